From an optimization exercise on the open Yosys and OpenROAD flow, aimed at small area, a short achievable clock period and few clock cycles; shortcuts taken in it are not production practice. Only simulation tests tie the RTL to the original design; equivalence was not proved. The runs stand in the order in which they began. Some may have run side by side, so a run need not build on the results above it, and the first need not be the original design. Not every run is shown, and edits may drop behaviour that the tests do not exercise.

### flow/design.v
module fce_hdr (
    input             clk,
    input             rst,
    input             bus_req,
    input             bus_we,
    input      [12:0] bus_addr,
    input      [1:0]  bus_size,
    input      [31:0] bus_wdata,
    output            bus_ack,
    output reg        bus_err,
    output reg [31:0] bus_rdata
);
    localparam [15:0]  RECOG_MGMT = 16'h2533;
    localparam [15:0]  RECOG_CTRL = 16'h3B04;
    localparam [15:0]  RECOG_DATA = 16'h0101;
    localparam [3:0] E_OK      = 4'd0;
    localparam [3:0] E_SHORT   = 4'd1;
    localparam [3:0] E_UNKNOWN = 4'd2;
    localparam [3:0] E_BOUNDS  = 4'd4;
    localparam [3:0] E_BADCMD  = 4'd7;
    localparam [3:0] E_REFUSED = 4'd8;
    localparam [3:0] E_NOTDATA = 4'd9;
    localparam [3:0] E_FATAL   = 4'd10;
    localparam [3:0] C_ADDR4    = 4'd1;
    localparam [3:0] C_HDR_ENUM = 4'd2;
    localparam [2:0] M_IDLE  = 3'd0;
    localparam [2:0] M_ENC   = 3'd1;    
    localparam [2:0] M_DCHK1 = 3'd2;    
    localparam [2:0] M_DCHK2 = 3'd3;    
    localparam [2:0] M_DFILL = 3'd4;    
    reg [3:0]  st_err;
    reg        st_fatal;
    reg [3:0]  st_fcause;
    reg [7:0]  st_last_opc;
    reg [11:0] buf_off;
    reg [12:0] in_len;
    reg [5:0]  result_len;      
    reg [15:0] hdr_fc;
    reg [15:0] hdr_dur;
    reg [47:0] hdr_a1;
    reg [47:0] hdr_a2;
    reg [47:0] hdr_a3;
    reg [47:0] hdr_a4;
    reg [15:0] hdr_seq;
    reg [15:0] hdr_qos;
    reg [31:0] hdr_htc;
    reg        res_ok;
    reg        res_is4;
    reg [47:0] res_da;
    reg [47:0] res_sa;
    reg [47:0] res_x;
    reg [47:0] res_ta;
    reg [1023:0] fbuf;          
    reg [2:0]  mv;
    reg [4:0]  mv_ptr;          
    reg [1:0]  mv_ph;           
    reg [3:0]  mv_cnt;          
    reg [5:0]  mv_size;
    reg        mv_h4;
    reg [31:0] mv_prev;         
    function recognized(input [15:0] fc);
        begin
            case (fc[3:2])
                2'd0:    recognized = RECOG_MGMT[fc[7:4]];
                2'd1:    recognized = RECOG_CTRL[fc[7:4]];
                2'd2:    recognized = RECOG_DATA[fc[7:4]];
                default: recognized = 1'b0;
            endcase
        end
    endfunction
    function has4(input [15:0] fc);
        has4 = (fc[3:2] == 2'd2) && fc[8] && fc[9];
    endfunction
    function [5:0] hdr_size(input [15:0] fc);
        reg is_short, qos, htc;
        begin
            is_short = (fc[3:2] == 2'd1) && (fc[7:4] == 4'd12 || fc[7:4] == 4'd13);
            qos      = (fc[3:2] == 2'd2) && fc[7];
            htc      = qos && fc[15];
            if (fc[3:2] == 2'd0)
                hdr_size = 6'd24;
            else if (fc[3:2] == 2'd1)
                hdr_size = is_short ? 6'd10 : 6'd16;
            else
                hdr_size = 6'd24 + (has4(fc) ? 6'd6 : 6'd0)
                                 + (qos ? 6'd2 : 6'd0)
                                 + (htc ? 6'd4 : 6'd0);
        end
    endfunction
    wire       is_buf = bus_addr[12];
    wire [5:0] ridx   = bus_addr[7:2];       
    wire [4:0] bword  = bus_addr[6:2];       
    reg reg_mapped;
    always @(*) begin
        case (ridx)
            6'h00, 6'h01, 6'h02, 6'h03, 6'h04, 6'h05, 6'h06, 6'h07, 6'h08,
            6'h10, 6'h11, 6'h12, 6'h13, 6'h14, 6'h15, 6'h16, 6'h17, 6'h18,
            6'h19, 6'h1A, 6'h1B, 6'h1C,
            6'h20, 6'h21, 6'h22, 6'h23, 6'h24, 6'h25, 6'h26, 6'h27, 6'h28,
            6'h29, 6'h2A:
                reg_mapped = 1'b1;
            default:
                reg_mapped = 1'b0;
        endcase
    end
    wire buf_aligned = (bus_size == 2'd0) ||
                       (bus_size == 2'd1 && bus_addr[0] == 1'b0) ||
                       (bus_size == 2'd2 && bus_addr[1:0] == 2'b00);
    wire buf_legal = (bus_size != 2'd3) && buf_aligned && (bus_addr[11:7] == 5'd0);
    wire reg_legal = (bus_size == 2'd2) && (bus_addr[1:0] == 2'b00) &&
                     (bus_addr[11:8] == 4'd0) && reg_mapped;
    wire acc_legal = is_buf ? buf_legal : reg_legal;
    wire mv_busy = (mv != M_IDLE);
    wire mv_dec  = (mv == M_DCHK1) || (mv == M_DCHK2) || (mv == M_DFILL);
    wire mv_chk  = (mv == M_DCHK1) || (mv == M_DCHK2);
    wire is_hdr  = (ridx[5:4] == 2'b01);
    reg [3:0] hdr_last;
    always @(*) begin
        case (ridx[3:0])
            4'h0, 4'h1: hdr_last = 4'd0;
            4'h2:       hdr_last = 4'd1;
            4'h3:       hdr_last = 4'd2;
            4'h4, 4'h5: hdr_last = 4'd3;
            4'h6:       hdr_last = 4'd4;
            4'h7, 4'hA: hdr_last = 4'd5;
            4'h8:       hdr_last = 4'd6;
            4'h9:       hdr_last = 4'd7;
            4'hB:       hdr_last = mv_h4 ? 4'd7 : 4'd6;
            default:    hdr_last = mv_h4 ? 4'd8 : 4'd7;
        endcase
    end
    reg stall;
    always @(*) begin
        stall = 1'b0;
        if (mv_busy) begin
            if (bus_we)
                stall = 1'b1;
            else if (is_buf)
                stall = mv_dec || (bword >= mv_ptr);
            else if (mv_chk)
                stall = is_hdr || ridx == 6'h05 || ridx == 6'h08;
            else if (mv == M_DFILL)
                stall = is_hdr && (hdr_last >= mv_cnt);
        end
    end
    assign bus_ack = bus_req && !stall;
    wire   fire    = bus_req && !stall && acc_legal;
    wire   reg_wr  = fire && bus_we && !is_buf;
    wire   buf_wr  = fire && bus_we && is_buf;
    wire [4:0]  rsel  = mv_dec ? mv_ptr : bword;
    wire [31:0] rword = fbuf[rsel*32 +: 32];
    reg [31:0] buf_rval;
    always @(*) begin
        case (bus_size)
            2'd0: case (bus_addr[1:0])
                2'd0:    buf_rval = {24'd0, rword[7:0]};
                2'd1:    buf_rval = {24'd0, rword[15:8]};
                2'd2:    buf_rval = {24'd0, rword[23:16]};
                default: buf_rval = {24'd0, rword[31:24]};
            endcase
            2'd1:    buf_rval = {16'd0, bus_addr[1] ? rword[31:16] : rword[15:0]};
            default: buf_rval = rword;
        endcase
    end
    reg [31:0] reg_rval;
    always @(*) begin
        case (ridx)
            6'h00: reg_rval = 32'h46434501;
            6'h01: reg_rval = {RECOG_CTRL, RECOG_MGMT};
            6'h02: reg_rval = {16'd0, RECOG_DATA};
            6'h03: reg_rval = 32'd128;
            6'h05: reg_rval = {8'd0, st_last_opc, st_fcause, 3'd0, st_fatal, 4'd0, st_err};
            6'h06: reg_rval = {20'd0, buf_off};
            6'h07: reg_rval = {19'd0, in_len};
            6'h08: reg_rval = {26'd0, result_len};
            6'h10: reg_rval = {16'd0, hdr_fc};
            6'h11: reg_rval = {16'd0, hdr_dur};
            6'h12: reg_rval = hdr_a1[31:0];
            6'h13: reg_rval = {16'd0, hdr_a1[47:32]};
            6'h14: reg_rval = hdr_a2[31:0];
            6'h15: reg_rval = {16'd0, hdr_a2[47:32]};
            6'h16: reg_rval = hdr_a3[31:0];
            6'h17: reg_rval = {16'd0, hdr_a3[47:32]};
            6'h18: reg_rval = hdr_a4[31:0];
            6'h19: reg_rval = {16'd0, hdr_a4[47:32]};
            6'h1A: reg_rval = {16'd0, hdr_seq};
            6'h1B: reg_rval = {16'd0, hdr_qos};
            6'h1C: reg_rval = hdr_htc;
            6'h20: reg_rval = {27'd0, res_ok & res_is4, res_ok & res_is4, res_ok & !res_is4, res_ok, res_ok};
            6'h21: reg_rval = res_ok ? res_da[31:0] : 32'd0;
            6'h22: reg_rval = res_ok ? {16'd0, res_da[47:32]} : 32'd0;
            6'h23: reg_rval = res_ok ? res_sa[31:0] : 32'd0;
            6'h24: reg_rval = res_ok ? {16'd0, res_sa[47:32]} : 32'd0;
            6'h25: reg_rval = (res_ok & !res_is4) ? res_x[31:0] : 32'd0;
            6'h26: reg_rval = (res_ok & !res_is4) ? {16'd0, res_x[47:32]} : 32'd0;
            6'h27: reg_rval = (res_ok & res_is4) ? res_x[31:0] : 32'd0;
            6'h28: reg_rval = (res_ok & res_is4) ? {16'd0, res_x[47:32]} : 32'd0;
            6'h29: reg_rval = (res_ok & res_is4) ? res_ta[31:0] : 32'd0;
            6'h2A: reg_rval = (res_ok & res_is4) ? {16'd0, res_ta[47:32]} : 32'd0;
            default: reg_rval = 32'd0;    
        endcase
    end
    always @(*) begin
        bus_err   = !acc_legal;
        bus_rdata = is_buf ? buf_rval : reg_rval;
    end
    wire [7:0]  w_opc     = bus_wdata[7:0];
    wire        w_illegal = (w_opc > 8'h05) || (bus_wdata[31:8] != 24'd0);
    wire        fc_recog = recognized(hdr_fc);
    wire [5:0]  fc_size  = hdr_size(hdr_fc);
    wire        fc_data  = (hdr_fc[3:2] == 2'd2);
    wire [12:0] enc_end  = {1'b0, buf_off} + {7'd0, fc_size};
    wire [13:0] dec_end  = {2'd0, buf_off} + {1'b0, in_len};
    wire [15:0] d_fc   = (mv == M_DCHK2) ? {rword[7:0], mv_prev[31:24]} :
                         (mv_ph == 2'd0) ? rword[15:0] :
                         (mv_ph == 2'd1) ? rword[23:8] : rword[31:16];
    wire        d_rec  = recognized(d_fc);
    wire        d_h4   = has4(d_fc);
    wire [5:0]  d_size = hdr_size(d_fc);
    reg [31:0] hword;
    always @(*) begin
        case (mv_cnt)
            4'd0:    hword = {hdr_dur, hdr_fc};
            4'd1:    hword = hdr_a1[31:0];
            4'd2:    hword = {hdr_a2[15:0], hdr_a1[47:32]};
            4'd3:    hword = hdr_a2[47:16];
            4'd4:    hword = hdr_a3[31:0];
            4'd5:    hword = {hdr_seq, hdr_a3[47:32]};
            4'd6:    hword = mv_h4 ? hdr_a4[31:0] : {hdr_htc[15:0], hdr_qos};
            4'd7:    hword = mv_h4 ? {hdr_qos, hdr_a4[47:32]} : {16'd0, hdr_htc[31:16]};
            4'd8:    hword = hdr_htc;
            default: hword = 32'd0;
        endcase
    end
    wire [63:0] enc_pair  = {hword, mv_prev};
    wire [31:0] enc_lanes = enc_pair[(6'd32 - {mv_ph, 3'd0}) +: 32];
    wire [6:0] enc_k4 = {1'b0, mv_cnt, 2'b00} + 7'd4 - {5'd0, mv_ph};
    reg  [3:0] enc_mask;
    integer b;
    always @(*) begin
        for (b = 0; b < 4; b = b + 1)
            enc_mask[b] = (enc_k4 + b >= 7'd4) && (enc_k4 + b < {1'b0, mv_size} + 7'd4);
    end
    wire enc_last = (enc_k4 >= {1'b0, mv_size});
    wire [63:0] dec_pair  = {rword, mv_prev};
    wire [31:0] dec_word  = dec_pair[{mv_ph, 3'd0} +: 32];
    wire [6:0]  dec_k     = {1'b0, mv_cnt, 2'b00};
    wire        dec_last  = (dec_k + 7'd4 >= {1'b0, mv_size});
    reg [35:0] wen;
    integer k;
    always @(*) begin
        for (k = 0; k < 36; k = k + 1)
            wen[k] = (mv == M_DFILL) && (mv_cnt == k / 4) && (k < mv_size);
    end
    wire        enc_on = (mv == M_ENC);
    wire [4:0]  wsel   = enc_on ? mv_ptr : bword;
    reg  [3:0]  bmask;
    always @(*) begin
        case (bus_size)
            2'd0:    bmask = 4'b0001 << bus_addr[1:0];
            2'd1:    bmask = bus_addr[1] ? 4'b1100 : 4'b0011;
            default: bmask = 4'b1111;
        endcase
    end
    wire [3:0]  wmask  = enc_on ? enc_mask : (buf_wr ? bmask : 4'b0000);
    wire [31:0] blanes = {(bus_size == 2'd0) ? bus_wdata[7:0] :
                          (bus_size == 2'd1) ? bus_wdata[15:8] : bus_wdata[31:24],
                          (bus_size == 2'd2) ? bus_wdata[23:16] : bus_wdata[7:0],
                          (bus_size == 2'd0) ? bus_wdata[7:0] : bus_wdata[15:8],
                          bus_wdata[7:0]};
    wire [31:0] wlanes = enc_on ? enc_lanes : blanes;
    integer wi, li;
    always @(posedge clk) begin
        for (wi = 0; wi < 32; wi = wi + 1)
            for (li = 0; li < 4; li = li + 1)
                if (!rst && wsel == wi && wmask[li])
                    fbuf[wi*32 + li*8 +: 8] <= wlanes[li*8 +: 8];
    end
    task clear_header;
        begin
            hdr_fc  <= 16'd0;
            hdr_dur <= 16'd0;
            hdr_a1  <= 48'd0;
            hdr_a2  <= 48'd0;
            hdr_a3  <= 48'd0;
            hdr_a4  <= 48'd0;
            hdr_seq <= 16'd0;
            hdr_qos <= 16'd0;
            hdr_htc <= 32'd0;
        end
    endtask
    task finish_cmd(input [3:0] err, input [5:0] rlen);
        begin
            st_err     <= err;
            result_len <= rlen;
        end
    endtask
    task raise_fatal(input [3:0] cause);
        begin
            st_err     <= E_FATAL;
            st_fatal   <= 1'b1;
            st_fcause  <= cause;
            result_len <= 6'd0;
        end
    endtask
    integer i;
    always @(posedge clk) begin
        if (rst) begin
            st_err      <= E_OK;
            st_fatal    <= 1'b0;
            st_fcause   <= 4'd0;
            st_last_opc <= 8'd0;
            buf_off     <= 12'd0;
            in_len      <= 13'd0;
            result_len  <= 6'd0;
            clear_header;
            res_ok      <= 1'b0;
            res_is4     <= 1'b0;
            mv          <= M_IDLE;
        end else begin
            if (reg_wr) begin
                case (ridx)
                6'h06: buf_off <= bus_wdata[11:0];
                6'h07: in_len  <= bus_wdata[12:0];
                6'h10: hdr_fc  <= bus_wdata[15:0];
                6'h11: hdr_dur <= bus_wdata[15:0];
                6'h12: hdr_a1[31:0]  <= bus_wdata;
                6'h13: hdr_a1[47:32] <= bus_wdata[15:0];
                6'h14: hdr_a2[31:0]  <= bus_wdata;
                6'h15: hdr_a2[47:32] <= bus_wdata[15:0];
                6'h16: hdr_a3[31:0]  <= bus_wdata;
                6'h17: hdr_a3[47:32] <= bus_wdata[15:0];
                6'h18: hdr_a4[31:0]  <= bus_wdata;
                6'h19: hdr_a4[47:32] <= bus_wdata[15:0];
                6'h1A: hdr_seq <= bus_wdata[15:0];
                6'h1B: hdr_qos <= bus_wdata[15:0];
                6'h1C: hdr_htc <= bus_wdata;
                6'h04: begin
                    st_last_opc <= w_opc;
                    if (st_fatal)
                        finish_cmd(E_REFUSED, 6'd0);
                    else if (w_illegal)
                        finish_cmd(E_BADCMD, 6'd0);
                    else begin
                        case (w_opc[2:0])
                        3'd0:
                            finish_cmd(E_OK, 6'd0);
                        3'd1:
                            if (!fc_recog) raise_fatal(C_HDR_ENUM);
                            else finish_cmd(E_OK, fc_size);
                        3'd2:
                            if (!fc_recog) raise_fatal(C_HDR_ENUM);
                            else if (enc_end > 13'd128) finish_cmd(E_BOUNDS, 6'd0);
                            else begin
                                finish_cmd(E_OK, fc_size);
                                mv      <= M_ENC;
                                mv_ptr  <= buf_off[6:2];
                                mv_ph   <= buf_off[1:0];
                                mv_cnt  <= 4'd0;
                                mv_size <= fc_size;
                                mv_h4   <= has4(hdr_fc);
                            end
                        3'd3:
                            if (dec_end > 14'd128) finish_cmd(E_BOUNDS, 6'd0);
                            else if (in_len < 13'd2) finish_cmd(E_SHORT, 6'd0);
                            else begin
                                mv      <= M_DCHK1;
                                mv_ptr  <= buf_off[6:2];
                                mv_ph   <= buf_off[1:0];
                                mv_cnt  <= 4'd0;
                            end
                        3'd4:
                            if (!fc_recog) raise_fatal(C_HDR_ENUM);
                            else if (!fc_data) finish_cmd(E_NOTDATA, 6'd0);
                            else begin
                                finish_cmd(E_OK, 6'd0);
                                res_ok  <= 1'b1;
                                res_is4 <= hdr_fc[8] & hdr_fc[9];
                            end
                        default: begin    
                            finish_cmd(E_OK, 6'd0);
                            clear_header;
                        end
                        endcase
                    end
                end
                default: ;    
                endcase
            end
            case (mv)
            M_ENC: begin
                mv_prev <= hword;
                mv_ptr  <= mv_ptr + 5'd1;
                mv_cnt  <= mv_cnt + 4'd1;
                if (enc_last) mv <= M_IDLE;
            end
            M_DCHK1, M_DCHK2: begin
                if (mv == M_DCHK1) begin
                    mv_prev <= rword;
                    mv_ptr  <= mv_ptr + 5'd1;
                end
                if (mv == M_DCHK1 && mv_ph == 2'd3)
                    mv <= M_DCHK2;
                else if (!d_rec) begin
                    finish_cmd(E_UNKNOWN, 6'd0);
                    mv <= M_IDLE;
                end else if (d_h4 && in_len < 13'd30) begin
                    raise_fatal(C_ADDR4);
                    mv <= M_IDLE;
                end else if (in_len < {7'd0, d_size}) begin
                    finish_cmd(E_SHORT, 6'd0);
                    mv <= M_IDLE;
                end else begin
                    finish_cmd(E_OK, d_size);
                    clear_header;
                    mv      <= M_DFILL;
                    mv_size <= d_size;
                    mv_h4   <= d_h4;
                end
            end
            M_DFILL: begin
                mv_prev <= rword;
                mv_ptr  <= mv_ptr + 5'd1;
                mv_cnt  <= mv_cnt + 4'd1;
                if (dec_last) mv <= M_IDLE;
                if (wen[0])  hdr_fc[7:0]   <= dec_word[((0) % 4) * 8 +: 8];
                if (wen[1])  hdr_fc[15:8]  <= dec_word[((1) % 4) * 8 +: 8];
                if (wen[2])  hdr_dur[7:0]  <= dec_word[((2) % 4) * 8 +: 8];
                if (wen[3])  hdr_dur[15:8] <= dec_word[((3) % 4) * 8 +: 8];
                for (i = 0; i < 6; i = i + 1) begin
                    if (wen[4 + i])  hdr_a1[i*8 +: 8] <= dec_word[((4 + i) % 4) * 8 +: 8];
                    if (wen[10 + i]) hdr_a2[i*8 +: 8] <= dec_word[((10 + i) % 4) * 8 +: 8];
                    if (wen[16 + i]) hdr_a3[i*8 +: 8] <= dec_word[((16 + i) % 4) * 8 +: 8];
                    if (mv_h4 && wen[24 + i]) hdr_a4[i*8 +: 8] <= dec_word[((24 + i) % 4) * 8 +: 8];
                end
                if (wen[22]) hdr_seq[7:0]  <= dec_word[((22) % 4) * 8 +: 8];
                if (wen[23]) hdr_seq[15:8] <= dec_word[((23) % 4) * 8 +: 8];
                for (i = 0; i < 2; i = i + 1) begin
                    if (mv_h4 ? wen[30 + i] : wen[24 + i])
                        hdr_qos[i*8 +: 8] <= mv_h4 ? dec_word[((30 + i) % 4) * 8 +: 8] : dec_word[((24 + i) % 4) * 8 +: 8];
                end
                for (i = 0; i < 4; i = i + 1) begin
                    if (mv_h4 ? wen[32 + i] : wen[26 + i])
                        hdr_htc[i*8 +: 8] <= mv_h4 ? dec_word[((32 + i) % 4) * 8 +: 8] : dec_word[((26 + i) % 4) * 8 +: 8];
                end
            end
            default: ;
            endcase
        end
    end
    always @(posedge clk) begin
        if (!rst && reg_wr && ridx == 6'h04 && !st_fatal && !w_illegal &&
            w_opc[2:0] == 3'd4 && fc_recog && fc_data) begin
            res_da <= hdr_fc[8] ? hdr_a3 : hdr_a1;
            res_sa <= (hdr_fc[8] & hdr_fc[9]) ? hdr_a4 : hdr_fc[9] ? hdr_a3 : hdr_a2;
            res_x  <= hdr_fc[8] ? hdr_a1 : hdr_fc[9] ? hdr_a2 : hdr_a3;
            res_ta <= hdr_a2;
        end
    end
endmodule
### flow/run.sh
#!/bin/bash
# synth_recipe.tcl (not shown) runs the flow's synth.tcl, then flattens the netlist and writes it again
# the make line also repeats each setting of config.mk as NAME=value (left out here)
make -C /OpenROAD-flow-scripts/flow DESIGN_CONFIG=/design/flow/config.mk WORK_HOME=/design/flow/orfs CLKGATE_MAP_FILE= SYNTH_SCRIPT=/design/flow/synth_recipe.tcl finish
### flow/config.mk
export PLATFORM = sky130hd
export DESIGN_NAME = fce_hdr
export DESIGN_NICKNAME = fce_hdr
export VERILOG_FILES = /design/flow/design.v
export SDC_FILE = /design/flow/constraint.sdc
export NUM_CORES = 4
export LEC_CHECK = 0
export CAP_MARGIN = 20
export CORE_MARGIN = 2
export CORE_UTILIZATION = 25
export PLACE_DENSITY = 0.35
export SLEW_MARGIN = 20
### flow/constraint.sdc
create_clock -name core_clock -period 8.0 [get_ports {clk}]
set_input_delay 1.6000 -clock core_clock [delete_from_list [all_inputs] [get_ports {clk}]]
set_output_delay 1.6000 -clock core_clock [all_outputs]
set_load 0.01 [all_outputs]
==> out/qor.yml, run 1 <==
routing:
  routed_wl_um: 420000
  wl_per_cell_um: 36.3
  dr.first_iter.drc_count: 7480
  ant_nets: 0
  vias: 65500
  drc: 0
  vias_per_cell: 5.67
  drtPass1Iterations: 10
global_routing:
  use_met3_pct: 3.88
  top_usage_layer: "met2"
  use_met1_pct: 31.5
  grt_util_all_layers_pct: 24.6
  grt_max_degree: 121
  antenna_found_initial: 24
  met2_usage_pct: 39.4
  grt_pass1_wl_um: 569000
  grt_pass1_vias: 63900
  grt.overflow.total: 0
sta:
  rsz0062_at_grt: "yes"
  slew_viol_final: 0
  fin_crit_sh_pct: 98.1
  setup_viol: 0
  fmax_mhz: 127
  slew_headroom_pct: 17.4
  worst-slew-pin-transition_ns: 1.24
  finalCriticalPeriod_ns: 7.85
  final-hold-violation-count: 0
  finalWorstSetupSlack_ns: 0.153
  fin_worst_skew_ns: 0.101
clock_tree:
  cts-buffers-inserted: 200
  cts_max_level: 4
  clk_latency_ns: 0.93
  cts_root_buffer: "clkbuf_16"
  clkTransAtPathRegs_ns: 0.06
  cts_num_sinks: 1607
  clk_path_buf_depth: 4
  cts_tree: "done"
setup_path:
  path_class: "input port to output pin"
  cp.arrival_ns: 6.25
  start_kind: "input port"
  required_ns: 6.40
  cp-end-kind: "output pin"
  cp_max_fo: 10
finish:
  area_growth_pct: 19.7
  layout.nets: 7193
  fin_cells: 11600
  drive_above_1_share_pct: 20.7
  post-route-util_pct: 30.0
synth:
  synthFlopType: "edfxtp_1"
  async_reset_ff_share_pct: 0
  yosys_warnings: 1
  yosys.area.top_type: "edfxtp_1"
  yosys.area.top_type_share_pct: 46.5
  yosysSeqAreaShare_pct: 54.8
  syn_area_per_cell_um2: 12.2
  synth_cell_types: 102
  syn_nets: 6880
  synth.area.top_cells: "edfxtp_1 (46%), dfxtp_1 (8.3%), mux2i_1 (6.7%)"
  synth_seq_cells: 1607
  synth_cells: 6734
  synth_area_um2: 81800
  synth_edf_count: 1266
floorplan:
  fp.dieW_um: 576
  num_rows: 210
  ios: 85
  fp.coreArea_um2: 327000
  die_h_um: 576
  start_util_pct: 25.1
  dieArea_um2: 332000
placed_design:
  dp_hpwl_um: 306000
  dp_cells: 11200
  io_buffers: 84
  preCtsSetupSlack_ns: -0.676
  gp_congestion: 0.941
hold_path:
  min_path_type: "flop to flop"
flow_run:
  maxCapViolCount: 0
outcome:
  status: "finished clean"
critical path: stages:
cell and delay, ns:
clkdlybuf4s50_1 0.51, buf_12 0.13, or3b_1 0.37, and4_4 0.25, buf_12 0.18, buf_4 0.16, buf_4 0.17, buf_8 0.16
mux4_2 0.34, mux2i_1 0.06, buf_4 0.16, mux2i_1 0.23, mux2i_1 0.12, buf_4 0.21, buf_4 0.19, o22ai_1 0.16
a22oi_2 0.11, buf_4 0.18, o22ai_2 0.30, clkdlybuf4s50_1 0.61
metrics by stage:
step | area, um2 | hold slack (ns) | TNS, ns
2_1_floorplan | 81800 | 0.436 | 0
3_3_place_gp | 91300 | 0.444 | -224.93
3_5_place_dp | 91300 | 0.450 | -156.62
4_1_cts | 97700 | 0.457 | -0.00300
5_1_grt | 97900 | 0.481 | -0.00833
6_report | 98000 | 0.455 | 0
cells in the final DEF, fill, tap and decap left out, types with 61 or more instances in the layout:
cell / count
mux2_2: 61
buf_4: 559
a221oi_1: 183
nor2b_1: 63
a211oi_1: 82
inv_1: 82
a22oi_1: 343
o21ai_0: 269
a222oi_1: 161
mux2i_1: 538
edfxtp_1: 1266
a21oi_1: 346
buf_12: 64
mux4_2: 160
clkdlybuf4s50_1: 76
nand2_1: 403
a22o_1: 85
ha_1: 92
nand3_1: 165
nor2_1: 509
a31oi_1: 72
a211oi_2: 134
a311oi_1: 66
dfxtp_1: 339
clkbuf_16: 203
repair_timing:
item	4_1_cts	5_1_grt
hold buffers	0	0
resized for setup	29	23
setup buffers	3	2
endpoints found under the setup margin	12	40
pin swaps	1	2
registers in the layout, summed over array words and instances, names as in the netlist, 32 cells and up:
name / count
res_sa: 48
fbuf: 1024
res_x: 48
mv_prev: 32
res_ta: 48
hdr_a3: 48
res_da: 48
hdr_htc: 32
hdr_a2: 48
hdr_a1: 48
hdr_a4: 48
per-layer routing:
metal	share of wire, %	up-vias
li1	-	27700
met3	6.3	777
met5	0.012	-
met1	41	34000
met2	46	3036
met4	6.4	8
Yosys cell counts, types with 160 or more instances:
cell type / count
mux4_2: 160
nand2_1: 406
a21oi_1: 357
mux2i_1: 545
o21ai_0: 299
nand3_1: 167
edfxtp_1: 1266
dfxtp_1: 341
a221oi_1: 184
a22oi_1: 347
a222oi_1: 161
nor2_1: 528
clkbuf_1: 443
layout make-up:
class / count / area [um2]
well taps: 4346 / 5440
inverters: 86 / 323
fillers: 33100 / 229000
multi-input cells: 4436 / 34700
flip-flops and latches: 1607 / 44900
diodes: 10 / 25.0
clock inverters: 91 / 761
repair buffers: 716 / 6470
clock buffers: 266 / 5420
cells by family (layout without fill, tap and decap cells):
family / after synthesis / after routing / synth area share (%)
buffers and inverters: 691 / 1159 / 3.73
other: 0 / 10 / 0
adders and majority gates: 95 / 95 / 1.47
muxes: 766 / 766 / 11.9
DFF: 1607 / 1607 / 54.8
and+or+nand+nor: 1430 / 1430 / 7.96
xor gates and xnor gates: 32 / 32 / 0.342
AOI/OAI and AO/OA: 2113 / 2113 / 19.8
final timing paths:
check / cells past startpoint / endpoint / slack, ns / start
worst max-delay path: 20 / bus_rdata[11] / 0.15 / bus_addr[2]
worst min-delay path: 2 / st_last_opc[5] / 0.46 / st_last_opc[5]
worst max register to register: 33 / hdr_htc[10] / 0.65 / mv[1]
worst min register to register: 2 / st_last_opc[5] / 0.46 / st_last_opc[5]
Testbench counts, summed over its fixed seeds: cycles 21,419.
Power of run 1 is not shown: the default activity estimate is doubtful for this run.
==> inputs of run 2 (changes only) <==
--- a/flow/design.v
+++ b/flow/design.v
@@ -28,4 +28,5 @@
     localparam [2:0] M_DCHK1 = 3'd2;    
     localparam [2:0] M_DCHK2 = 3'd3;    
+    localparam [2:0] M_DCHK3 = 3'd5;    
     localparam [2:0] M_DFILL = 3'd4;    
     reg [3:0]  st_err;
@@ -46,9 +47,10 @@
     reg [31:0] hdr_htc;
     reg        res_ok;
-    reg        res_is4;
-    reg [47:0] res_da;
-    reg [47:0] res_sa;
-    reg [47:0] res_x;
-    reg [47:0] res_ta;
+    reg        res_tods;
+    reg        res_fromds;
+    reg [47:0] res_s1;
+    reg [47:0] res_s2;
+    reg [47:0] res_s3;
+    reg [47:0] res_s4;
     reg [1023:0] fbuf;          
     reg [2:0]  mv;
@@ -111,7 +113,9 @@
                      (bus_addr[11:8] == 4'd0) && reg_mapped;
     wire acc_legal = is_buf ? buf_legal : reg_legal;
+    wire [7:0]  w_opc     = bus_wdata[7:0];
+    wire        w_illegal = (w_opc > 8'h05) || (bus_wdata[31:8] != 24'd0);
     wire mv_busy = (mv != M_IDLE);
-    wire mv_dec  = (mv == M_DCHK1) || (mv == M_DCHK2) || (mv == M_DFILL);
-    wire mv_chk  = (mv == M_DCHK1) || (mv == M_DCHK2);
+    wire mv_dec  = (mv == M_DCHK1) || (mv == M_DCHK2) || (mv == M_DCHK3) || (mv == M_DFILL);
+    wire mv_chk  = (mv == M_DCHK1) || (mv == M_DCHK2) || (mv == M_DCHK3);
     wire is_hdr  = (ridx[5:4] == 2'b01);
     reg [3:0] hdr_last;
@@ -148,4 +152,5 @@
     wire   reg_wr  = fire && bus_we && !is_buf;
     wire   buf_wr  = fire && bus_we && is_buf;
+    wire   cmd_run = reg_wr && ridx == 6'h04 && !st_fatal && !w_illegal;
     wire [4:0]  rsel  = mv_dec ? mv_ptr : bword;
     wire [31:0] rword = fbuf[rsel*32 +: 32];
@@ -188,23 +193,27 @@
             6'h1C: reg_rval = hdr_htc;
             6'h20: reg_rval = {27'd0, res_ok & res_is4, res_ok & res_is4, res_ok & !res_is4, res_ok, res_ok};
-            6'h21: reg_rval = res_ok ? res_da[31:0] : 32'd0;
-            6'h22: reg_rval = res_ok ? {16'd0, res_da[47:32]} : 32'd0;
-            6'h23: reg_rval = res_ok ? res_sa[31:0] : 32'd0;
-            6'h24: reg_rval = res_ok ? {16'd0, res_sa[47:32]} : 32'd0;
-            6'h25: reg_rval = (res_ok & !res_is4) ? res_x[31:0] : 32'd0;
-            6'h26: reg_rval = (res_ok & !res_is4) ? {16'd0, res_x[47:32]} : 32'd0;
-            6'h27: reg_rval = (res_ok & res_is4) ? res_x[31:0] : 32'd0;
-            6'h28: reg_rval = (res_ok & res_is4) ? {16'd0, res_x[47:32]} : 32'd0;
-            6'h29: reg_rval = (res_ok & res_is4) ? res_ta[31:0] : 32'd0;
-            6'h2A: reg_rval = (res_ok & res_is4) ? {16'd0, res_ta[47:32]} : 32'd0;
             default: reg_rval = 32'd0;    
         endcase
     end
+    wire res_is4 = res_tods & res_fromds;
+    wire       role_da  = (ridx == 6'h21 || ridx == 6'h22);
+    wire       role_sa  = (ridx == 6'h23 || ridx == 6'h24);
+    wire       role_bs  = (ridx == 6'h25 || ridx == 6'h26);
+    wire       role_ra  = (ridx == 6'h27 || ridx == 6'h28);
+    wire       role_ta  = (ridx == 6'h29 || ridx == 6'h2A);
+    wire sel_s1 = res_ok && ((role_da && !res_tods) || (role_bs && res_tods && !res_fromds) ||
+                             (role_ra && res_is4));
+    wire sel_s2 = res_ok && ((role_sa && !res_fromds) || (role_bs && !res_tods && res_fromds) ||
+                             (role_ta && res_is4));
+    wire sel_s3 = res_ok && ((role_da && res_tods) || (role_sa && !res_tods && res_fromds) ||
+                             (role_bs && !res_tods && !res_fromds));
+    wire sel_s4 = res_ok && (role_sa && res_is4);
+    wire [47:0] res_word = ({48{sel_s1}} & res_s1) | ({48{sel_s2}} & res_s2) |
+                           ({48{sel_s3}} & res_s3) | ({48{sel_s4}} & res_s4);
+    wire [31:0] res_rval = ridx[0] ? res_word[31:0] : {16'd0, res_word[47:32]};
     always @(*) begin
         bus_err   = !acc_legal;
-        bus_rdata = is_buf ? buf_rval : reg_rval;
+        bus_rdata = is_buf ? buf_rval : (reg_rval | res_rval);
     end
-    wire [7:0]  w_opc     = bus_wdata[7:0];
-    wire        w_illegal = (w_opc > 8'h05) || (bus_wdata[31:8] != 24'd0);
     wire        fc_recog = recognized(hdr_fc);
     wire [5:0]  fc_size  = hdr_size(hdr_fc);
@@ -212,7 +221,8 @@
     wire [12:0] enc_end  = {1'b0, buf_off} + {7'd0, fc_size};
     wire [13:0] dec_end  = {2'd0, buf_off} + {1'b0, in_len};
-    wire [15:0] d_fc   = (mv == M_DCHK2) ? {rword[7:0], mv_prev[31:24]} :
-                         (mv_ph == 2'd0) ? rword[15:0] :
-                         (mv_ph == 2'd1) ? rword[23:8] : rword[31:16];
+    reg  [7:0]  d_hi;
+    wire [15:0] d_fc   = (mv_ph == 2'd0) ? mv_prev[15:0] :
+                         (mv_ph == 2'd1) ? mv_prev[23:8] :
+                         (mv_ph == 2'd2) ? mv_prev[31:16] : {d_hi, mv_prev[31:24]};
     wire        d_rec  = recognized(d_fc);
     wire        d_h4   = has4(d_fc);
@@ -277,17 +287,4 @@
                     fbuf[wi*32 + li*8 +: 8] <= wlanes[li*8 +: 8];
     end
-    task clear_header;
-        begin
-            hdr_fc  <= 16'd0;
-            hdr_dur <= 16'd0;
-            hdr_a1  <= 48'd0;
-            hdr_a2  <= 48'd0;
-            hdr_a3  <= 48'd0;
-            hdr_a4  <= 48'd0;
-            hdr_seq <= 16'd0;
-            hdr_qos <= 16'd0;
-            hdr_htc <= 32'd0;
-        end
-    endtask
     task finish_cmd(input [3:0] err, input [5:0] rlen);
         begin
@@ -314,7 +311,7 @@
             in_len      <= 13'd0;
             result_len  <= 6'd0;
-            clear_header;
             res_ok      <= 1'b0;
-            res_is4     <= 1'b0;
+            res_tods    <= 1'b0;
+            res_fromds  <= 1'b0;
             mv          <= M_IDLE;
         end else begin
@@ -323,17 +320,4 @@
                 6'h06: buf_off <= bus_wdata[11:0];
                 6'h07: in_len  <= bus_wdata[12:0];
-                6'h10: hdr_fc  <= bus_wdata[15:0];
-                6'h11: hdr_dur <= bus_wdata[15:0];
-                6'h12: hdr_a1[31:0]  <= bus_wdata;
-                6'h13: hdr_a1[47:32] <= bus_wdata[15:0];
-                6'h14: hdr_a2[31:0]  <= bus_wdata;
-                6'h15: hdr_a2[47:32] <= bus_wdata[15:0];
-                6'h16: hdr_a3[31:0]  <= bus_wdata;
-                6'h17: hdr_a3[47:32] <= bus_wdata[15:0];
-                6'h18: hdr_a4[31:0]  <= bus_wdata;
-                6'h19: hdr_a4[47:32] <= bus_wdata[15:0];
-                6'h1A: hdr_seq <= bus_wdata[15:0];
-                6'h1B: hdr_qos <= bus_wdata[15:0];
-                6'h1C: hdr_htc <= bus_wdata;
                 6'h04: begin
                     st_last_opc <= w_opc;
@@ -375,11 +359,10 @@
                             else begin
                                 finish_cmd(E_OK, 6'd0);
-                                res_ok  <= 1'b1;
-                                res_is4 <= hdr_fc[8] & hdr_fc[9];
+                                res_ok     <= 1'b1;
+                                res_tods   <= hdr_fc[8];
+                                res_fromds <= hdr_fc[9];
                             end
-                        default: begin    
+                        default:          
                             finish_cmd(E_OK, 6'd0);
-                            clear_header;
-                        end
                         endcase
                     end
@@ -395,12 +378,15 @@
                 if (enc_last) mv <= M_IDLE;
             end
-            M_DCHK1, M_DCHK2: begin
-                if (mv == M_DCHK1) begin
-                    mv_prev <= rword;
-                    mv_ptr  <= mv_ptr + 5'd1;
-                end
-                if (mv == M_DCHK1 && mv_ph == 2'd3)
-                    mv <= M_DCHK2;
-                else if (!d_rec) begin
+            M_DCHK1: begin
+                mv_prev <= rword;
+                mv_ptr  <= mv_ptr + 5'd1;
+                mv      <= (mv_ph == 2'd3) ? M_DCHK2 : M_DCHK3;
+            end
+            M_DCHK2: begin
+                d_hi <= rword[7:0];
+                mv   <= M_DCHK3;
+            end
+            M_DCHK3: begin
+                if (!d_rec) begin
                     finish_cmd(E_UNKNOWN, 6'd0);
                     mv <= M_IDLE;
@@ -413,5 +399,4 @@
                 end else begin
                     finish_cmd(E_OK, d_size);
-                    clear_header;
                     mv      <= M_DFILL;
                     mv_size <= d_size;
@@ -424,24 +409,4 @@
                 mv_cnt  <= mv_cnt + 4'd1;
                 if (dec_last) mv <= M_IDLE;
-                if (wen[0])  hdr_fc[7:0]   <= dec_word[((0) % 4) * 8 +: 8];
-                if (wen[1])  hdr_fc[15:8]  <= dec_word[((1) % 4) * 8 +: 8];
-                if (wen[2])  hdr_dur[7:0]  <= dec_word[((2) % 4) * 8 +: 8];
-                if (wen[3])  hdr_dur[15:8] <= dec_word[((3) % 4) * 8 +: 8];
-                for (i = 0; i < 6; i = i + 1) begin
-                    if (wen[4 + i])  hdr_a1[i*8 +: 8] <= dec_word[((4 + i) % 4) * 8 +: 8];
-                    if (wen[10 + i]) hdr_a2[i*8 +: 8] <= dec_word[((10 + i) % 4) * 8 +: 8];
-                    if (wen[16 + i]) hdr_a3[i*8 +: 8] <= dec_word[((16 + i) % 4) * 8 +: 8];
-                    if (mv_h4 && wen[24 + i]) hdr_a4[i*8 +: 8] <= dec_word[((24 + i) % 4) * 8 +: 8];
-                end
-                if (wen[22]) hdr_seq[7:0]  <= dec_word[((22) % 4) * 8 +: 8];
-                if (wen[23]) hdr_seq[15:8] <= dec_word[((23) % 4) * 8 +: 8];
-                for (i = 0; i < 2; i = i + 1) begin
-                    if (mv_h4 ? wen[30 + i] : wen[24 + i])
-                        hdr_qos[i*8 +: 8] <= mv_h4 ? dec_word[((30 + i) % 4) * 8 +: 8] : dec_word[((24 + i) % 4) * 8 +: 8];
-                end
-                for (i = 0; i < 4; i = i + 1) begin
-                    if (mv_h4 ? wen[32 + i] : wen[26 + i])
-                        hdr_htc[i*8 +: 8] <= mv_h4 ? dec_word[((32 + i) % 4) * 8 +: 8] : dec_word[((26 + i) % 4) * 8 +: 8];
-                end
             end
             default: ;
@@ -450,10 +415,41 @@
     end
     always @(posedge clk) begin
-        if (!rst && reg_wr && ridx == 6'h04 && !st_fatal && !w_illegal &&
-            w_opc[2:0] == 3'd4 && fc_recog && fc_data) begin
-            res_da <= hdr_fc[8] ? hdr_a3 : hdr_a1;
-            res_sa <= (hdr_fc[8] & hdr_fc[9]) ? hdr_a4 : hdr_fc[9] ? hdr_a3 : hdr_a2;
-            res_x  <= hdr_fc[8] ? hdr_a1 : hdr_fc[9] ? hdr_a2 : hdr_a3;
-            res_ta <= hdr_a2;
+        if (!rst && cmd_run && w_opc[2:0] == 3'd4 && fc_recog && fc_data) begin
+            res_s1 <= hdr_a1;
+            res_s2 <= hdr_a2;
+            res_s3 <= hdr_a3;
+            res_s4 <= hdr_a4;
+        end
+    end
+    wire dchk_pass = (mv == M_DCHK3) && d_rec &&
+                     !(d_h4 && in_len < 13'd30) && !(in_len < {7'd0, d_size});
+    wire hclr = rst || (cmd_run && w_opc[2:0] == 3'd5) || dchk_pass;
+    wire dfill = (mv == M_DFILL);
+    wire [31:0] hw_s = hclr ? 32'd0 : dfill ? dec_word : bus_wdata;
+    wire [31:0] hw_w = hclr ? 32'd0 : dfill ? {dec_word[15:0], dec_word[31:16]} : bus_wdata;
+    wire [31:0] hw_q = mv_h4 ? hw_w : hw_s;    
+    wire [31:0] hw_h = mv_h4 ? hw_s : hw_w;    
+    wire hwr = reg_wr;
+    always @(posedge clk) begin
+        for (i = 0; i < 2; i = i + 1) begin
+            if (hclr || (hwr && ridx == 6'h10) || wen[0 + i])  hdr_fc[i*8 +: 8]  <= hw_s[i*8 +: 8];
+            if (hclr || (hwr && ridx == 6'h11) || wen[2 + i])  hdr_dur[i*8 +: 8] <= hw_w[i*8 +: 8];
+            if (hclr || (hwr && ridx == 6'h1A) || wen[22 + i]) hdr_seq[i*8 +: 8] <= hw_w[i*8 +: 8];
+            if (hclr || (hwr && ridx == 6'h1B) || (mv_h4 ? wen[30 + i] : wen[24 + i]))
+                hdr_qos[i*8 +: 8] <= hw_q[i*8 +: 8];
+        end
+        for (i = 0; i < 6; i = i + 1) begin
+            if (hclr || (hwr && ridx == (i < 4 ? 6'h12 : 6'h13)) || wen[4 + i])
+                hdr_a1[i*8 +: 8] <= hw_s[(i % 4)*8 +: 8];
+            if (hclr || (hwr && ridx == (i < 4 ? 6'h14 : 6'h15)) || wen[10 + i])
+                hdr_a2[i*8 +: 8] <= hw_w[(i % 4)*8 +: 8];
+            if (hclr || (hwr && ridx == (i < 4 ? 6'h16 : 6'h17)) || wen[16 + i])
+                hdr_a3[i*8 +: 8] <= hw_s[(i % 4)*8 +: 8];
+            if (hclr || (hwr && ridx == (i < 4 ? 6'h18 : 6'h19)) || (mv_h4 && wen[24 + i]))
+                hdr_a4[i*8 +: 8] <= hw_s[(i % 4)*8 +: 8];
+        end
+        for (i = 0; i < 4; i = i + 1) begin
+            if (hclr || (hwr && ridx == 6'h1C) || (mv_h4 ? wen[32 + i] : wen[26 + i]))
+                hdr_htc[i*8 +: 8] <= hw_h[i*8 +: 8];
         end
     end
--- a/flow/config.mk
+++ b/flow/config.mk
@@ -10,3 +10,4 @@
 export CORE_UTILIZATION = 25
 export PLACE_DENSITY = 0.35
+export SETUP_SLACK_MARGIN = 2.5
 export SLEW_MARGIN = 20
==> out/qor.yml, run 2 <==
setup_path:
  required_ns: 6.40
  startpoint: "bus_addr[3]"
  cp_max_fo: 5
  cp-end-kind: "output pin"
  path_class: "input port to output pin"
  cp.arrival_ns: 4.74
  r2r-start: "mv_ph[1]"
  start_kind: "input port"
synth:
  async_reset_ff_share_pct: 0
  synthSimpleGateAreaFrac_pct: 11.2
  synth.area.top_cells: "edfxtp_1 (63%), mux2i_1 (4.3%), nand2_1 (3.9%)"
  syn_nets: 5873
  synth_compound_area_share_pct: 12.3
  synth_cell_types: 112
  synthAdderAreaFrac_pct: 1.64
  synth_area_um2: 74200
  synth_comb_area_leader: "compound AO/OA/AOI/OAI gates"
  syn_area_per_cell_um2: 13.0
  yosysSeqAreaShare_pct: 64.4
  yosys.area.top_type: "edfxtp_1"
  synthMuxAreaShare_pct: 7.36
  synthXorXnorAreaFrac_pct: 0.460
  synth_common_cells: "edfxtp_1 (1557), nand2_1 (769), nor2_1 (449)"
  yosys_warnings: 1
  synth_cells: 5726
  yosys.area.top_type_share_pct: 63.0
  yosysMostFrequentCell: "edfxtp_1"
  synth_seq_cells: 1610
  synthFlopType: "edfxtp_1"
  synth_edf_count: 1557
sta:
  rsz0062_at_grt: "yes"
  final-hold-violation-count: 0
  fin_crit_sh_pct: 79.3
  fmax_mhz: 158
  worst-slew-pin-transition_ns: 1.30
  finalWorstSetupSlack_ns: 1.66
  fin_worst_skew_ns: 0.0918
  setup_viol: 0
  slew_viol_final: 0
  slew_headroom_pct: 13.3
  finalCriticalPeriod_ns: 6.34
placed_design:
  io_buffers: 84
  preCtsSetupSlack_ns: -0.305
  dp_hpwl_um: 264000
  gp_congestion: 0.923
clock_tree:
  postCtsHoldBufs: 0
  cts_num_sinks: 1610
  cts_max_level: 4
  cts-buffers-inserted: 193
  cts_root_buffer: "clkbuf_16"
  clk_latency_ns: 0.91
  cts_tree: "done"
  clk_path_buf_depth: 4
  clkTransAtPathRegs_ns: 0.06
finish:
  final_cell_mix: "edfxtp_1 (1557), nand2_1 (742), buf_4 (504)"
  largest-register: "fbuf"
  area_growth_pct: 29.6
  final_common_cell: "edfxtp_1"
  largest_register_ffs: 1024
  layout.nets: 6551
  drive_above_1_share_pct: 26.6
floorplan:
  fp.dieW_um: 549
  die_h_um: 549
  fp.coreArea_um2: 296000
  start_util_pct: 25.1
  ios: 85
  num_rows: 200
  dieArea_um2: 301000
global_routing:
  grt.overflow.total: 0
  grt_pass1_wl_um: 506000
  grt_max_degree: 85
  antenna_found_initial: 18
  grt_util_all_layers_pct: 24.6
  grt_pass1_vias: 54100
hold_path:
  min_path_type: "flop to flop"
  hp-start: "st_last_opc[7]"
routing:
  wl_per_cell_um: 36.7
  vias_per_cell: 5.42
  vias: 56900
  drc: 0
  ant_nets: 0
  routed_wl_um: 385000
  dr.first_iter.drc_count: 7006
  drtPass1Iterations: 8
flow_run:
  maxCapViolCount: 0
outcome:
  status: "finished clean"
[run 2: changes by cell type after synthesis, moves of 65 or more]
cell,change
mux2i_1,-227
edfxtp_1,+291
a222oi_1,-117
a211oi_2,-130
a32oi_1,+65
a221oi_1,-103
a22oi_1,-168
clkbuf_1,-210
a21oi_1,-107
nor2_1,-79
dfxtp_1,-288
mux4_2,-75
o21ai_0,-136
nand2_1,+363
[run 2: worst paths after layout]
kind / to / slack [ns] / cells past startpoint
hold / removal: st_last_opc[7] / 0.45 / 2
setup reg to reg: hdr_a3[5] / 2.47 / 25
setup / recovery: bus_rdata[6] / 1.66 / 18
hold reg to reg: st_last_opc[7] / 0.45 / 2
[run 2: worst max-delay path, stage by stage]
cell       delay (ns)
buf_6            0.12
inv_4            0.06
mux2i_4          0.07
buf_12           0.15
buf_12           0.15
buf_4            0.15
bufbuf_16        0.28
nor2_4           0.19
buf_6            0.17
a32oi_2          0.10
nand3_1          0.13
nand4_1          0.12
buf_6            0.17
nand3_4          0.10
nand4_1          0.40
buf_4            0.31
o32a_1           0.23
buf_2            0.17
[run 2: layer usage]
metal | GRT usage, % | part of all wire [%] | up-vias
met5 | 0 | 0.0029 | -
met2 | 39.8 | 46 | 2703
li1 | - | - | 23800
met4 | 12.1 | 6.2 | 2
met1 | 32.1 | 41 | 29700
met3 | 3.77 | 6.8 | 693
[run 2: logic make-up after synthesis]
kind of cell	Yosys count
mux	434
compound gates	1282
simple gates	1833
flops	1610
xor+xnor	36
fa+ha+maj	96
buf+inv	435
[run 2: metrics by stage]
step                instances  cell area, um2  utilization, %  setup TNS (ns)  hold WS, ns
floorplan                5726           74500               -         -115.63        0.431
global placement         9767           82200            27.8          -0.684        0.438
detailed placement       9770           82300            27.8          -0.491        0.447
CTS                     10300           93100            31.5               0        0.453
global route            10500           96200            32.5               0        0.460
finish                  10500           96200            32.5               0        0.454
[run 2: layout make-up]
| type | count | area (um2) |
|---|---|---|
| diodes | 5 | 12.5 |
| inverters | 69 | 277 |
| well taps | 3939 | 4930 |
| fillers | 29300 | 200000 |
| clock inverters | 109 | 856 |
| clock buffers | 233 | 5030 |
| repair buffers | 844 | 9350 |
| flip-flops and latches | 1610 | 47800 |
| multi-input cells | 3686 | 27900 |
[run 2: what timing repair did]
item | 4_1_cts | 5_1_grt
endpoints found under the setup margin | 1707 | 1638
setup buffers | 185 | 138
gates resized for setup | 584 | 408
pin swaps | 97 | 79
cloned | 38 | 10
Testbench counts for the RTL of run 2, summed over its fixed seeds: cycles 21,795.
Power of run 2 is not shown: the default activity estimate is doubtful for this run.
==> inputs of run 3 (changes only) <==
--- a/flow/design.v
+++ b/flow/design.v
@@ -153,6 +153,12 @@
     wire   buf_wr  = fire && bus_we && is_buf;
     wire   cmd_run = reg_wr && ridx == 6'h04 && !st_fatal && !w_illegal;
-    wire [4:0]  rsel  = mv_dec ? mv_ptr : bword;
-    wire [31:0] rword = fbuf[rsel*32 +: 32];
+    reg  [31:0] rword;
+    integer ri;
+    always @(*) begin
+        rword = 32'd0;
+        for (ri = 0; ri < 32; ri = ri + 1)
+            if (mv_dec ? (mv_ptr == ri) : (bword == ri))
+                rword = rword | fbuf[ri*32 +: 32];
+    end
     reg [31:0] buf_rval;
     always @(*) begin
--- a/flow/config.mk
+++ b/flow/config.mk
@@ -8,6 +8,6 @@
 export CAP_MARGIN = 20
 export CORE_MARGIN = 2
-export CORE_UTILIZATION = 25
-export PLACE_DENSITY = 0.35
+export CORE_UTILIZATION = 45
+export PLACE_DENSITY = 0.6
 export SETUP_SLACK_MARGIN = 2.5
 export SLEW_MARGIN = 20
==> out/qor.yml, run 3 <==
clock_tree:
  clkTransAtPathRegs_ns: 0.07
  cts_tree: "done"
  clk_path_buf_depth: 3
  cts_num_sinks: 1610
  clk_latency_ns: 0.88
  cts_root_buffer: "clkbuf_16"
  cts-buffers-inserted: 170
  cts_max_level: 4
  postCtsHoldBufs: 0
setup_path:
  start_kind: "input port"
  reg2reg_to: "hdr_a1[33]"
  path_class: "input port to output pin"
  worstRegToRegCells: 21
  required_ns: 6.40
  regToRegSetupSlack_ns: 2.38
  cp-end-kind: "output pin"
  r2r-start: "mv_ph[1]"
  cp.arrival_ns: 5.03
  cp_max_fo: 13
global_routing:
  grt_pass1_vias: 59300
  grt_util_all_layers_pct: 44.9
  grt_pass1_wl_um: 515000
  grt_max_degree: 100
  grt.overflow.total: 0
  antenna_found_initial: 22
hold_path:
  min_path_type: "flop to flop"
  hp-start: "hdr_a2[10]"
  min_to: "res_s2[10]"
  holdPathStages: 0
synth:
  synth.area.top_cells: "edfxtp_1 (63%), a22oi_1 (3.2%), mux2i_1 (2.8%)"
  synth_cells: 5938
  syn_nets: 6086
  synth_comb_area_leader: "compound AO/OA/AOI/OAI gates"
  yosys.area.top_type_share_pct: 62.6
  yosys_warnings: 1
  yosysMostFrequentCell: "edfxtp_1"
  yosysSeqAreaShare_pct: 64.0
  synth_compound_area_share_pct: 15.0
  synth_seq_cells: 1610
  async_reset_ff_share_pct: 0
  synthFlopType: "edfxtp_1"
  synth_cell_types: 85
  synthMuxAreaShare_pct: 4.04
  synth_area_um2: 74700
  synthXorXnorAreaFrac_pct: 0.395
  synthSimpleGateAreaFrac_pct: 12.3
  synthAdderAreaFrac_pct: 1.65
  synth_common_cells: "edfxtp_1 (1557), nor2_1 (496), nand2_1 (425)"
  syn_area_per_cell_um2: 12.6
  yosys.area.top_type: "edfxtp_1"
  synth_edf_count: 1557
sta:
  slew_headroom_pct: 15.6
  fmax_mhz: 151
  finalWorstSetupSlack_ns: 1.37
  rsz0062_at_grt: "yes"
  finalCriticalPeriod_ns: 6.63
  fin_tns_setup_ns: 0
  final-hold-violation-count: 0
  fin_worst_skew_ns: 0.0490
  slew_viol_final: 0
  fin_crit_sh_pct: 82.9
  setup_viol: 0
  worst-slew-pin-transition_ns: 1.27
finish:
  post-route-util_pct: 56.1
  drive_above_1_share_pct: 24.1
  multiInputGateArea_um2: 27700
  final_cell_mix: "edfxtp_1 (1557), buf_4 (593), nor2_1 (441)"
  final_common_cell: "edfxtp_1"
  nFillCells: 13600
  layout.nets: 6699
  largest_register_ffs: 1024
  regArea_um2: 47800
  area_growth_pct: 24.0
  largest-register: "fbuf"
outcome:
  status: "finished clean"
routing:
  wl_per_cell_um: 43.7
  dr.first_iter.drc_count: 12400
  drc: 0
  ant_nets: 0
  vias_per_cell: 7.29
  vias: 64900
  drtPass1Iterations: 24
  routed_wl_um: 389000
placed_design:
  preCtsSetupSlack_ns: -0.00828
  io_buffers: 84
  gp_congestion: 1.11
  dp_hpwl_um: 263000
floorplan:
  num_rows: 149
  start_util_pct: 45.3
  die_h_um: 411
  fp.dieW_um: 411
  ios: 85
  dieArea_um2: 169000
  fp.coreArea_um2: 165000
flow_run:
  maxCapViolCount: 0
## run 3: how the worst max path moves through the flow
stage	slack (ns)	cells past startpoint	startpoint	to
3_3_place_gp	0.04	14	bus_addr[4]	bus_rdata[5]
2_1_floorplan	1.71	11	bus_addr[5]	res_s1[0]
6_report	1.37	11	bus_addr[6]	bus_rdata[7]
4_1_cts	1.60	15	bus_addr[5]	bus_rdata[7]
5_1_grt	1.44	16	bus_addr[6]	bus_rdata[7]
3_5_place_dp	-0.008	14	bus_addr[4]	bus_rdata[5]
## run 3: logic make-up (layout without fill, tap and decap cells)
group	count (synthesis)	after routing
flip-flops	1610	1610
other	0	18
AND/OR/NAND/NOR	1868	1868
XOR/XNOR	32	32
multiplexers	272	273
AO/OA/AOI/OAI	1552	1554
adder cells (fa/ha/maj)	97	97
buffers and inverters	507	1259
## run 3: area by class of cell
| class | instances | area share (%) |
|---|---|---|
| Multi-Input combinational cell | 3824 | 29.9 |
| Clock buffer | 212 | 4.85 |
| Antenna cell | 18 | 0.0486 |
| Timing Repair Buffer | 863 | 9.00 |
| Sequential cell | 1610 | 51.6 |
| Tap cell | 2189 | 2.96 |
| Clock inverter | 102 | 1.24 |
| Inverter | 82 | 0.353 |
## run 3: worst max-delay path, cell delays in order
cell       delay [ns]
buf_16           0.13
bufbuf_16        0.30
nand3b_1         0.35
o31ai_1          0.89
a21oi_1          0.14
nand4_1          0.15
or3_4            0.22
mux2i_1          0.10
o211ai_1         0.69
o31a_1           0.31
buf_2            0.15
## run 3: timing repair
action,in CTS,in global routing
cloned,16,6
gates resized for setup,420,345
setup endpoints to repair,829,1318
pin swaps,73,111
setup buffers,155,116
## run 3: metrics by stage
stage	hold slack, ns	std cells	cell area (um2)
after floorplan	0.430	5938	75500
after global placement	0.457	8271	81400
after detailed placement	0.466	8272	81400
after CTS	0.475	8757	90200
after global routing	0.494	8884	92600
final	0.480	8900	92600
## run 3: metal layers
metal / vias up / routed length (um) / share of wire (%) / global-route usage [%]
met2: 6488 / 161000 / 41 / 64.0
met5: - / 188 / 0.048 / 0.0565
met4: 18 / 43600 / 11 / 38.3
li1: 24900 / - / - / -
met3: 1923 / 58300 / 15 / 17.7
met1: 31500 / 126000 / 32 / 53.0
Testbench counts for the RTL of run 3, summed over its fixed seeds: cycles 21,795.
Power of run 3 is not shown: the default activity estimate is doubtful for this run.
==> inputs of run 4 (changes only) <==
--- a/flow/design.v
+++ b/flow/design.v
@@ -30,4 +30,6 @@
     localparam [2:0] M_DCHK3 = 3'd5;    
     localparam [2:0] M_DFILL = 3'd4;    
+    localparam [2:0] M_PF1   = 3'd6;    
+    localparam [2:0] M_PF2   = 3'd7;    
     reg [3:0]  st_err;
     reg        st_fatal;
@@ -58,5 +60,6 @@
     reg [1:0]  mv_ph;           
     reg [3:0]  mv_cnt;          
-    reg [5:0]  mv_size;
+    reg [3:0]  mv_lw;           
+    reg [1:0]  mv_ll;           
     reg        mv_h4;
     reg [31:0] mv_prev;         
@@ -75,17 +78,54 @@
     endfunction
     function [5:0] hdr_size(input [15:0] fc);
-        reg is_short, qos, htc;
         begin
-            is_short = (fc[3:2] == 2'd1) && (fc[7:4] == 4'd12 || fc[7:4] == 4'd13);
-            qos      = (fc[3:2] == 2'd2) && fc[7];
-            htc      = qos && fc[15];
             if (fc[3:2] == 2'd0)
                 hdr_size = 6'd24;
             else if (fc[3:2] == 2'd1)
-                hdr_size = is_short ? 6'd10 : 6'd16;
+                hdr_size = (fc[7:5] == 3'b110) ? 6'd10 : 6'd16;
             else
-                hdr_size = 6'd24 + (has4(fc) ? 6'd6 : 6'd0)
-                                 + (qos ? 6'd2 : 6'd0)
-                                 + (htc ? 6'd4 : 6'd0);
+                case ({fc[8] & fc[9], fc[7], fc[15]})
+                    3'b000, 3'b001: hdr_size = 6'd24;
+                    3'b010:         hdr_size = 6'd26;
+                    3'b011:         hdr_size = 6'd30;
+                    3'b100, 3'b101: hdr_size = 6'd30;
+                    3'b110:         hdr_size = 6'd32;
+                    default:        hdr_size = 6'd36;
+                endcase
+        end
+    endfunction
+    function [5:0] hdr_szm1(input [15:0] fc);
+        begin
+            if (fc[3:2] == 2'd0)
+                hdr_szm1 = 6'd23;
+            else if (fc[3:2] == 2'd1)
+                hdr_szm1 = (fc[7:5] == 3'b110) ? 6'd9 : 6'd15;
+            else
+                case ({fc[8] & fc[9], fc[7], fc[15]})
+                    3'b000, 3'b001: hdr_szm1 = 6'd23;
+                    3'b010:         hdr_szm1 = 6'd25;
+                    3'b011:         hdr_szm1 = 6'd29;
+                    3'b100, 3'b101: hdr_szm1 = 6'd29;
+                    3'b110:         hdr_szm1 = 6'd31;
+                    default:        hdr_szm1 = 6'd35;
+                endcase
+        end
+    endfunction
+    function len_short(input [12:0] len, input [15:0] fc);
+        reg hi;
+        begin
+            hi = (len[12:6] != 7'd0);
+            if (fc[3:2] == 2'd0)
+                len_short = !hi && len[5:0] < 6'd24;
+            else if (fc[3:2] == 2'd1)
+                len_short = !hi && ((fc[7:5] == 3'b110) ? len[5:0] < 6'd10 : len[5:0] < 6'd16);
+            else
+                case ({fc[8] & fc[9], fc[7], fc[15]})
+                    3'b000, 3'b001: len_short = !hi && len[5:0] < 6'd24;
+                    3'b010:         len_short = !hi && len[5:0] < 6'd26;
+                    3'b011:         len_short = !hi && len[5:0] < 6'd30;
+                    3'b100, 3'b101: len_short = !hi && len[5:0] < 6'd30;
+                    3'b110:         len_short = !hi && len[5:0] < 6'd32;
+                    default:        len_short = !hi && len[5:0] < 6'd36;
+                endcase
         end
     endfunction
@@ -115,37 +155,51 @@
     wire [7:0]  w_opc     = bus_wdata[7:0];
     wire        w_illegal = (w_opc > 8'h05) || (bus_wdata[31:8] != 24'd0);
-    wire mv_busy = (mv != M_IDLE);
-    wire mv_dec  = (mv == M_DCHK1) || (mv == M_DCHK2) || (mv == M_DCHK3) || (mv == M_DFILL);
+    wire mv_pf   = (mv == M_PF1) || (mv == M_PF2);
+    wire mv_busy = (mv != M_IDLE) && !mv_pf;
+    wire mv_dec  = (mv == M_DCHK1) || (mv == M_DCHK2) || (mv == M_DCHK3) ||
+                   (mv == M_DFILL) || mv_pf;
     wire mv_chk  = (mv == M_DCHK1) || (mv == M_DCHK2) || (mv == M_DCHK3);
     wire is_hdr  = (ridx[5:4] == 2'b01);
-    reg [3:0] hdr_last;
-    always @(*) begin
-        case (ridx[3:0])
-            4'h0, 4'h1: hdr_last = 4'd0;
-            4'h2:       hdr_last = 4'd1;
-            4'h3:       hdr_last = 4'd2;
-            4'h4, 4'h5: hdr_last = 4'd3;
-            4'h6:       hdr_last = 4'd4;
-            4'h7, 4'hA: hdr_last = 4'd5;
-            4'h8:       hdr_last = 4'd6;
-            4'h9:       hdr_last = 4'd7;
-            4'hB:       hdr_last = mv_h4 ? 4'd7 : 4'd6;
-            default:    hdr_last = mv_h4 ? 4'd8 : 4'd7;
-        endcase
-    end
-    reg stall;
+    function [3:0] hdr_lastw(input [3:0] idx, input h4);
+        begin
+            case (idx)
+                4'h0, 4'h1: hdr_lastw = 4'd0;
+                4'h2:       hdr_lastw = 4'd1;
+                4'h3:       hdr_lastw = 4'd2;
+                4'h4, 4'h5: hdr_lastw = 4'd3;
+                4'h6:       hdr_lastw = 4'd4;
+                4'h7, 4'hA: hdr_lastw = 4'd5;
+                4'h8:       hdr_lastw = 4'd6;
+                4'h9:       hdr_lastw = 4'd7;
+                4'hB:       hdr_lastw = h4 ? 4'd7 : 4'd6;
+                default:    hdr_lastw = h4 ? 4'd8 : 4'd7;
+            endcase
+        end
+    endfunction
+    wire [3:0] hdr_last = hdr_lastw(ridx[3:0], mv_h4);
+    reg mv_stall;
     always @(*) begin
-        stall = 1'b0;
+        mv_stall = 1'b0;
         if (mv_busy) begin
             if (bus_we)
-                stall = 1'b1;
+                mv_stall = 1'b1;
             else if (is_buf)
-                stall = mv_dec || (bword >= mv_ptr);
+                mv_stall = mv_dec || (bword >= mv_ptr);
             else if (mv_chk)
-                stall = is_hdr || ridx == 6'h05 || ridx == 6'h08;
+                mv_stall = is_hdr || ridx == 6'h05 || ridx == 6'h08;
             else if (mv == M_DFILL)
-                stall = is_hdr && (hdr_last >= mv_cnt);
+                mv_stall = is_hdr && (hdr_last >= mv_cnt);
         end
+        if (mv_pf)
+            mv_stall = is_buf || (bus_we && ridx == 6'h04 && bus_wdata[7:0] == 8'h03);
     end
+    wire       is_small = !is_buf && (ridx[5:4] == 2'b00);
+    wire [6:0] cur_loc  = {is_buf, ridx};
+    wire       rd_pred  = bus_req && !bus_we && acc_legal && !is_small;
+    reg  [6:0]  pr_loc;
+    reg         pr_v;
+    reg  [31:0] pr_d;
+    wire        pr_hit  = pr_v && (cur_loc == pr_loc);
+    wire        stall   = mv_stall || (rd_pred && !pr_hit);
     assign bus_ack = bus_req && !stall;
     wire   fire    = bus_req && !stall && acc_legal;
@@ -153,11 +207,13 @@
     wire   buf_wr  = fire && bus_we && is_buf;
     wire   cmd_run = reg_wr && ridx == 6'h04 && !st_fatal && !w_illegal;
+    wire [6:0]  pr_sel = pr_v ? pr_loc + 7'd1 : pr_loc;
+    wire [5:0]  pidx   = pr_sel[5:0];
+    wire [4:0]  rsel  = mv_dec ? mv_ptr : pr_sel[4:0];
     reg  [31:0] rword;
     integer ri;
     always @(*) begin
-        rword = 32'd0;
-        for (ri = 0; ri < 32; ri = ri + 1)
-            if (mv_dec ? (mv_ptr == ri) : (bword == ri))
-                rword = rword | fbuf[ri*32 +: 32];
+        rword = fbuf[31:0];
+        for (ri = 1; ri < 32; ri = ri + 1)
+            if (rsel == ri) rword = fbuf[ri*32 +: 32];
     end
     reg [31:0] buf_rval;
@@ -165,24 +221,31 @@
         case (bus_size)
             2'd0: case (bus_addr[1:0])
-                2'd0:    buf_rval = {24'd0, rword[7:0]};
-                2'd1:    buf_rval = {24'd0, rword[15:8]};
-                2'd2:    buf_rval = {24'd0, rword[23:16]};
-                default: buf_rval = {24'd0, rword[31:24]};
+                2'd0:    buf_rval = {24'd0, pr_d[7:0]};
+                2'd1:    buf_rval = {24'd0, pr_d[15:8]};
+                2'd2:    buf_rval = {24'd0, pr_d[23:16]};
+                default: buf_rval = {24'd0, pr_d[31:24]};
             endcase
-            2'd1:    buf_rval = {16'd0, bus_addr[1] ? rword[31:16] : rword[15:0]};
-            default: buf_rval = rword;
+            2'd1:    buf_rval = {16'd0, bus_addr[1] ? pr_d[31:16] : pr_d[15:0]};
+            default: buf_rval = pr_d;
         endcase
     end
+    reg [31:0] small_rval;
+    always @(*) begin
+        case (ridx[3:0])
+            4'h0: small_rval = 32'h46434501;
+            4'h1: small_rval = {RECOG_CTRL, RECOG_MGMT};
+            4'h2: small_rval = {16'd0, RECOG_DATA};
+            4'h3: small_rval = 32'd128;
+            4'h5: small_rval = {8'd0, st_last_opc, st_fcause, 3'd0, st_fatal, 4'd0, st_err};
+            4'h6: small_rval = {20'd0, buf_off};
+            4'h7: small_rval = {19'd0, in_len};
+            4'h8: small_rval = {26'd0, result_len};
+            default: small_rval = 32'd0;    
+        endcase
+    end
+    wire res_is4 = res_tods & res_fromds;
     reg [31:0] reg_rval;
     always @(*) begin
-        case (ridx)
-            6'h00: reg_rval = 32'h46434501;
-            6'h01: reg_rval = {RECOG_CTRL, RECOG_MGMT};
-            6'h02: reg_rval = {16'd0, RECOG_DATA};
-            6'h03: reg_rval = 32'd128;
-            6'h05: reg_rval = {8'd0, st_last_opc, st_fcause, 3'd0, st_fatal, 4'd0, st_err};
-            6'h06: reg_rval = {20'd0, buf_off};
-            6'h07: reg_rval = {19'd0, in_len};
-            6'h08: reg_rval = {26'd0, result_len};
+        case (pidx)
             6'h10: reg_rval = {16'd0, hdr_fc};
             6'h11: reg_rval = {16'd0, hdr_dur};
@@ -202,10 +265,9 @@
         endcase
     end
-    wire res_is4 = res_tods & res_fromds;
-    wire       role_da  = (ridx == 6'h21 || ridx == 6'h22);
-    wire       role_sa  = (ridx == 6'h23 || ridx == 6'h24);
-    wire       role_bs  = (ridx == 6'h25 || ridx == 6'h26);
-    wire       role_ra  = (ridx == 6'h27 || ridx == 6'h28);
-    wire       role_ta  = (ridx == 6'h29 || ridx == 6'h2A);
+        wire       role_da  = (pidx == 6'h21 || pidx == 6'h22);
+    wire       role_sa  = (pidx == 6'h23 || pidx == 6'h24);
+    wire       role_bs  = (pidx == 6'h25 || pidx == 6'h26);
+    wire       role_ra  = (pidx == 6'h27 || pidx == 6'h28);
+    wire       role_ta  = (pidx == 6'h29 || pidx == 6'h2A);
     wire sel_s1 = res_ok && ((role_da && !res_tods) || (role_bs && res_tods && !res_fromds) ||
                              (role_ra && res_is4));
@@ -217,14 +279,21 @@
     wire [47:0] res_word = ({48{sel_s1}} & res_s1) | ({48{sel_s2}} & res_s2) |
                            ({48{sel_s3}} & res_s3) | ({48{sel_s4}} & res_s4);
-    wire [31:0] res_rval = ridx[0] ? res_word[31:0] : {16'd0, res_word[47:32]};
+    wire [31:0] res_rval = pidx[0] ? res_word[31:0] : {16'd0, res_word[47:32]};
     always @(*) begin
         bus_err   = !acc_legal;
-        bus_rdata = is_buf ? buf_rval : (reg_rval | res_rval);
+        bus_rdata = is_small ? small_rval : buf_rval;
     end
+    wire [31:0] pr_fetch = pr_sel[6] ? rword : (reg_rval | res_rval);
     wire        fc_recog = recognized(hdr_fc);
     wire [5:0]  fc_size  = hdr_size(hdr_fc);
     wire        fc_data  = (hdr_fc[3:2] == 2'd2);
-    wire [12:0] enc_end  = {1'b0, buf_off} + {7'd0, fc_size};
-    wire [13:0] dec_end  = {2'd0, buf_off} + {1'b0, in_len};
+    wire [5:0]  enc_e    = hdr_szm1(hdr_fc) + {4'd0, buf_off[1:0]};
+    wire [5:0]  enc_lastw = {1'b0, buf_off[6:2]} + {2'd0, enc_e[5:2]};
+    wire        enc_oob  = (buf_off[11:7] != 5'd0) || enc_lastw[5];
+    wire [8:0]  dec_sum  = {2'd0, buf_off[6:0]} + {1'b0, in_len[7:0]};
+    wire        dec_oob  = (buf_off[11:7] != 5'd0) || (in_len[12:8] != 5'd0) ||
+                           (dec_sum > 9'd128);
+    wire        len_lt2  = (in_len[12:1] == 12'd0);
+    wire        len_lt30 = (in_len[12:5] == 8'd0) && (in_len[4:1] != 4'hF);
     reg  [7:0]  d_hi;
     wire [15:0] d_fc   = (mv_ph == 2'd0) ? mv_prev[15:0] :
@@ -234,4 +303,6 @@
     wire        d_h4   = has4(d_fc);
     wire [5:0]  d_size = hdr_size(d_fc);
+    wire [5:0]  d_szm1 = hdr_szm1(d_fc);
+    wire        d_short = len_short(in_len, d_fc);
     reg [31:0] hword;
     always @(*) begin
@@ -249,23 +320,38 @@
         endcase
     end
-    wire [63:0] enc_pair  = {hword, mv_prev};
-    wire [31:0] enc_lanes = enc_pair[(6'd32 - {mv_ph, 3'd0}) +: 32];
-    wire [6:0] enc_k4 = {1'b0, mv_cnt, 2'b00} + 7'd4 - {5'd0, mv_ph};
+    reg [31:0] enc_lanes;
+    always @(*) begin
+        case (mv_ph)
+            2'd0:    enc_lanes = hword;
+            2'd1:    enc_lanes = {hword[23:0], mv_prev[31:24]};
+            2'd2:    enc_lanes = {hword[15:0], mv_prev[31:16]};
+            default: enc_lanes = {hword[7:0],  mv_prev[31:8]};
+        endcase
+    end
+    wire       mv_first = (mv_cnt == 4'd0);
+    wire       mv_lastw = (mv_cnt == mv_lw);
     reg  [3:0] enc_mask;
-    integer b;
     always @(*) begin
-        for (b = 0; b < 4; b = b + 1)
-            enc_mask[b] = (enc_k4 + b >= 7'd4) && (enc_k4 + b < {1'b0, mv_size} + 7'd4);
+        enc_mask[0] = !mv_first || mv_ph == 2'd0;
+        enc_mask[1] = (!mv_first || mv_ph <= 2'd1) && (!mv_lastw || mv_ll >= 2'd1);
+        enc_mask[2] = (!mv_first || mv_ph <= 2'd2) && (!mv_lastw || mv_ll >= 2'd2);
+        enc_mask[3] = !mv_lastw || mv_ll == 2'd3;
+    end
+    wire enc_last = mv_lastw;
+    reg [31:0] dec_word;
+    always @(*) begin
+        case (mv_ph)
+            2'd0:    dec_word = mv_prev;
+            2'd1:    dec_word = {rword[7:0],  mv_prev[31:8]};
+            2'd2:    dec_word = {rword[15:0], mv_prev[31:16]};
+            default: dec_word = {rword[23:0], mv_prev[31:24]};
+        endcase
     end
-    wire enc_last = (enc_k4 >= {1'b0, mv_size});
-    wire [63:0] dec_pair  = {rword, mv_prev};
-    wire [31:0] dec_word  = dec_pair[{mv_ph, 3'd0} +: 32];
-    wire [6:0]  dec_k     = {1'b0, mv_cnt, 2'b00};
-    wire        dec_last  = (dec_k + 7'd4 >= {1'b0, mv_size});
+    wire        dec_last  = mv_lastw;
     reg [35:0] wen;
     integer k;
     always @(*) begin
         for (k = 0; k < 36; k = k + 1)
-            wen[k] = (mv == M_DFILL) && (mv_cnt == k / 4) && (k < mv_size);
+            wen[k] = (mv == M_DFILL) && (mv_cnt == k / 4) && (!mv_lastw || (k % 4) < 2 || mv_ll[1]);
     end
     wire        enc_on = (mv == M_ENC);
@@ -307,4 +393,5 @@
         end
     endtask
+    reg fc_ok;     
     integer i;
     always @(posedge clk) begin
@@ -321,11 +408,75 @@
             res_fromds  <= 1'b0;
             mv          <= M_IDLE;
+            fc_ok       <= 1'b0;
         end else begin
+            case (mv)
+            M_ENC: begin
+                mv_prev <= hword;
+                mv_ptr  <= mv_ptr + 5'd1;
+                mv_cnt  <= mv_cnt + 4'd1;
+                if (enc_last) mv <= M_IDLE;
+            end
+            M_DCHK1, M_PF1: begin
+                mv_prev <= rword;
+                mv_ptr  <= mv_ptr + 5'd1;
+                if (mv_ph == 2'd3)
+                    mv <= (mv == M_PF1) ? M_PF2 : M_DCHK2;
+                else if (mv == M_PF1) begin
+                    mv    <= M_IDLE;
+                    fc_ok <= 1'b1;
+                end else
+                    mv <= M_DCHK3;
+            end
+            M_DCHK2, M_PF2: begin
+                d_hi <= rword[7:0];
+                if (mv == M_PF2) begin
+                    mv    <= M_IDLE;
+                    fc_ok <= 1'b1;
+                end else
+                    mv <= M_DCHK3;
+            end
+            M_DCHK3: begin
+                if (!d_rec) begin
+                    finish_cmd(E_UNKNOWN, 6'd0);
+                    mv <= M_IDLE;
+                end else if (d_h4 && len_lt30) begin
+                    raise_fatal(C_ADDR4);
+                    mv <= M_IDLE;
+                end else if (d_short) begin
+                    finish_cmd(E_SHORT, 6'd0);
+                    mv <= M_IDLE;
+                end else begin
+                    finish_cmd(E_OK, d_size);
+                    mv      <= M_DFILL;
+                    mv_cnt  <= 4'd0;
+                    mv_lw   <= d_szm1[5:2];
+                    mv_ll   <= d_szm1[1:0];
+                    mv_h4   <= d_h4;
+                end
+            end
+            M_DFILL: begin
+                mv_prev <= rword;
+                mv_ptr  <= mv_ptr + 5'd1;
+                mv_cnt  <= mv_cnt + 4'd1;
+                if (dec_last) mv <= M_IDLE;
+            end
+            default: ;
+            endcase
+            if (buf_wr)
+                fc_ok <= 1'b0;
             if (reg_wr) begin
                 case (ridx)
-                6'h06: buf_off <= bus_wdata[11:0];
+                6'h06: begin
+                    buf_off <= bus_wdata[11:0];
+                    fc_ok   <= 1'b0;
+                    mv      <= M_PF1;
+                    mv_ptr  <= bus_wdata[6:2];
+                    mv_ph   <= bus_wdata[1:0];
+                end
                 6'h07: in_len  <= bus_wdata[12:0];
                 6'h04: begin
                     st_last_opc <= w_opc;
+                    fc_ok       <= 1'b0;
+                    mv          <= M_IDLE;
                     if (st_fatal)
                         finish_cmd(E_REFUSED, 6'd0);
@@ -341,5 +492,5 @@
                         3'd2:
                             if (!fc_recog) raise_fatal(C_HDR_ENUM);
-                            else if (enc_end > 13'd128) finish_cmd(E_BOUNDS, 6'd0);
+                            else if (enc_oob) finish_cmd(E_BOUNDS, 6'd0);
                             else begin
                                 finish_cmd(E_OK, fc_size);
@@ -348,15 +499,26 @@
                                 mv_ph   <= buf_off[1:0];
                                 mv_cnt  <= 4'd0;
-                                mv_size <= fc_size;
+                                mv_lw   <= enc_e[5:2];
+                                mv_ll   <= enc_e[1:0];
                                 mv_h4   <= has4(hdr_fc);
                             end
                         3'd3:
-                            if (dec_end > 14'd128) finish_cmd(E_BOUNDS, 6'd0);
-                            else if (in_len < 13'd2) finish_cmd(E_SHORT, 6'd0);
-                            else begin
+                            if (dec_oob) finish_cmd(E_BOUNDS, 6'd0);
+                            else if (len_lt2) finish_cmd(E_SHORT, 6'd0);
+                            else if (!fc_ok) begin
                                 mv      <= M_DCHK1;
                                 mv_ptr  <= buf_off[6:2];
                                 mv_ph   <= buf_off[1:0];
+                            end
+                            else if (!d_rec) finish_cmd(E_UNKNOWN, 6'd0);
+                            else if (d_h4 && len_lt30) raise_fatal(C_ADDR4);
+                            else if (d_short) finish_cmd(E_SHORT, 6'd0);
+                            else begin
+                                finish_cmd(E_OK, d_size);
+                                mv      <= M_DFILL;
                                 mv_cnt  <= 4'd0;
+                                mv_lw   <= d_szm1[5:2];
+                                mv_ll   <= d_szm1[1:0];
+                                mv_h4   <= d_h4;
                             end
                         3'd4:
@@ -377,45 +539,35 @@
                 endcase
             end
-            case (mv)
-            M_ENC: begin
-                mv_prev <= hword;
-                mv_ptr  <= mv_ptr + 5'd1;
-                mv_cnt  <= mv_cnt + 4'd1;
-                if (enc_last) mv <= M_IDLE;
-            end
-            M_DCHK1: begin
-                mv_prev <= rword;
-                mv_ptr  <= mv_ptr + 5'd1;
-                mv      <= (mv_ph == 2'd3) ? M_DCHK2 : M_DCHK3;
-            end
-            M_DCHK2: begin
-                d_hi <= rword[7:0];
-                mv   <= M_DCHK3;
-            end
-            M_DCHK3: begin
-                if (!d_rec) begin
-                    finish_cmd(E_UNKNOWN, 6'd0);
-                    mv <= M_IDLE;
-                end else if (d_h4 && in_len < 13'd30) begin
-                    raise_fatal(C_ADDR4);
-                    mv <= M_IDLE;
-                end else if (in_len < {7'd0, d_size}) begin
-                    finish_cmd(E_SHORT, 6'd0);
-                    mv <= M_IDLE;
-                end else begin
-                    finish_cmd(E_OK, d_size);
-                    mv      <= M_DFILL;
-                    mv_size <= d_size;
-                    mv_h4   <= d_h4;
-                end
-            end
-            M_DFILL: begin
-                mv_prev <= rword;
-                mv_ptr  <= mv_ptr + 5'd1;
-                mv_cnt  <= mv_cnt + 4'd1;
-                if (dec_last) mv <= M_IDLE;
-            end
-            default: ;
+        end
+    end
+    function stale(input [6:0] loc);
+        begin
+            stale = (fire && bus_we && cur_loc == loc) ||
+                    (enc_on && loc[6] && loc[4:0] == mv_ptr) ||
+                    (!loc[6] && loc[5:4] == 2'b01 &&
+                     (hclr || (dfill && hdr_lastw(loc[3:0], mv_h4) >= mv_cnt)));
+        end
+    endfunction
+    wire cmd_wr = reg_wr && ridx == 6'h04;
+    always @(posedge clk) begin
+        if (rst) begin
+            pr_v <= 1'b0;
+        end else if (cmd_wr) begin
+            pr_v <= 1'b0;
+            case (w_opc)
+                8'h02:   pr_loc <= {2'b10, buf_off[6:2]};
+                8'h03:   pr_loc <= 7'h10;
+                8'h04:   pr_loc <= 7'h20;
+                default: ;
             endcase
+        end else if (rd_pred && cur_loc != pr_loc) begin
+            pr_v   <= 1'b0;
+            pr_loc <= cur_loc;
+        end else if (!pr_v || (rd_pred && !mv_stall)) begin
+            pr_d   <= pr_fetch;
+            pr_loc <= pr_sel;
+            pr_v   <= !stale(pr_sel) && !(mv_dec && pr_sel[6]);
+        end else begin
+            pr_v   <= !stale(pr_loc);
         end
     end
@@ -428,6 +580,8 @@
         end
     end
-    wire dchk_pass = (mv == M_DCHK3) && d_rec &&
-                     !(d_h4 && in_len < 13'd30) && !(in_len < {7'd0, d_size});
+    wire dchk_ok   = d_rec && !(d_h4 && len_lt30) && !(d_short);
+    wire dchk_pass = ((mv == M_DCHK3) ||
+                      (cmd_run && w_opc[2:0] == 3'd3 && fc_ok && !(dec_oob) &&
+                       !(len_lt2))) && dchk_ok;
     wire hclr = rst || (cmd_run && w_opc[2:0] == 3'd5) || dchk_pass;
     wire dfill = (mv == M_DFILL);
--- a/flow/config.mk
+++ b/flow/config.mk
@@ -8,6 +8,6 @@
 export CAP_MARGIN = 20
 export CORE_MARGIN = 2
-export CORE_UTILIZATION = 45
-export PLACE_DENSITY = 0.6
-export SETUP_SLACK_MARGIN = 2.5
+export CORE_UTILIZATION = 30
+export PLACE_DENSITY = 0.4
+export SETUP_SLACK_MARGIN = 3.5
 export SLEW_MARGIN = 20
==> out/qor.yml, run 4 <==
clock_tree:
  clk_path_buf_depth: 3
  cts_tree: "done"
  clk_latency_ns: 0.87
  postCtsHoldBufs: 0
  cts_num_sinks: 1652
  cts_root_buffer: "clkbuf_16"
  cts-buffers-inserted: 188
  clkTransAtPathRegs_ns: 0.06
  cts_max_level: 4
synth:
  synth_cells: 6262
  synth.area.top_cells: "edfxtp_1 (63%), nor2_1 (3.1%), nand2_1 (3.0%)"
  synth_cell_types: 114
  async_reset_ff_share_pct: 0
  yosys_warnings: 1
  yosysMostFrequentCell: "edfxtp_1"
  synth_common_cells: "edfxtp_1 (1596), nor2_1 (627), nand2_1 (602)"
  yosys.area.top_type: "edfxtp_1"
  syn_area_per_cell_um2: 12.2
  synth_seq_cells: 1652
  synthFlopType: "edfxtp_1"
  synth_area_um2: 76400
  syn_nets: 6362
  yosys.area.top_type_share_pct: 62.7
  yosysSeqAreaShare_pct: 64.2
  synth_edf_count: 1596
floorplan:
  dieArea_um2: 259000
  num_rows: 185
  start_util_pct: 30.1
  fp.dieW_um: 509
  fp.coreArea_um2: 254000
  die_h_um: 509
  ios: 85
hold_path:
  min_path_type: "flop to flop"
outcome:
  status: "finished clean"
setup_path:
  path_class: "input port to output pin"
  cp_max_fo: 6
  required_ns: 6.40
  start_kind: "input port"
  cp-end-kind: "output pin"
  cp.arrival_ns: 4.12
sta:
  finalCriticalPeriod_ns: 5.72
  fin_tns_setup_ns: 0
  slew_viol_final: 0
  fin_worst_skew_ns: 0.0437
  rsz0062_at_grt: "yes"
  worst-slew-pin-transition_ns: 1.42
  setup_viol: 0
  slew_headroom_pct: 4.75
  fmax_mhz: 175
  final-hold-violation-count: 0
  fin_crit_sh_pct: 71.5
routing:
  drtPass1Iterations: 10
  ant_nets: 0
  vias_per_cell: 6.12
  routed_wl_um: 400000
  vias: 63600
  wl_per_cell_um: 38.5
  drc: 0
  dr.first_iter.drc_count: 8549
global_routing:
  grt_util_all_layers_pct: 29.8
  grt_max_degree: 73
  grt_pass1_wl_um: 531000
  antenna_found_initial: 15
  grt.overflow.total: 0
  grt_pass1_vias: 60200
finish:
  drive_above_1_share_pct: 27.8
  fin_cells: 10400
  largest-register: "fbuf"
  nFillCells: 24300
  largest_register_ffs: 1024
  final_cell_mix: "edfxtp_1 (1596), nand2_1 (558), buf_4 (508)"
  final_common_cell: "edfxtp_1"
  layout.nets: 6964
  area_growth_pct: 30.9
placed_design:
  gp_congestion: 0.948
  io_buffers: 84
  dp_hpwl_um: 265000
  dp_cells: 9596
flow_run:
  maxCapViolCount: 0
-- run 4: cell count changes after synthesis, moves of 72 or more --
| cell | before | now |
|---|---|---|
| nand3_1 | 271 | 172 |
| nor2_1 | 496 | 627 |
| a22o_1 | 131 | 56 |
| nand2_1 | 425 | 602 |
| o22ai_1 | 59 | 149 |
| mux2i_1 | 209 | 131 |
| a22oi_1 | 319 | 231 |
| o21ai_0 | 212 | 284 |
| a21oi_1 | 251 | 406 |
-- run 4: logic make-up after synthesis --
kind of cell / synth area share [%]
muxes: 2.45
DFF: 64.2
adders and majority gates: 0.822
AOI/OAI and AO/OA: 18.4
buffers and inverters: 2.70
xor gates and xnor gates: 0.591
and+or+nand+nor: 10.8
-- run 4: critical path, stage by stage --
cell	delay (ns)
buf_6	0.10
buf_12	0.12
nor3_4	0.18
a21oi_2	0.06
a21oi_2	0.20
ha_1	0.26
nand2b_4	0.14
a21o_1	0.15
a21o_1	0.15
a21oi_1	0.12
nor2b_1	0.06
o31ai_1	0.23
a21oi_1	0.11
o31ai_2	0.26
and3b_2	0.27
buf_6	0.11
-- run 4: path summary, 6_finish.rpt --
path	end	slack [ns]	depth (start not counted)	start
worst max-delay path	bus_ack	2.28	16	bus_addr[2]
worst min-delay path	st_last_opc[7]	0.46	2	st_last_opc[7]
worst max register to register	hdr_a1[28]	3.08	26	pr_loc[0]
worst min register to register	st_last_opc[7]	0.46	2	st_last_opc[7]
-- run 4: layer usage --
metal / routed length (um) / GRT usage [%]
met1: 158000 / 38.2
met2: 180000 / 46.7
met3: 32400 / 5.79
met4: 29600 / 17.2
met5: 79 / 0
-- run 4: timing repair --
item                        CTS  global route
setup buffers               276           130
gates resized for setup    1122           462
setup endpoints to repair  2461          2286
gates cloned                 27            10
pin swaps                   172           203
-- run 4: metrics by stage --
step                      instance area, um2  utilization, %  setup WS, ns  hold WS [ns]
after floorplan                        76500               -          1.04         0.430
after global placement                 83100            32.8         0.831         0.450
after detailed placement               83200            32.8         0.958         0.450
after CTS                              96500            38.0          2.33         0.458
after global routing                  100000            39.4          2.22         0.480
final                                 100000            39.4          2.28         0.464
-- run 4: final cells by class --
| cell class | instances | area [um2] | area share (%) |
|---|---|---|---|
| clock inverter | 106 | 1040 | 1.04 |
| sequential | 1652 | 49100 | 49.0 |
| tap | 3366 | 4210 | 4.21 |
| clock buffer | 239 | 5060 | 5.06 |
| timing repair buffer | 858 | 9160 | 9.16 |
| inverter | 55 | 233 | 0.233 |
| multi-input combinational | 4109 | 31200 | 31.2 |
| antenna | 8 | 20.0 | 0.0200 |
Testbench counts for the RTL of run 4, summed over its fixed seeds: cycles 21,043.
Power of run 4 is not shown: the default activity estimate is doubtful for this run.
==> inputs of run 5 (changes only) <==
--- a/flow/design.v
+++ b/flow/design.v
@@ -39,13 +39,23 @@
     reg [12:0] in_len;
     reg [5:0]  result_len;      
-    reg [15:0] hdr_fc;
-    reg [15:0] hdr_dur;
-    reg [47:0] hdr_a1;
-    reg [47:0] hdr_a2;
-    reg [47:0] hdr_a3;
-    reg [47:0] hdr_a4;
-    reg [15:0] hdr_seq;
-    reg [15:0] hdr_qos;
-    reg [31:0] hdr_htc;
+    reg [15:0] hs_fc;
+    reg [15:0] hs_dur;
+    reg [47:0] hs_a1;
+    reg [47:0] hs_a2;
+    reg [47:0] hs_a3;
+    reg [47:0] hs_a4;
+    reg [15:0] hs_seq;
+    reg [15:0] hs_qos;
+    reg [31:0] hs_htc;
+    reg [12:0] hz;
+    wire [15:0] hdr_fc  = hz[0]  ? hs_fc  : 16'd0;
+    wire [15:0] hdr_dur = hz[1]  ? hs_dur : 16'd0;
+    wire [47:0] hdr_a1  = {hz[3] ? hs_a1[47:32] : 16'd0, hz[2] ? hs_a1[31:0] : 32'd0};
+    wire [47:0] hdr_a2  = {hz[5] ? hs_a2[47:32] : 16'd0, hz[4] ? hs_a2[31:0] : 32'd0};
+    wire [47:0] hdr_a3  = {hz[7] ? hs_a3[47:32] : 16'd0, hz[6] ? hs_a3[31:0] : 32'd0};
+    wire [47:0] hdr_a4  = {hz[9] ? hs_a4[47:32] : 16'd0, hz[8] ? hs_a4[31:0] : 32'd0};
+    wire [15:0] hdr_seq = hz[10] ? hs_seq : 16'd0;
+    wire [15:0] hdr_qos = hz[11] ? hs_qos : 16'd0;
+    wire [31:0] hdr_htc = hz[12] ? hs_htc : 32'd0;
     reg        res_ok;
     reg        res_tods;
@@ -177,5 +187,5 @@
         end
     endfunction
-    wire [3:0] hdr_last = hdr_lastw(ridx[3:0], mv_h4);
+    reg res_pend;    
     reg mv_stall;
     always @(*) begin
@@ -184,13 +194,11 @@
             if (bus_we)
                 mv_stall = 1'b1;
-            else if (is_buf)
-                mv_stall = mv_dec || (bword >= mv_ptr);
             else if (mv_chk)
-                mv_stall = is_hdr || ridx == 6'h05 || ridx == 6'h08;
-            else if (mv == M_DFILL)
-                mv_stall = is_hdr && (hdr_last >= mv_cnt);
+                mv_stall = !is_buf && (ridx == 6'h05 || ridx == 6'h08);
         end
         if (mv_pf)
-            mv_stall = is_buf || (bus_we && ridx == 6'h04 && bus_wdata[7:0] == 8'h03);
+            mv_stall = bus_we && (is_buf || (ridx == 6'h04 && bus_wdata[7:0] == 8'h03));
+        if (res_pend && bus_we)
+            mv_stall = 1'b1;
     end
     wire       is_small = !is_buf && (ridx[5:4] == 2'b00);
@@ -544,7 +552,8 @@
         begin
             stale = (fire && bus_we && cur_loc == loc) ||
-                    (enc_on && loc[6] && loc[4:0] == mv_ptr) ||
+                    (enc_on && loc[6] && loc[4:0] >= mv_ptr) ||
                     (!loc[6] && loc[5:4] == 2'b01 &&
-                     (hclr || (dfill && hdr_lastw(loc[3:0], mv_h4) >= mv_cnt)));
+                     (hclr || mv_chk || (dfill && hdr_lastw(loc[3:0], mv_h4) >= mv_cnt))) ||
+                    (!loc[6] && loc[5:4] == 2'b10 && res_pend);
         end
     endfunction
@@ -573,5 +582,9 @@
     end
     always @(posedge clk) begin
-        if (!rst && cmd_run && w_opc[2:0] == 3'd4 && fc_recog && fc_data) begin
+        if (rst)
+            res_pend <= 1'b0;
+        else
+            res_pend <= cmd_run && w_opc[2:0] == 3'd4 && fc_recog && fc_data;
+        if (res_pend) begin
             res_s1 <= hdr_a1;
             res_s2 <= hdr_a2;
@@ -586,6 +599,6 @@
     wire hclr = rst || (cmd_run && w_opc[2:0] == 3'd5) || dchk_pass;
     wire dfill = (mv == M_DFILL);
-    wire [31:0] hw_s = hclr ? 32'd0 : dfill ? dec_word : bus_wdata;
-    wire [31:0] hw_w = hclr ? 32'd0 : dfill ? {dec_word[15:0], dec_word[31:16]} : bus_wdata;
+    wire [31:0] hw_s = dfill ? dec_word : bus_wdata;
+    wire [31:0] hw_w = dfill ? {dec_word[15:0], dec_word[31:16]} : bus_wdata;
     wire [31:0] hw_q = mv_h4 ? hw_w : hw_s;    
     wire [31:0] hw_h = mv_h4 ? hw_s : hw_w;    
@@ -593,24 +606,44 @@
     always @(posedge clk) begin
         for (i = 0; i < 2; i = i + 1) begin
-            if (hclr || (hwr && ridx == 6'h10) || wen[0 + i])  hdr_fc[i*8 +: 8]  <= hw_s[i*8 +: 8];
-            if (hclr || (hwr && ridx == 6'h11) || wen[2 + i])  hdr_dur[i*8 +: 8] <= hw_w[i*8 +: 8];
-            if (hclr || (hwr && ridx == 6'h1A) || wen[22 + i]) hdr_seq[i*8 +: 8] <= hw_w[i*8 +: 8];
-            if (hclr || (hwr && ridx == 6'h1B) || (mv_h4 ? wen[30 + i] : wen[24 + i]))
-                hdr_qos[i*8 +: 8] <= hw_q[i*8 +: 8];
+            if ((hwr && ridx == 6'h10) || wen[0 + i])  hs_fc[i*8 +: 8]  <= hw_s[i*8 +: 8];
+            if ((hwr && ridx == 6'h11) || wen[2 + i])  hs_dur[i*8 +: 8] <= hw_w[i*8 +: 8];
+            if ((hwr && ridx == 6'h1A) || wen[22 + i]) hs_seq[i*8 +: 8] <= hw_w[i*8 +: 8];
+            if ((hwr && ridx == 6'h1B) || (mv_h4 ? wen[30 + i] : wen[24 + i]))
+                hs_qos[i*8 +: 8] <= hw_q[i*8 +: 8];
         end
         for (i = 0; i < 6; i = i + 1) begin
-            if (hclr || (hwr && ridx == (i < 4 ? 6'h12 : 6'h13)) || wen[4 + i])
-                hdr_a1[i*8 +: 8] <= hw_s[(i % 4)*8 +: 8];
-            if (hclr || (hwr && ridx == (i < 4 ? 6'h14 : 6'h15)) || wen[10 + i])
-                hdr_a2[i*8 +: 8] <= hw_w[(i % 4)*8 +: 8];
-            if (hclr || (hwr && ridx == (i < 4 ? 6'h16 : 6'h17)) || wen[16 + i])
-                hdr_a3[i*8 +: 8] <= hw_s[(i % 4)*8 +: 8];
-            if (hclr || (hwr && ridx == (i < 4 ? 6'h18 : 6'h19)) || (mv_h4 && wen[24 + i]))
-                hdr_a4[i*8 +: 8] <= hw_s[(i % 4)*8 +: 8];
+            if ((hwr && ridx == (i < 4 ? 6'h12 : 6'h13)) || wen[4 + i])
+                hs_a1[i*8 +: 8] <= hw_s[(i % 4)*8 +: 8];
+            if ((hwr && ridx == (i < 4 ? 6'h14 : 6'h15)) || wen[10 + i])
+                hs_a2[i*8 +: 8] <= hw_w[(i % 4)*8 +: 8];
+            if ((hwr && ridx == (i < 4 ? 6'h16 : 6'h17)) || wen[16 + i])
+                hs_a3[i*8 +: 8] <= hw_s[(i % 4)*8 +: 8];
+            if ((hwr && ridx == (i < 4 ? 6'h18 : 6'h19)) || (mv_h4 && wen[24 + i]))
+                hs_a4[i*8 +: 8] <= hw_s[(i % 4)*8 +: 8];
         end
         for (i = 0; i < 4; i = i + 1) begin
-            if (hclr || (hwr && ridx == 6'h1C) || (mv_h4 ? wen[32 + i] : wen[26 + i]))
-                hdr_htc[i*8 +: 8] <= hw_h[i*8 +: 8];
+            if ((hwr && ridx == 6'h1C) || (mv_h4 ? wen[32 + i] : wen[26 + i]))
+                hs_htc[i*8 +: 8] <= hw_h[i*8 +: 8];
         end
     end
+    wire [12:0] hz_set;
+    assign hz_set[0]  = (hwr && ridx == 6'h10) || wen[0];
+    assign hz_set[1]  = (hwr && ridx == 6'h11) || wen[2];
+    assign hz_set[2]  = (hwr && ridx == 6'h12) || wen[4];
+    assign hz_set[3]  = (hwr && ridx == 6'h13) || wen[8];
+    assign hz_set[4]  = (hwr && ridx == 6'h14) || wen[10];
+    assign hz_set[5]  = (hwr && ridx == 6'h15) || wen[14];
+    assign hz_set[6]  = (hwr && ridx == 6'h16) || wen[16];
+    assign hz_set[7]  = (hwr && ridx == 6'h17) || wen[20];
+    assign hz_set[8]  = (hwr && ridx == 6'h18) || (mv_h4 && wen[24]);
+    assign hz_set[9]  = (hwr && ridx == 6'h19) || (mv_h4 && wen[28]);
+    assign hz_set[10] = (hwr && ridx == 6'h1A) || wen[22];
+    assign hz_set[11] = (hwr && ridx == 6'h1B) || (mv_h4 ? wen[30] : wen[24]);
+    assign hz_set[12] = (hwr && ridx == 6'h1C) || (mv_h4 ? wen[32] : wen[26]);
+    always @(posedge clk) begin
+        if (hclr)
+            hz <= 13'd0;
+        else
+            hz <= hz | hz_set;
+    end
 endmodule
--- a/flow/config.mk
+++ b/flow/config.mk
@@ -9,4 +9,5 @@
 export CORE_MARGIN = 2
 export CORE_UTILIZATION = 30
+export CTS_CLUSTER_SIZE = 20
 export PLACE_DENSITY = 0.4
 export SETUP_SLACK_MARGIN = 3.5
==> out/qor.yml, run 5 <==
routing:
  wl_per_cell_um: 39.7
  ant_nets: 0
  drtPass1Iterations: 10
  routed_wl_um: 435000
  vias: 67300
  dr.first_iter.drc_count: 9874
  vias_per_cell: 6.14
  drc: 0
finish:
  final_common_cell: "edfxtp_1"
  layout.nets: 7392
  largest_register_ffs: 1024
  area_growth_pct: 29.0
  nFillCells: 25100
  final_cell_mix: "edfxtp_1 (1596), nand2_1 (682), buf_4 (587)"
  drive_above_1_share_pct: 26.2
  largest-register: "fbuf"
clock_tree:
  clkTransAtPathRegs_ns: 0.06
  cts-buffers-inserted: 192
  postCtsHoldBufs: 0
  cts_num_sinks: 1666
  clk_path_buf_depth: 3
  cts_tree: "done"
  clk_latency_ns: 0.87
  cts_max_level: 4
  cts_root_buffer: "clkbuf_16"
synth:
  async_reset_ff_share_pct: 0
  yosys.area.top_type: "edfxtp_1"
  synth_area_um2: 78500
  yosysMostFrequentCell: "edfxtp_1"
  yosys_warnings: 1
  synth_cells: 6634
  syn_area_per_cell_um2: 11.8
  synthFlopType: "edfxtp_1"
  synth.area.top_cells: "edfxtp_1 (61%), nand2_1 (3.5%), nor2_1 (3.0%)"
  synth_seq_cells: 1666
  yosys.area.top_type_share_pct: 61.0
  syn_nets: 6734
  yosysSeqAreaShare_pct: 62.8
  synth_common_cells: "edfxtp_1 (1596), nand2_1 (739), nor2_1 (620)"
  synth_edf_count: 1596
  synth_cell_types: 121
placed_design:
  dp_hpwl_um: 297000
  gp_congestion: 0.961
  io_buffers: 84
setup_path:
  crit_family: "buffers and inverters"
  path_class: "input port to output pin"
  cp-end-kind: "output pin"
  crit_path_cell_trace: "clkdlybuf4s50_1 -> nand2b_4 -> nor2_4 -> a31oi_4 -> o21ai_2 -> a211oi_4 -> buf_6"
  cpPeakStageDelay_ns: 0.51
  required_ns: 6.40
  start_kind: "input port"
  regToRegSetupSlack_ns: 3.30
  critPathBufInv: 2
  cp.arrival_ns: 3.19
  cp_max_fo: 2
  critPathSlowestCell: "clkdlybuf4s50_1"
sta:
  slew_viol_final: 0
  slew_headroom_pct: 22.1
  final-hold-violation-count: 0
  finalCriticalPeriod_ns: 4.79
  fin_worst_skew_ns: 0.0693
  rsz0062_at_grt: "yes"
  worst-slew-pin-transition_ns: 1.16
  setup_viol: 0
  fin_tns_setup_ns: 0
  fin_crit_sh_pct: 59.9
  fmax_mhz: 209
floorplan:
  dieArea_um2: 266000
  start_util_pct: 30.2
  fp.dieW_um: 516
  num_rows: 187
  die_h_um: 516
  ios: 85
  fp.coreArea_um2: 260000
hold_path:
  min_path_type: "flop to flop"
global_routing:
  grt_util_all_layers_pct: 31.5
  grt_max_degree: 81
  grt.overflow.total: 0
  grt_pass1_vias: 62700
  antenna_found_initial: 21
  grt_pass1_wl_um: 571000
flow_run:
  maxCapViolCount: 0
outcome:
  status: "finished clean"
[run 5: changes by cell type in the layout (fill, tap and decap cells not counted), sizes merged, moves of 75 or more]
cell,change
a221oi,-75
a22oi,-96
and2,+145
buf,+86
nand2,+137
o22ai,+77
[run 5: cell families after synthesis]
logic type      synth area share, %
buf+inv                        3.12
compound gates                 17.9
xor+xnor                      0.435
fa+ha+maj                     0.825
flops                          62.8
mux                            2.09
simple gates                   12.8
[run 5: worst paths after layout]
check | endpoint | cells after the start | from
setup / recovery | bus_ack | 7 | bus_wdata[1]
hold / removal | st_last_opc[1] | 2 | st_last_opc[1]
setup reg to reg | hs_dur[15] | 19 | pr_loc[1]
hold reg to reg | st_last_opc[1] | 2 | st_last_opc[1]
[run 5: layout make-up]
class	count	area [um2]	area share [%]
Clock inverter	117	1180	1.17
Antenna cell	15	37.5	0.0370
Sequential cell	1666	49300	48.7
Timing Repair Buffer	929	9620	9.49
Inverter	105	424	0.419
Multi-Input combinational cell	4398	31300	30.9
Clock buffer	240	5060	4.99
Tap cell	3496	4370	4.32
[run 5: worst reg2reg max path: stages (launching register included)]
cell and delay (ns):
edfxtp_1 0.44, buf_4 0.18, ha_4 0.17, and4_4 0.24, buf_12 0.14, buf_12 0.12
mux2_4 0.39, o211ai_1 0.21, buf_4 0.20, buf_2 0.31, o22ai_1 0.21, a22oi_1 0.28
nand4_1 0.29, a41oi_2 0.37, o21ai_4 0.11, buf_12 0.16, and2_4 0.16, a2111oi_4 0.28
buf_6 0.19, a21o_1 0.16
[run 5: metal layers]
layer / vias up / part of all wire (%) / GRT usage [%]
met1: 34600 / 39 / 40.4
met2: 4297 / 44 / 49.0
met3: 1090 / 9.3 / 6.51
met4: 10 / 7.5 / 18.4
met5: - / 0.016 / 0
li1: 27300 / - / -
[run 5: stage by stage]
stage	setup WS [ns]	hold slack, ns	utilization, %	std cells	area [um2]
after global routing	3.17	0.475	39.0	11000	101000
after global placement	1.33	0.442	32.8	10100	85300
after floorplan	3.27	0.410	-	6634	78700
final	3.21	0.461	39.0	11000	101000
after detailed placement	1.28	0.439	32.8	10100	85300
after CTS	3.24	0.458	37.5	10800	97500
[run 5: what timing repair did]
action,4_1_cts,5_1_grt
resized for setup,898,477
pin swaps,143,186
cloned,20,12
setup endpoints to repair,2017,1169
setup buffers,289,167
Testbench counts for the RTL of run 5, summed over its fixed seeds: cycles 21,043.
Power of run 5 is not shown: the default activity estimate is doubtful for this run.
==> inputs of run 6 (changes only) <==
--- a/flow/config.mk
+++ b/flow/config.mk
@@ -11,4 +11,4 @@
 export CTS_CLUSTER_SIZE = 20
 export PLACE_DENSITY = 0.4
-export SETUP_SLACK_MARGIN = 3.5
+export SETUP_SLACK_MARGIN = 2.8
 export SLEW_MARGIN = 20
==> out/qor.yml, run 6 <==
synth:
  yosys.area.top_type: "edfxtp_1"
  synth_cells: 6634
  yosysMostFrequentCell: "edfxtp_1"
  syn_nets: 6734
  yosys_warnings: 1
  yosys.area.top_type_share_pct: 61.0
  syn_area_per_cell_um2: 11.8
  synth_seq_cells: 1666
  synth_common_cells: "edfxtp_1 (1596), nand2_1 (739), nor2_1 (620)"
  synthFlopType: "edfxtp_1"
  synth.area.top_cells: "edfxtp_1 (61%), nand2_1 (3.5%), nor2_1 (3.0%)"
  synth_cell_types: 121
  synth_edf_count: 1596
  synth_area_um2: 78500
  async_reset_ff_share_pct: 0
  yosysSeqAreaShare_pct: 62.8
global_routing:
  grt_pass1_vias: 60800
  grt_max_degree: 99
  met2_usage_pct: 47.9
  grt.overflow.total: 0
  use_met3_pct: 6.74
  antenna_found_initial: 26
  top_usage_layer: "met2"
  grt_pass1_wl_um: 555000
  use_met1_pct: 39.2
  grt_util_all_layers_pct: 30.6
sta:
  slew_viol_final: 0
  finalCriticalPeriod_ns: 5.27
  fmax_mhz: 190
  fin_worst_skew_ns: 0.0747
  slew_headroom_pct: 24.0
  fin_tns_setup_ns: 0
  rsz0062_at_grt: "yes"
  fin_crit_sh_pct: 65.9
  final-hold-violation-count: 0
  worst-slew-pin-transition_ns: 1.14
  setup_viol: 0
  hold_ws_ns: 0.454
clock_tree:
  cts-buffers-inserted: 190
  cts_root_buffer: "clkbuf_16"
  clk_latency_ns: 0.88
  cts_num_sinks: 1666
  cts_tree: "done"
  cts_max_level: 4
  postCtsHoldBufs: 0
  clk_path_buf_depth: 3
  clkTransAtPathRegs_ns: 0.06
setup_path:
  crit_path_cell_trace: "inv_1 -> ha_1 -> mux2i_4 -> buf_4 -> buf_6 -> nor2_1 -> a21boi_2 -> nor2_1 -> a221oi_1 -> nand4_1 -> o211ai_1 -> a21o_1 -> o32ai_1 -> buf_4 -> nor2_2 -> nand2_1"
  start_kind: "flop"
  cpPeakStageDelay_ns: 0.53
  path_class: "flop to flop"
  required_ns: 8.58
  cp_max_fo: 19
  critPathSlowestCell: "o211ai_1"
  cp.arrival_ns: 5.85
  cp-end-kind: "flop"
flow_run:
  maxCapViolCount: 0
floorplan:
  num_rows: 187
  fp.dieW_um: 516
  dieArea_um2: 266000
  start_util_pct: 30.2
  die_h_um: 516
  ios: 85
  fp.coreArea_um2: 260000
finish:
  layout.nets: 7022
  drive_above_1_share_pct: 16.4
  final_cell_mix: "edfxtp_1 (1596), nand2_1 (716), nor2_1 (585)"
  area_growth_pct: 19.4
  fin_area_um2: 93800
  final_common_cell: "edfxtp_1"
  largest_register_ffs: 1024
  fin_cells: 10600
  largest-register: "fbuf"
routing:
  vias: 65000
  drc: 0
  routed_wl_um: 419000
  wl_per_cell_um: 39.6
  drtPass1Iterations: 7
  vias_per_cell: 6.14
  dr.first_iter.drc_count: 9609
  ant_nets: 0
hold_path:
  min_path_type: "flop to flop"
placed_design:
  placed_area_um2: 85300
  dp_hpwl_um: 296000
  io_buffers: 84
  dp_cells: 10100
  gp_congestion: 0.976
outcome:
  status: "finished clean"
==> run 6: cell counts after synthesis <==
Identical to the previous run, type by type.
==> run 6: cell families after synthesis <==
kind of cell | share of synthesized area, %
flip-flops | 62.8
XOR/XNOR | 0.435
AO/OA/AOI/OAI | 17.9
buffers and inverters | 3.12
AND/OR/NAND/NOR | 12.8
adder cells (fa/ha/maj) | 0.825
multiplexers | 2.09
==> run 6: layer usage <==
metal / part of all wire, % / wire (um) / vias to the layer above
li1: - / - / 26500
met1: 39 / 165000 / 33300
met4: 6.8 / 28600 / 20
met5: 0.033 / 137 / -
met3: 9.1 / 38300 / 1026
met2: 45 / 187000 / 4164
==> run 6: worst paths after layout <==
check,startpoint,end,slack (ns),cells past startpoint
max reg2reg,pr_loc[0],hs_a2[44],2.73,16
min,st_last_opc[1],st_last_opc[1],0.45,2
min reg2reg,st_last_opc[1],st_last_opc[1],0.45,2
max,pr_loc[0],hs_a2[44],2.73,16
==> run 6: what timing repair did <==
| item | in CTS | in global routing |
|---|---|---|
| resized for setup | 236 | 124 |
| pin swaps | 35 | 22 |
| endpoints found under the hold margin | 0 | 0 |
| setup buffers | 71 | 39 |
| setup endpoints to repair | 1409 | 381 |
| gates cloned | 3 | 2 |
==> run 6: cell type report <==
cell class / count / area (um2)
Antenna cell: 6 / 15.0
Clock buffer: 231 / 4950
Clock inverter: 122 / 1320
Fill cell: 25600 / 166000
Inverter: 105 / 395
Multi-Input combinational cell: 4393 / 28500
Sequential cell: 1666 / 49300
Tap cell: 3496 / 4370
Timing Repair Buffer: 566 / 4930
==> run 6: stage by stage <==
| step | setup WS (ns) | utilization, % |
|---|---|---|
| after global routing | 2.69 | 36.1 |
| after CTS | 2.70 | 35.8 |
| after floorplan | 2.90 | - |
| after global placement | 0.827 | 32.8 |
| final | 2.73 | 36.1 |
| after detailed placement | 1.07 | 32.8 |
==> run 6: critical path, delay by kind of cell, from the launching register on <==
family          cells  cell delay, ns
fa+ha+maj           1            0.35
flops               1            0.46
compound gates      5            2.09
buf+inv             4            0.79
mux                 1            0.30
simple gates        5            1.01
Power of run 6 is not shown: the default activity estimate is doubtful for this run.
==> inputs of run 7 (changes only) <==
--- a/flow/design.v
+++ b/flow/design.v
@@ -49,13 +49,7 @@
     reg [31:0] hs_htc;
     reg [12:0] hz;
-    wire [15:0] hdr_fc  = hz[0]  ? hs_fc  : 16'd0;
-    wire [15:0] hdr_dur = hz[1]  ? hs_dur : 16'd0;
-    wire [47:0] hdr_a1  = {hz[3] ? hs_a1[47:32] : 16'd0, hz[2] ? hs_a1[31:0] : 32'd0};
-    wire [47:0] hdr_a2  = {hz[5] ? hs_a2[47:32] : 16'd0, hz[4] ? hs_a2[31:0] : 32'd0};
-    wire [47:0] hdr_a3  = {hz[7] ? hs_a3[47:32] : 16'd0, hz[6] ? hs_a3[31:0] : 32'd0};
-    wire [47:0] hdr_a4  = {hz[9] ? hs_a4[47:32] : 16'd0, hz[8] ? hs_a4[31:0] : 32'd0};
-    wire [15:0] hdr_seq = hz[10] ? hs_seq : 16'd0;
-    wire [15:0] hdr_qos = hz[11] ? hs_qos : 16'd0;
-    wire [31:0] hdr_htc = hz[12] ? hs_htc : 32'd0;
+    reg        hclr_d;          
+    wire [12:0] hz_e = hclr_d ? 13'd0 : hz;
+    wire [15:0] hdr_fc  = hz_e[0]  ? hs_fc  : 16'd0;
     reg        res_ok;
     reg        res_tods;
@@ -65,4 +59,5 @@
     reg [47:0] res_s3;
     reg [47:0] res_s4;
+    reg [7:0]  res_z;           
     reg [1023:0] fbuf;          
     reg [2:0]  mv;
@@ -199,6 +194,4 @@
         if (mv_pf)
             mv_stall = bus_we && (is_buf || (ridx == 6'h04 && bus_wdata[7:0] == 8'h03));
-        if (res_pend && bus_we)
-            mv_stall = 1'b1;
     end
     wire       is_small = !is_buf && (ridx[5:4] == 2'b00);
@@ -206,4 +199,5 @@
     wire       rd_pred  = bus_req && !bus_we && acc_legal && !is_small;
     reg  [6:0]  pr_loc;
+    reg  [6:0]  pr_nxt;          
     reg         pr_v;
     reg  [31:0] pr_d;
@@ -215,5 +209,5 @@
     wire   buf_wr  = fire && bus_we && is_buf;
     wire   cmd_run = reg_wr && ridx == 6'h04 && !st_fatal && !w_illegal;
-    wire [6:0]  pr_sel = pr_v ? pr_loc + 7'd1 : pr_loc;
+    wire [6:0]  pr_sel = pr_v ? pr_nxt : pr_loc;
     wire [5:0]  pidx   = pr_sel[5:0];
     wire [4:0]  rsel  = mv_dec ? mv_ptr : pr_sel[4:0];
@@ -253,24 +247,20 @@
     end
     wire res_is4 = res_tods & res_fromds;
-    reg [31:0] reg_rval;
-    always @(*) begin
-        case (pidx)
-            6'h10: reg_rval = {16'd0, hdr_fc};
-            6'h11: reg_rval = {16'd0, hdr_dur};
-            6'h12: reg_rval = hdr_a1[31:0];
-            6'h13: reg_rval = {16'd0, hdr_a1[47:32]};
-            6'h14: reg_rval = hdr_a2[31:0];
-            6'h15: reg_rval = {16'd0, hdr_a2[47:32]};
-            6'h16: reg_rval = hdr_a3[31:0];
-            6'h17: reg_rval = {16'd0, hdr_a3[47:32]};
-            6'h18: reg_rval = hdr_a4[31:0];
-            6'h19: reg_rval = {16'd0, hdr_a4[47:32]};
-            6'h1A: reg_rval = {16'd0, hdr_seq};
-            6'h1B: reg_rval = {16'd0, hdr_qos};
-            6'h1C: reg_rval = hdr_htc;
-            6'h20: reg_rval = {27'd0, res_ok & res_is4, res_ok & res_is4, res_ok & !res_is4, res_ok, res_ok};
-            default: reg_rval = 32'd0;    
-        endcase
-    end
+    wire [31:0] reg_rval =
+        ({32{pidx == 6'h10 && hz_e[0]}}  & {16'd0, hs_fc}) |
+        ({32{pidx == 6'h11 && hz_e[1]}}  & {16'd0, hs_dur}) |
+        ({32{pidx == 6'h12 && hz_e[2]}}  & hs_a1[31:0]) |
+        ({32{pidx == 6'h13 && hz_e[3]}}  & {16'd0, hs_a1[47:32]}) |
+        ({32{pidx == 6'h14 && hz_e[4]}}  & hs_a2[31:0]) |
+        ({32{pidx == 6'h15 && hz_e[5]}}  & {16'd0, hs_a2[47:32]}) |
+        ({32{pidx == 6'h16 && hz_e[6]}}  & hs_a3[31:0]) |
+        ({32{pidx == 6'h17 && hz_e[7]}}  & {16'd0, hs_a3[47:32]}) |
+        ({32{pidx == 6'h18 && hz_e[8]}}  & hs_a4[31:0]) |
+        ({32{pidx == 6'h19 && hz_e[9]}}  & {16'd0, hs_a4[47:32]}) |
+        ({32{pidx == 6'h1A && hz_e[10]}} & {16'd0, hs_seq}) |
+        ({32{pidx == 6'h1B && hz_e[11]}} & {16'd0, hs_qos}) |
+        ({32{pidx == 6'h1C && hz_e[12]}} & hs_htc) |
+        ({32{pidx == 6'h20}} & {27'd0, res_ok & res_is4, res_ok & res_is4, res_ok & !res_is4,
+                                res_ok, res_ok});
         wire       role_da  = (pidx == 6'h21 || pidx == 6'h22);
     wire       role_sa  = (pidx == 6'h23 || pidx == 6'h24);
@@ -285,7 +275,9 @@
                              (role_bs && !res_tods && !res_fromds));
     wire sel_s4 = res_ok && (role_sa && res_is4);
-    wire [47:0] res_word = ({48{sel_s1}} & res_s1) | ({48{sel_s2}} & res_s2) |
-                           ({48{sel_s3}} & res_s3) | ({48{sel_s4}} & res_s4);
-    wire [31:0] res_rval = pidx[0] ? res_word[31:0] : {16'd0, res_word[47:32]};
+    wire [31:0] res_rval = pidx[0] ?
+        (({32{sel_s1 && res_z[0]}} & res_s1[31:0]) | ({32{sel_s2 && res_z[2]}} & res_s2[31:0]) |
+         ({32{sel_s3 && res_z[4]}} & res_s3[31:0]) | ({32{sel_s4 && res_z[6]}} & res_s4[31:0])) :
+        {16'd0, ({16{sel_s1 && res_z[1]}} & res_s1[47:32]) | ({16{sel_s2 && res_z[3]}} & res_s2[47:32]) |
+                ({16{sel_s3 && res_z[5]}} & res_s3[47:32]) | ({16{sel_s4 && res_z[7]}} & res_s4[47:32])};
     always @(*) begin
         bus_err   = !acc_legal;
@@ -313,19 +305,23 @@
     wire [5:0]  d_szm1 = hdr_szm1(d_fc);
     wire        d_short = len_short(in_len, d_fc);
-    reg [31:0] hword;
+    reg [31:0] hword_s;
+    reg [1:0]  hword_z;
     always @(*) begin
         case (mv_cnt)
-            4'd0:    hword = {hdr_dur, hdr_fc};
-            4'd1:    hword = hdr_a1[31:0];
-            4'd2:    hword = {hdr_a2[15:0], hdr_a1[47:32]};
-            4'd3:    hword = hdr_a2[47:16];
-            4'd4:    hword = hdr_a3[31:0];
-            4'd5:    hword = {hdr_seq, hdr_a3[47:32]};
-            4'd6:    hword = mv_h4 ? hdr_a4[31:0] : {hdr_htc[15:0], hdr_qos};
-            4'd7:    hword = mv_h4 ? {hdr_qos, hdr_a4[47:32]} : {16'd0, hdr_htc[31:16]};
-            4'd8:    hword = hdr_htc;
-            default: hword = 32'd0;
+            4'd0:    begin hword_s = {hs_dur, hs_fc};                hword_z = {hz_e[1], hz_e[0]};   end
+            4'd1:    begin hword_s = hs_a1[31:0];                    hword_z = {hz_e[2], hz_e[2]};   end
+            4'd2:    begin hword_s = {hs_a2[15:0], hs_a1[47:32]};    hword_z = {hz_e[4], hz_e[3]};   end
+            4'd3:    begin hword_s = hs_a2[47:16];                   hword_z = {hz_e[5], hz_e[4]};   end
+            4'd4:    begin hword_s = hs_a3[31:0];                    hword_z = {hz_e[6], hz_e[6]};   end
+            4'd5:    begin hword_s = {hs_seq, hs_a3[47:32]};         hword_z = {hz_e[10], hz_e[7]};  end
+            4'd6:    if (mv_h4) begin hword_s = hs_a4[31:0];         hword_z = {hz_e[8], hz_e[8]};   end
+                     else begin hword_s = {hs_htc[15:0], hs_qos};    hword_z = {hz_e[12], hz_e[11]}; end
+            4'd7:    if (mv_h4) begin hword_s = {hs_qos, hs_a4[47:32]}; hword_z = {hz_e[11], hz_e[9]}; end
+                     else begin hword_s = {16'd0, hs_htc[31:16]};    hword_z = {1'b0, hz_e[12]};   end
+            4'd8:    begin hword_s = hs_htc;                         hword_z = {hz_e[12], hz_e[12]}; end
+            default: begin hword_s = 32'd0;                          hword_z = 2'b00;            end
         endcase
     end
+    wire [31:0] hword = hword_s & {{16{hword_z[1]}}, {16{hword_z[0]}}};
     reg [31:0] enc_lanes;
     always @(*) begin
@@ -565,7 +561,7 @@
             pr_v <= 1'b0;
             case (w_opc)
-                8'h02:   pr_loc <= {2'b10, buf_off[6:2]};
-                8'h03:   pr_loc <= 7'h10;
-                8'h04:   pr_loc <= 7'h20;
+                8'h02:   begin pr_loc <= {2'b10, buf_off[6:2]}; pr_nxt <= {2'b10, buf_off[6:2]} + 7'd1; end
+                8'h03:   begin pr_loc <= 7'h10; pr_nxt <= 7'h11; end
+                8'h04:   begin pr_loc <= 7'h20; pr_nxt <= 7'h21; end
                 default: ;
             endcase
@@ -573,7 +569,9 @@
             pr_v   <= 1'b0;
             pr_loc <= cur_loc;
+            pr_nxt <= cur_loc + 7'd1;
         end else if (!pr_v || (rd_pred && !mv_stall)) begin
             pr_d   <= pr_fetch;
             pr_loc <= pr_sel;
+            pr_nxt <= pr_sel + 7'd1;
             pr_v   <= !stale(pr_sel) && !(mv_dec && pr_sel[6]);
         end else begin
@@ -587,8 +585,9 @@
             res_pend <= cmd_run && w_opc[2:0] == 3'd4 && fc_recog && fc_data;
         if (res_pend) begin
-            res_s1 <= hdr_a1;
-            res_s2 <= hdr_a2;
-            res_s3 <= hdr_a3;
-            res_s4 <= hdr_a4;
+            res_s1 <= hs_a1;
+            res_s2 <= hs_a2;
+            res_s3 <= hs_a3;
+            res_s4 <= hs_a4;
+            res_z  <= hz_e[9:2];
         end
     end
@@ -642,8 +641,6 @@
     assign hz_set[12] = (hwr && ridx == 6'h1C) || (mv_h4 ? wen[32] : wen[26]);
     always @(posedge clk) begin
-        if (hclr)
-            hz <= 13'd0;
-        else
-            hz <= hz | hz_set;
+        hclr_d <= hclr;
+        hz     <= hz_e | hz_set;
     end
 endmodule
--- a/flow/config.mk
+++ b/flow/config.mk
@@ -11,4 +11,5 @@
 export CTS_CLUSTER_SIZE = 20
 export PLACE_DENSITY = 0.4
-export SETUP_SLACK_MARGIN = 2.8
+export SETUP_SLACK_MARGIN = 3.6
 export SLEW_MARGIN = 20
+export TNS_END_PERCENT = 10
==> out/qor.yml, run 7 <==
outcome:
  status: "finished clean"
finish:
  largest-register: "fbuf"
  layout.nets: 7014
  drive_above_1_share_pct: 21.4
  regArea_um2: 49800
  final_common_cell: "edfxtp_1"
  nFillCells: 25000
  post-route-util_pct: 37.6
  area_growth_pct: 24.4
  multiInputGateArea_um2: 28800
  largest_register_ffs: 1024
  fin_area_um2: 96800
  final_cell_mix: "edfxtp_1 (1611), nand2_1 (662), buf_4 (510)"
setup_path:
  crit_path_cell_trace: "buf_12 -> buf_12 -> or2_4 -> or4_4 -> o31a_1 -> o311a_1 -> buf_2"
  worstRegToRegCells: 14
  cpPeakStageDelay_ns: 0.44
  reg2reg_to: "pr_d[10]"
  crit_family: "simple AND/OR/NAND/NOR gates"
  required_ns: 6.40
  regToRegSetupSlack_ns: 3.27
  start_kind: "input port"
  r2r-start: "pr_loc[0]"
  path_common_cell: "buf_12"
  cp-end-kind: "output pin"
  cp_max_fo: 4
  cp.arrival_ns: 3.26
  critPathSlowestCell: "or4_4"
  critPathBufInv: 3
  path_class: "input port to output pin"
floorplan:
  ios: 85
  dieArea_um2: 263000
  die_h_um: 513
  start_util_pct: 30.2
  num_rows: 186
  fp.dieW_um: 513
  fp.coreArea_um2: 257000
synth:
  synth_seq_cells: 1682
  synth_edf_count: 1611
  synth.area.top_cells: "edfxtp_1 (62%), nand2_1 (3.4%), a21oi_1 (2.8%)"
  synthFlopType: "edfxtp_1"
  yosysSeqAreaShare_pct: 64.0
  synth_common_cells: "edfxtp_1 (1611), nand2_1 (704), nor2_1 (491)"
  syn_area_per_cell_um2: 12.1
  yosys.area.top_type: "edfxtp_1"
  yosys.area.top_type_share_pct: 62.2
  synth_area_um2: 77800
  async_reset_ff_share_pct: 0
  synth_cells: 6412
  synth_cell_types: 118
  syn_nets: 6511
  yosys_warnings: 1
  yosysMostFrequentCell: "edfxtp_1"
hold_path:
  hp-start: "hs_a3[42]"
  min_to: "res_s3[42]"
  min_path_type: "flop to flop"
  holdPathStages: 0
clock_tree:
  cts_root_buffer: "clkbuf_16"
  clk_path_buf_depth: 3
  clkTransAtPathRegs_ns: 0.06
  cts-buffers-inserted: 195
  postCtsHoldBufs: 0
  cts_tree: "done"
  clk_latency_ns: 0.90
  cts_max_level: 4
  cts_num_sinks: 1682
sta:
  setup_viol: 0
  fin_worst_skew_ns: 0.0843
  rsz0062_at_grt: "yes"
  slew_headroom_pct: 16.7
  final-hold-violation-count: 0
  fin_crit_sh_pct: 60.8
  hold_ws_ns: 0.444
  worst-slew-pin-transition_ns: 1.24
  slew_viol_final: 0
  fmax_mhz: 206
  finalCriticalPeriod_ns: 4.86
  fin_tns_setup_ns: 0
placed_design:
  placed_area_um2: 84400
  gp_congestion: 0.941
  dp_hpwl_um: 286000
  io_buffers: 84
routing:
  wl_per_cell_um: 39.5
  vias: 64300
  routed_wl_um: 414000
  drtPass1Iterations: 7
  vias_per_cell: 6.14
  drc: 0
  ant_nets: 0
  dr.first_iter.drc_count: 8848
flow_run:
  maxCapViolCount: 0
global_routing:
  grt_pass1_wl_um: 549000
  antenna_found_initial: 23
  grt_pass1_vias: 61500
  grt.overflow.total: 0
  grt_util_all_layers_pct: 30.3
  grt_max_degree: 92
-- run 7: worst reg2reg max path: stages (launching register included) --
cell and delay [ns]:
edfxtp_1 0.50, mux2_4 0.37, buf_4 0.31, nand2_1 0.35
nand2_1 0.17, a21oi_1 0.18, o21ai_0 0.15, nand3_2 0.24
nor2_4 0.08, buf_12 0.16, buf_4 0.21, a222oi_1 0.37
nand3_1 0.13, a211oi_1 0.80, nor2_1 0.35
-- run 7: per-stage QoR --
step	std cells	worst slack, ns
3_3_place_gp	9794	0.724
5_1_grt	10500	3.11
4_1_cts	10400	3.10
6_report	10500	3.14
2_1_floorplan	6412	2.88
3_5_place_dp	9797	1.08
-- run 7: logic make-up after synthesis --
group | after synthesis | share of synthesized area (%)
DFF | 1682 | 64.0
buffers and inverters | 524 | 2.85
and+or+nand+nor | 1877 | 11.2
AOI/OAI and AO/OA | 2071 | 18.3
muxes | 167 | 2.36
adders and majority gates | 48 | 0.791
xor gates and xnor gates | 43 | 0.484
-- run 7: routing by layer --
| metal | routed length, um | global-route usage [%] |
|---|---|---|
| met1 | 158000 | 37.6 |
| met2 | 191000 | 48.8 |
| met3 | 33400 | 5.38 |
| met4 | 31500 | 18.8 |
| met5 | 90 | 0 |
-- run 7: how the worst max path moves through the flow --
stage	from	endpoint	cells after the start
after floorplan	bus_addr[5]	hs_a1[32]	11
after global placement	pr_v	hs_a2[0]	14
after detailed placement	bus_addr[2]	pr_d[6]	10
after CTS	mv_cnt[1]	fbuf[529]	12
after global routing	bus_addr[3]	bus_ack	7
final	bus_addr[3]	bus_ack	7
-- run 7: cell type report --
| type | count | share of cell area [%] |
|---|---|---|
| sequential | 1682 | 51.5 |
| clock inverter | 110 | 1.40 |
| tap | 3384 | 4.38 |
| timing repair buffer | 734 | 7.23 |
| inverter | 92 | 0.400 |
| multi-input combinational | 4210 | 29.8 |
| antenna | 7 | 0.0181 |
| clock buffer | 251 | 5.32 |
-- run 7: what timing repair did --
item | CTS | global route
resized for setup | 745 | 134
pin swaps | 114 | 31
setup buffers | 219 | 67
gates cloned | 13 | 5
endpoints found under the setup margin | 2790 | 2194
Testbench counts for the RTL of run 7, summed over its fixed seeds: cycles 21,043.
Power of run 7 is not shown: the default activity estimate is doubtful for this run.
==> inputs of run 8 (changes only) <==
--- a/flow/config.mk
+++ b/flow/config.mk
@@ -11,5 +11,4 @@
 export CTS_CLUSTER_SIZE = 20
 export PLACE_DENSITY = 0.4
-export SETUP_SLACK_MARGIN = 3.6
+export SETUP_SLACK_MARGIN = 3.5
 export SLEW_MARGIN = 20
-export TNS_END_PERCENT = 10
==> out/qor.yml, run 8 <==
outcome:
  status: "finished clean"
synth:
  synthMuxAreaShare_pct: 2.36
  synthFlopType: "edfxtp_1"
  synth_compound_area_share_pct: 18.3
  synth_cell_types: 118
  synth_cells: 6412
  synthSimpleGateAreaFrac_pct: 11.2
  synth_area_um2: 77800
  yosys.area.top_type: "edfxtp_1"
  yosysSeqAreaShare_pct: 64.0
  syn_area_per_cell_um2: 12.1
  synth_edf_count: 1611
  async_reset_ff_share_pct: 0
  yosys.area.top_type_share_pct: 62.2
  synth_common_cells: "edfxtp_1 (1611), nand2_1 (704), nor2_1 (491)"
  synth_seq_cells: 1682
  yosys_warnings: 1
  synthAdderAreaFrac_pct: 0.791
  synth_comb_area_leader: "compound AO/OA/AOI/OAI gates"
  synthXorXnorAreaFrac_pct: 0.484
  syn_nets: 6511
  yosysMostFrequentCell: "edfxtp_1"
  synth.area.top_cells: "edfxtp_1 (62%), nand2_1 (3.4%), a21oi_1 (2.8%)"
global_routing:
  grt.overflow.total: 0
  grt_pass1_wl_um: 548000
  antenna_found_initial: 17
  grt_util_all_layers_pct: 30.3
  grt_pass1_vias: 61200
  grt_max_degree: 73
clock_tree:
  cts-buffers-inserted: 191
  cts_num_sinks: 1682
  clk_latency_ns: 0.87
  clk_path_buf_depth: 3
  cts_max_level: 4
  clkTransAtPathRegs_ns: 0.06
  postCtsHoldBufs: 0
  cts_root_buffer: "clkbuf_16"
  cts_tree: "done"
sta:
  fin_worst_skew_ns: 0.0490
  slew_headroom_pct: 8.72
  slew_viol_final: 0
  worst-slew-pin-transition_ns: 1.37
  fmax_mhz: 200
  fin_tns_setup_ns: 0
  rsz0062_at_grt: "yes"
  finalCriticalPeriod_ns: 5.00
  final-hold-violation-count: 0
  fin_crit_sh_pct: 62.5
  setup_viol: 0
routing:
  drtPass1Iterations: 10
  dr.first_iter.drc_count: 8976
  wl_per_cell_um: 39.4
  drc: 0
  vias_per_cell: 6.13
  vias: 64400
  routed_wl_um: 414000
  ant_nets: 0
finish:
  largest_register_ffs: 1024
  area_growth_pct: 25.7
  final_cell_mix: "edfxtp_1 (1611), nand2_1 (660), buf_4 (524)"
  multiInputGateArea_um2: 29800
  layout.nets: 7040
  final_common_cell: "edfxtp_1"
  nFillCells: 25000
  largest-register: "fbuf"
  drive_above_1_share_pct: 23.9
  regArea_um2: 49800
hold_path:
  min_path_type: "flop to flop"
floorplan:
  fp.dieW_um: 513
  die_h_um: 513
  start_util_pct: 30.2
  fp.coreArea_um2: 257000
  ios: 85
  num_rows: 186
  dieArea_um2: 263000
placed_design:
  io_buffers: 84
  gp_congestion: 0.958
  dp_hpwl_um: 281000
setup_path:
  crit_path_cell_trace: "buf_12 -> buf_8 -> or2_4 -> or4_4 -> o31a_1 -> o311a_4 -> buf_6"
  start_kind: "input port"
  cp.arrival_ns: 3.40
  required_ns: 6.40
  cp_max_fo: 4
  path_class: "input port to output pin"
  cp-end-kind: "output pin"
  cpPeakStageDelay_ns: 0.50
  critPathSlowestCell: "or4_4"
flow_run:
  maxCapViolCount: 0
## run 8: cell counts after synthesis
Identical to the previous run, type by type.
## run 8: worst max-delay path, delay by kind of cell
kind                   cells  cell delay, ns
AOI/OAI and AO/OA          2            0.68
buffers and inverters      3            0.36
and+or+nand+nor            2            0.75
## run 8: cell type report
class / instances / area share (%)
flip-flops and latches: 1682 / 50.9
well taps: 3384 / 4.33
clock inverters: 127 / 1.30
repair buffers: 763 / 7.50
diodes: 5 / 0.0128
multi-input cells: 4211 / 30.5
clock buffers: 236 / 5.11
inverters: 92 / 0.361
## run 8: what timing repair did
item / in CTS / in global routing
gates resized for setup: 708 / 369
setup endpoints to repair: 2755 / 1518
pin swaps: 112 / 87
setup buffers: 207 / 113
hold endpoints to repair: 0 / 0
cloned: 11 / 4
## run 8: final timing paths
path	startpoint	end	slack, ns	cells after the start
min reg2reg	st_last_opc[4]	st_last_opc[4]	0.46	2
max	bus_addr[3]	bus_ack	3.00	7
min	st_last_opc[4]	st_last_opc[4]	0.46	2
max reg2reg	mv_ph[1]	fbuf[567]	3.36	8
## run 8: layer usage
metal  vias up  wire length (um)  GRT usage (%)
li1      26300                 -              -
met1     33200            159000           38.1
met2      3855            189000           48.4
met3      1043             35200           5.32
met4        16             30700           18.6
met5         -               295              0
## run 8: kinds of logic after synthesis
| kind of cell | after synthesis |
|---|---|
| flip-flops | 1682 |
| AND/OR/NAND/NOR | 1877 |
| XOR/XNOR | 43 |
| buffers and inverters | 524 |
| AO/OA/AOI/OAI | 2071 |
| adder cells (fa/ha/maj) | 48 |
| multiplexers | 167 |
## run 8: per-stage QoR
stage	setup slack [ns]	instance area [um2]	util [%]	instances	hold WS (ns)
after floorplan	3.15	78000	-	6412	0.430
after CTS	2.92	95300	37.0	10400	0.459
final	3.00	97800	38.0	10500	0.464
after global placement	1.42	84500	32.8	9794	0.442
after global routing	2.98	97800	38.0	10500	0.478
after detailed placement	1.37	84600	32.9	9797	0.447
Power of run 8 is not shown: the default activity estimate is doubtful for this run.

## port drivers added, routing unchanged
The results above use ideal ports. As a check the final layouts listed here were re-extracted and re-timed, cells and wires unchanged.
Step 1, drivers: a clkbuf_16 drives clk and a buf_2 each remaining input, both assumed.
Step 2 adds t to the input delays and takes it off the output delays; t is the mean of the earliest and latest rising clock arrival at the registers after step 1. Input paths then give back, and output paths get back, about the clock's delay inside the block.
Slacks: ideal / step 1 / step 2; pairs: ideal / step 1.
| run | t, ns | setup slack, ns | worst setup path at the end | worst data-port slew with drivers (ns) | pins driven straight from the clock port |
|---|---|---|---|---|---|
| run 1 | 0.984 | 0.153 / 0.110 / -0.592 | input to register | 0.11 | 1 |
| run 2 | 0.960 | 1.655 / 1.585 / 1.605 | input to output | 0.14 | 1 |
| run 3 | 0.942 | 1.366 / 1.168 / 1.168 | input to output | 0.22 | 1 |
| run 4 | 0.940 | 2.283 / 2.250 / 2.250 | input to output | 0.06 | 1 |
| run 5 | 0.935 | 3.212 / 3.151 / 2.614 | input to register | 0.23 | 1 |
| run 6 | 0.934 | 2.732 / 2.732 / 2.178 | input to register | 0.07 | 1 |
| run 7 | 0.950 | 3.139 / 3.081 / 2.418 | input to register | 0.15 | 1 |
| run 8 | 0.943 | 3.000 / 2.951 / 2.484 | input to register | 0.12 | 1 |
With both steps, setup timing fails in run 1, where it was met with ideal ports. For run 1, which loses most, drivers alone change the setup slack by -0.043 ns; drivers and shift together by -0.745 ns.
